From an optimization exercise on the open Yosys and OpenROAD flow, aimed at small area, a short achievable clock period and few clock cycles; shortcuts taken in it are not production practice. In this exercise RTL edits were held to simulation tests only and were not proved equivalent to the original. Runs are listed by start time; runs that overlapped did not see each other's results, and the first one shown may already differ from the original design. The series may have gaps, and a smaller design here may also do less where the tests do not look. Power and IR drop assume default switching activity.

[flow/design.v]
module pae_divstep #(parameter S = 3) (
    input  wire [15:0]  r,
    input  wire [S-1:0] bits,
    input  wire [15:0]  d,
    output wire [15:0]  r_n,
    output wire [S-1:0] q
);
    wire [15:0] rr [0:S];
    assign rr[0] = r;
    genvar s;
    generate
        for (s = 0; s < S; s = s + 1) begin : g_s
            wire [16:0] t  = {rr[s], bits[S-1-s]};
            wire [17:0] t1 = {1'b0, t} - {2'b0, d};
            assign q[S-1-s] = !t1[17];
            assign rr[s+1]  = t1[17] ? t[15:0] : t1[15:0];
        end
    endgenerate
    assign r_n = rr[S];
endmodule
module pae_mulmod2 #(parameter S = 2, parameter W = 24) (
    input  wire [W-1:0] r,
    input  wire [S-1:0] b,
    input  wire [W+2:0] a0,      
    input  wire [W+2:0] a1,      
    input  wire [W+2:0] a2,      
    input  wire [W+2:0] n1,      
    input  wire [W+2:0] n2,      
    output wire [W-1:0] r_n,
    output wire [S-1:0] q_lo,
    output wire [S-1:0] q_hi
);
    wire [W-1:0] rr [0:S];
    assign rr[0] = r;
    genvar s;
    generate
        for (s = 0; s < S; s = s + 1) begin : g_s
            wire         bb = b[S-1-s];
            wire [W+2:0] tw = {2'b0, rr[s], 1'b0};
            wire [W+2:0] t0 = tw + (bb ? a0 : {(W+3){1'b0}});
            wire [W+2:0] t1 = tw + (bb ? a1 : n1);
            wire [W+2:0] t2 = tw + (bb ? a2 : n2);
            wire ge1 = !t1[W+2];
            wire ge2 = !t2[W+2];
            assign q_hi[S-1-s] = ge2;
            assign q_lo[S-1-s] = ge1 && !ge2;
            assign rr[s+1] = ge2 ? t2[W-1:0] : ge1 ? t1[W-1:0] : t0[W-1:0];
        end
    endgenerate
    assign r_n = rr[S];
endmodule
module pae_engine (
    input  wire        clk,
    input  wire        rst,
    input  wire        cmd_valid,
    output wire        cmd_ready,
    input  wire [63:0] cmd_data,
    input  wire [31:0] time_us,
    output reg         resp_valid,
    output reg  [31:0] resp_data,
    output wire [3:0]  pin
);
    localparam NCH = 4;
    localparam S   = 2;                          
    localparam NB  = ((32 + S - 1) / S) * S;     
    localparam NG  = 24 / S;                     
    localparam NGB = NB / S;                     
    localparam [3:0]  ABSMASK   = 4'b1000;
    localparam [15:0] INIT_FREQ = 16'd100;
    localparam [23:0] INIT_PER  = 24'd100000;
    localparam [23:0] TENM      = 24'd10000000;
    localparam [7:0] OP_BEGIN = 8'h01, OP_TICK  = 8'h02,
                     OP_SCHED = 8'h03, OP_SETF  = 8'h10, OP_SETD  = 8'h11,
                     OP_SETP  = 8'h12, OP_SETG  = 8'h13, OP_NXTF  = 8'h20,
                     OP_NXTD  = 8'h21, OP_NXTP  = 8'h22, OP_GET   = 8'h40;
    localparam [1:0] S_IDLE = 2'd0, S_RUN = 2'd1, S_WB = 2'd2, S_APREP = 2'd3;
    localparam [1:0] M_FREQ = 2'd0, M_REC = 2'd1, M_ABS = 2'd2;
    localparam [1:0] L_ONE = 2'd0, L_GFREQ = 2'd1, L_SCHED = 2'd2;
    reg [15:0] freq   [0:NCH-1];
    reg [13:0] duty   [0:NCH-1];
    reg [13:0] phase  [0:NCH-1];
    reg [23:0] period [0:NCH-1];
    reg [23:0] wstart [0:NCH-1];
    reg [23:0] wend   [0:NCH-1];
    reg [23:0] pos    [0:NCH-1];
    reg [NCH-1:0] wraps;
    reg [NCH-1:0] out;
    reg [NCH-1:0] fresh;      
    reg [15:0] pend_f [0:NCH-1];
    reg [13:0] pend_d [0:NCH-1];
    reg [13:0] pend_p [0:NCH-1];
    reg [NCH-1:0] dirty_f, dirty_d, dirty_p;
    reg        run;
    reg [31:0] lasttick;
    reg [31:0] reftime;
    reg        abs_ok;       
    reg [1:0]  state;
    reg [1:0]  mode;
    reg [1:0]  loop;
    reg [1:0]  ch;
    reg [4:0]  cnt;
    reg [15:0] fval;
    reg [NB-1:0] bs;
    reg [15:0] rd;
    reg [S-1:0] qp;           
    reg [23:0] qd;
    reg [23:0] rm, qma, qmb;
    reg [13:0] rw;
    reg [23:0] qw_a, qw_b, qs_a, qs_b;
    reg [13:0] rs;
    assign cmd_ready = (state == S_IDLE);
    wire [7:0]  c_op = cmd_data[63:56];
    wire [7:0]  c_ch = cmd_data[55:48];
    wire [1:0]  c_c  = cmd_data[49:48];
    wire [15:0] c_a  = cmd_data[47:32];
    wire        c_chok = (c_ch < NCH);
    wire        c_fok  = (c_a != 16'd0);
    wire [13:0] c_dcl  = (c_a > 16'd10000) ? 14'd10000 : c_a[13:0];
    wire [13:0] c_pcl  = (c_a > 16'd9999)  ? 14'd9999  : c_a[13:0];
    wire        c_zero_bc  = (cmd_data[31:0] == 32'd0);
    wire        c_zero_all = c_zero_bc && (c_ch == 8'd0) && (c_a == 16'd0);
    wire        acc = cmd_valid && (state == S_IDLE);
    wire [31:0] now = time_us;
    wire        now_ge_lt = (now >= lasttick);
    wire [31:0] xabs      = lasttick - reftime;
    wire        xabs_ok   = (xabs[31:26] != 6'h3f);
    wire [NCH-1:0] tok;
    wire [23:0] npos [0:NCH-1];
    wire [NCH-1:0] act;
    genvar ga;
    generate
        for (ga = 0; ga < NCH; ga = ga + 1) begin : g_act
            assign act[ga] = wraps[ga] ? ((pos[ga] >= wstart[ga]) || (pos[ga] < wend[ga]))
                                       : ((pos[ga] >= wstart[ga]) && (pos[ga] < wend[ga]));
        end
    endgenerate
    assign pin = (fresh & act) | (~fresh & out);
    genvar gc;
    generate
        for (gc = 0; gc < NCH; gc = gc + 1) begin : g_tick
            wire [23:0] p  = period[gc];
            wire [26:0] k0 = {3'd0, pos[gc]} - lasttick[26:0];
            wire [26:0] k1 = k0 - {3'd0, p};
            wire [26:0] k2 = k1 - {3'd0, p};
            wire [26:0] c0 = now[26:0] + k0;
            wire [26:0] c1 = now[26:0] + k1;
            wire [26:0] c2 = now[26:0] + k2;
            wire [32:0] m;
            wire [32:0] e  = {1'b0, lasttick} + m;
            wire        lt = (now < e[31:0]);
            assign tok[gc] = e[32] ? (now_ge_lt | lt) : (now_ge_lt & lt);
            wire [23:0] sel;
            if (ABSMASK[gc]) begin : g_abs
                wire [26:0] k3 = k2 - {3'd0, p};
                wire [26:0] c3 = now[26:0] + k3;
                wire [25:0] m4  = {p, 2'b00} - {2'd0, pos[gc]};
                assign m = {7'd0, m4};
                assign sel = !c3[26] ? c3[23:0] : !c2[26] ? c2[23:0] :
                             !c1[26] ? c1[23:0] : c0[23:0];
            end else begin : g_acc
                assign m = {8'd0, p, 1'b1};           
                assign sel = !c2[26] ? c2[23:0] : !c1[26] ? c1[23:0] : c0[23:0];
            end
            assign npos[gc] = tok[gc] ? sel : pos[gc];
        end
    endgenerate
    reg  [1:0]  lc;
    reg         lf;
    reg  [15:0] lv;
    function [4:0] bitlen16;
        input [15:0] v;
        integer k;
        begin
            bitlen16 = 5'd0;
            for (k = 0; k < 16; k = k + 1)
                if (v[k]) bitlen16 = k + 1;
        end
    endfunction
    function [4:0] lz24;
        input [23:0] v;
        integer k;
        begin
            lz24 = 5'd24;
            for (k = 0; k < 24; k = k + 1)
                if (v[k]) lz24 = 23 - k;
        end
    endfunction
    function [5:0] lzb;
        input [NB-1:0] v;
        integer k;
        begin
            lzb = NB;
            for (k = 0; k < NB; k = k + 1)
                if (v[k]) lzb = NB - 1 - k;
        end
    endfunction
    wire [4:0]  l_bl   = bitlen16(lv);
    wire [3:0]  l_gf   = (l_bl - 5'd1) / S;
    wire [23:0] l_p    = period[lc];
    wire [3:0]  l_gr   = lz24(l_p) / S;
    wire [3:0]  l_g    = lf ? l_gf : l_gr;
    wire [23:0] l_src  = lf ? TENM : l_p;
    wire [23:0] l_bs   = l_src << (l_g * S);
    wire [23:0] l_rd   = TENM >> (24 - l_g * S);
    wire [NB-1:0] bs_n;
    wire [15:0] rd_n;  wire [S-1:0] qd_b;
    wire [23:0] rm_n;  wire [S-1:0] qm_lo, qm_hi;
    wire [13:0] rw_n;  wire [S-1:0] qw_lo, qw_hi;
    wire [13:0] rs_n;  wire [S-1:0] qs_lo, qs_hi;
    wire [S-1:0] bstream = (mode == M_FREQ) ? qp : bs[NB-1 -: S];
    reg  [26:0] ma0, ma1, ma2, mn1, mn2;
    wire [13:0] w_a = duty[ch];
    wire [13:0] s_a = phase[ch];
    localparam [16:0] TK1 = 17'd10000, TK2 = 17'd20000;
    pae_divstep #(.S(S)) u_d (
        .r(rd), .bits(bs[NB-1 -: S]), .d(fval), .r_n(rd_n), .q(qd_b));
    pae_mulmod2 #(.S(S), .W(24)) u_m (
        .r(rm), .b(bstream), .a0(ma0), .a1(ma1), .a2(ma2), .n1(mn1), .n2(mn2),
        .r_n(rm_n), .q_lo(qm_lo), .q_hi(qm_hi));
    pae_mulmod2 #(.S(S), .W(14)) u_w (
        .r(rw), .b(bstream), .a0({3'd0, w_a}), .a1({3'd0, w_a} - TK1), .a2({3'd0, w_a} - TK2),
        .n1(17'd0 - TK1), .n2(17'd0 - TK2), .r_n(rw_n), .q_lo(qw_lo), .q_hi(qw_hi));
    pae_mulmod2 #(.S(S), .W(14)) u_s (
        .r(rs), .b(bstream), .a0({3'd0, s_a}), .a1({3'd0, s_a} - TK1), .a2({3'd0, s_a} - TK2),
        .n1(17'd0 - TK1), .n2(17'd0 - TK2), .r_n(rs_n), .q_lo(qs_lo), .q_hi(qs_hi));
    wire [23:0] wb_p     = (mode == M_FREQ) ? qd : period[ch];
    wire [23:0] wb_pos   = qma + {qmb[22:0], 1'b0};
    wire [23:0] wb_width = qw_a + {qw_b[22:0], 1'b0};
    wire [23:0] wb_start = qs_a + {qs_b[22:0], 1'b0};
    wire [24:0] wb_e     = {1'b0, wb_start} + {1'b0, wb_width};
    wire        wb_wrap  = (wb_e > {1'b0, wb_p});
    wire [24:0] wb_end   = wb_wrap ? (wb_e - {1'b0, wb_p}) : wb_e;
    wire [NCH-1:0] dirty_any = dirty_f | dirty_d | dirty_p;
    wire [NCH-1:0] later     = (ch == 2'd0) ? 4'b1110 : (ch == 2'd1) ? 4'b1100 :
                               (ch == 2'd2) ? 4'b1000 : 4'b0000;
    wire [NCH-1:0] sch_cand  = (state == S_IDLE) ? dirty_any : (dirty_any & later);
    wire [1:0]  sch_c = sch_cand[0] ? 2'd0 : sch_cand[1] ? 2'd1 : sch_cand[2] ? 2'd2 : 2'd3;
    wire        sch_more = |sch_cand;
    wire [5:0]  a_lz = lzb(bs);
    wire [4:0]  a_gr = a_lz / S;
    wire [4:0]  a_g  = (a_gr > NGB - 1) ? NGB - 1 : a_gr;
    function [31:0] regread;
        input [7:0]  rch;
        input [15:0] sel;
        reg   [1:0]  c;
        begin
            c = rch[1:0];
            regread = 32'd0;
            if (rch < NCH) begin
                case (sel)
                    16'h0000: regread = {16'd0, freq[c]};
                    16'h0001: regread = {18'd0, duty[c]};
                    16'h0002: regread = {18'd0, phase[c]};
                    16'h0003: regread = {8'd0, period[c]};
                    16'h0004: regread = {8'd0, wstart[c]};
                    16'h0005: regread = {8'd0, wend[c]};
                    16'h0006: regread = {8'd0, pos[c]};
                    16'h0007: regread = {29'd0, ABSMASK[c], wraps[c], pin[c]};
                    16'h0008: regread = {16'd0, pend_f[c]};
                    16'h0009: regread = {18'd0, pend_d[c]};
                    16'h000A: regread = {18'd0, pend_p[c]};
                    16'h000B: regread = {29'd0, dirty_p[c], dirty_d[c], dirty_f[c]};
                    default:  regread = 32'd0;
                endcase
            end
            if (rch == 8'd0) begin
                case (sel)
                    16'h0080: regread = {31'd0, run};
                    16'h0081: regread = lasttick;
                    16'h0082: regread = reftime;
                    16'h0083: regread = reftime;
                    16'h0084: regread = 32'd1000000;
                    16'h0085: regread = reftime;
                    16'h0088: regread = NCH;
                    16'h0089: regread = 32'd8;
                    16'h008A: regread = 32'd1000000;
                    16'h008C: regread = 32'hA5030A21;
                    16'h008D: regread = 32'hFFFF0001;
                    16'h008E: regread = {28'd0, ABSMASK};
                    16'h00C0, 16'h00C1, 16'h00C2, 16'h00C3,
                    16'h00C4, 16'h00C5, 16'h00C6, 16'h00C7:
                              regread = 32'd1000000;
                    default:  ;
                endcase
            end
        end
    endfunction
    reg        ld;           
    always @* begin
        ld = 1'b0;
        lc = c_c;
        lf = 1'b0;
        lv = c_a;
        if (state == S_IDLE) begin
            case (c_op)
            OP_SETF: begin lf = 1'b1; ld = acc && c_zero_bc && c_chok && c_fok; end
            OP_SETG: begin lf = 1'b1; lc = 2'd0; ld = acc && c_zero_bc && (c_ch == 8'd0) && c_fok; end
            OP_SETD, OP_SETP: ld = acc && c_zero_bc && c_chok;
            OP_SCHED: begin
                lc = sch_c; lf = dirty_f[sch_c]; lv = pend_f[sch_c];
                ld = acc && c_zero_all && run && sch_more;
            end
            default: ;
            endcase
        end else if (state == S_WB) begin
            if (loop == L_GFREQ) begin
                lc = ch + 2'd1; lf = 1'b1; lv = fval; ld = (ch != 2'd3);
            end else if (loop == L_SCHED) begin
                lc = sch_c; lf = dirty_f[sch_c]; lv = pend_f[sch_c]; ld = sch_more;
            end
        end
    end
    wire loop_sched_ld = ld && ((state == S_IDLE) ? (c_op == OP_SCHED) : (loop == L_SCHED));
    integer i;
    always @(posedge clk) begin
        if (rst) begin
            state      <= S_IDLE;
            loop       <= L_ONE;
            mode       <= M_FREQ;
            ch         <= 2'd0;
            resp_valid <= 1'b0;
            resp_data  <= 32'd0;
            run        <= 1'b0;
            lasttick   <= 32'd0;
            reftime    <= 32'd0;
            abs_ok     <= 1'b1;
            wraps      <= {NCH{1'b0}};
            out        <= {NCH{1'b0}};
            fresh      <= {NCH{1'b0}};
            dirty_f    <= {NCH{1'b0}};
            dirty_d    <= {NCH{1'b0}};
            dirty_p    <= {NCH{1'b0}};
            for (i = 0; i < NCH; i = i + 1) begin
                freq[i]   <= INIT_FREQ;
                duty[i]   <= 14'd0;
                phase[i]  <= 14'd0;
                period[i] <= INIT_PER;
                wstart[i] <= 24'd0;
                wend[i]   <= 24'd0;
                pos[i]    <= 24'd0;
                pend_f[i] <= 16'd0;
                pend_d[i] <= 14'd0;
                pend_p[i] <= 14'd0;
            end
        end else begin
            resp_valid <= 1'b0;
            out        <= pin;
            if (ld) begin
                ch    <= lc;
                mode  <= lf ? M_FREQ : M_REC;
                fval  <= lv;
                cnt   <= NG - l_g + (lf ? 5'd1 : 5'd0);
                qp    <= {S{1'b0}};
                bs    <= {l_bs, {(NB-24){1'b0}}};
                rd    <= l_rd[15:0];
                qd    <= 24'd0;
                rm    <= 24'd0; qma <= 24'd0; qmb <= 24'd0;
                ma0   <= {3'd0, pos[lc]};
                ma1   <= {3'd0, pos[lc]} - {3'd0, l_p};
                ma2   <= {3'd0, pos[lc]} - {2'd0, l_p, 1'b0};
                mn1   <= 27'd0 - {3'd0, l_p};
                mn2   <= 27'd0 - {2'd0, l_p, 1'b0};
                rw    <= 14'd0; qw_a <= 24'd0; qw_b <= 24'd0;
                rs    <= 14'd0; qs_a <= 24'd0; qs_b <= 24'd0;
                state <= S_RUN;
                if (lf && lc == 2'd3) abs_ok <= 1'b0;
                if (loop_sched_ld) begin
                    if (dirty_d[lc]) duty[lc]  <= pend_d[lc];
                    if (dirty_p[lc]) phase[lc] <= pend_p[lc];
                    dirty_f[lc] <= 1'b0;
                    dirty_d[lc] <= 1'b0;
                    dirty_p[lc] <= 1'b0;
                end
            end
            case (state)
            S_IDLE: if (cmd_valid) begin
                loop <= L_ONE;
                case (c_op)
                OP_BEGIN: if (c_zero_all && !run) begin
                    run      <= 1'b1;
                    lasttick <= now;
                    reftime  <= now;
                    abs_ok   <= (pos[3] == 24'd0);
                end
                OP_TICK: if (c_zero_all && run) begin
                    for (i = 0; i < NCH; i = i + 1)
                        if (!ABSMASK[i])
                            pos[i] <= npos[i];
                    fresh    <= 4'b1111;
                    lasttick <= now;
                    if (abs_ok && xabs_ok && tok[3]) begin
                        pos[3] <= npos[3];
                    end else begin
                        bs    <= {{NB{1'b0}}, now - reftime};
                        ch    <= 2'd3;
                        mode  <= M_ABS;
                        state <= S_APREP;
                    end
                end
                OP_SCHED: loop <= L_SCHED;
                OP_SETG:  loop <= L_GFREQ;
                OP_SETD: if (c_zero_bc && c_chok) duty[c_c]  <= c_dcl;
                OP_SETP: if (c_zero_bc && c_chok) phase[c_c] <= c_pcl;
                OP_NXTF: if (c_zero_bc && c_chok && c_fok) begin
                    pend_f[c_c]  <= c_a;
                    dirty_f[c_c] <= 1'b1;
                end
                OP_NXTD: if (c_zero_bc && c_chok) begin
                    pend_d[c_c]  <= c_dcl;
                    dirty_d[c_c] <= 1'b1;
                end
                OP_NXTP: if (c_zero_bc && c_chok) begin
                    pend_p[c_c]  <= c_pcl;
                    dirty_p[c_c] <= 1'b1;
                end
                OP_GET: if (c_zero_bc) begin
                    resp_valid <= 1'b1;
                    resp_data  <= regread(c_ch, c_a);
                end
                default: ;
                endcase
            end
            S_APREP: begin
                bs    <= bs << (a_g * S);
                cnt   <= NGB - a_g;
                rm    <= 24'd0;
                ma0   <= 27'd1;
                ma1   <= 27'd1 - {3'd0, period[3]};
                ma2   <= 27'd1 - {2'd0, period[3], 1'b0};
                mn1   <= 27'd0 - {3'd0, period[3]};
                mn2   <= 27'd0 - {2'd0, period[3], 1'b0};
                state <= S_RUN;
            end
            S_RUN: begin
                if (mode != M_FREQ || cnt != 5'd1) begin
                    bs  <= bs << S;
                    rd  <= rd_n;
                    qp  <= qd_b;
                    qd  <= {qd[23-S:0], qd_b};
                end
                rm  <= rm_n;
                qma <= {qma[23-S:0], qm_lo};
                qmb <= {qmb[23-S:0], qm_hi};
                rw  <= rw_n;
                qw_a <= {qw_a[23-S:0], qw_lo};
                qw_b <= {qw_b[23-S:0], qw_hi};
                rs  <= rs_n;
                qs_a <= {qs_a[23-S:0], qs_lo};
                qs_b <= {qs_b[23-S:0], qs_hi};
                cnt <= cnt - 5'd1;
                if (cnt == 5'd1) state <= S_WB;
            end
            S_WB: begin
                if (mode == M_ABS) begin
                    pos[3] <= rm;
                    abs_ok <= 1'b1;
                end else begin
                    if (mode == M_FREQ) begin
                        freq[ch]   <= fval;
                        period[ch] <= qd;
                        pos[ch]    <= wb_pos;
                    end
                    fresh[ch]  <= 1'b0;
                    wstart[ch] <= wb_start;
                    wend[ch]   <= wb_end[23:0];
                    wraps[ch]  <= wb_wrap;
                end
                if (!ld) state <= S_IDLE;
            end
            default: state <= S_IDLE;
            endcase
        end
    end
endmodule
[flow/run.sh]
#!/bin/bash
# synth_recipe.tcl (not shown) runs the flow's synth.tcl, then flattens the netlist and writes it again
# the make line also repeats each setting of config.mk as NAME=value (left out here)
make -C /OpenROAD-flow-scripts/flow DESIGN_CONFIG=/design/flow/config.mk WORK_HOME=/design/flow/orfs CLKGATE_MAP_FILE= SYNTH_SCRIPT=/design/flow/synth_recipe.tcl finish
[flow/config.mk]
export PLATFORM = sky130hd
export DESIGN_NAME = pae_engine
export DESIGN_NICKNAME = pae_engine
export VERILOG_FILES = /design/flow/design.v
export SDC_FILE = /design/flow/constraint.sdc
export NUM_CORES = 4
export LEC_CHECK = 0
export CAP_MARGIN = 20
export CORE_MARGIN = 2
export CORE_UTILIZATION = 30
export PLACE_DENSITY = 0.5
export SLEW_MARGIN = 20
[flow/constraint.sdc]
create_clock -name core_clock -period 12.0 [get_ports {clk}]
set_input_delay 2.4000 -clock core_clock [delete_from_list [all_inputs] [get_ports {clk}]]
set_output_delay 2.4000 -clock core_clock [all_outputs]
set_load 0.01 [all_outputs]
==> flow_metrics.env, run 1 <==
export IMPL_status="complete, no violations"
export IMPL_h_tree_depth=4
export IMPL_synth_comb_area_leader="compound AO/OA/AOI/OAI gates"
export IMPL_die_w_um=672
export IMPL_path_delay_family="compound AO/OA/AOI/OAI gates"
export IMPL_drive_above_1_share_pct=8.47
export IMPL_yosys_warnings=4
export IMPL_grt_setup_unrepaired="false"
export IMPL_synth_mux_area_share_pct=6.34
export IMPL_fin_crit_sh_pct=90.9
export IMPL_yosys_area_share_xor_xnor_pct=7.31
export IMPL_synth_top_flop_cell="edfxtp_1"
export IMPL_grt_pass1_vias=115000
export IMPL_synth_top_area_share_pct=25.8
export IMPL_worstSetupPathType="flip-flop to flip-flop"
export IMPL_nFillCells=46300
export IMPL_die_y_um=672
export IMPL_max_freq_ghz=0.0917
export IMPL_grt_max_degree=124
export IMPL_yosysTopAreaCell="edfxtp_1"
export IMPL_hold_end="reftime[27]"
export IMPL_leakage_uw=0.0608
export IMPL_r2r_start="pos[3][0]"
export IMPL_die_area_um2=451000
export IMPL_yosys_area_share_simple_pct=17.4
export IMPL_hp_class="flip-flop to flip-flop"
export IMPL_antenna_found_initial=74
export IMPL_worst_pin_slew_ns=1.29
export IMPL_areaGrowthSynthToFinish_pct=12.0
export IMPL_numCtsBuffers=166
export IMPL_synth_area_um2=134000
export IMPL_setup_viol_count_final=0
export IMPL_dr_pass1_iters=10
export IMPL_seqPwrFrac_pct=27.6
export IMPL_ir_drop_uv=117
export IMPL_synth_adder_area_share_pct=16.8
export IMPL_netSwitchingFraction_pct=40.1
export IMPL_avgSynthCellArea_um2=8.83
export IMPL_grt_pass1_wl_mm=899
export IMPL_cp_data_arrival_time_ns=11.59
export IMPL_synth_most_common_cell="ha_1"
export IMPL_max_cap_violations=0
export IMPL_core_um2=444000
export IMPL_antenna_left=0
export IMPL_utilization_pct=33.7
export IMPL_crit_buf_inv=3
export IMPL_synth_edff_count=1147
export IMPL_ctsHoldBuffers=0
export IMPL_rr_endpoint="pos[3][14]"
export IMPL_pin_count=137
export IMPL_vias=126000
export IMPL_reg2reg_slack_ns=1.09
export IMPL_switching_power_uw=7420
export IMPL_r2r_cells=39
export IMPL_hold_viol_final=0
export IMPL_path_max_fanout=17
export IMPL_crit_path_frequent_cell="a21oi_1"
export IMPL_nets=17100
export IMPL_power_total_uw=18500
export IMPL_grt_use_met3_pct=6.31
export IMPL_drcViolationCount=0
export IMPL_cts_resized_gates=0
export IMPL_cts_setup_buffers=0
export IMPL_power_frac_comb_pct=43.6
export IMPL_drt_wl_total_mm=656
export IMPL_cts_sinks=1278
export IMPL_fp_row_count=245
export IMPL_grt_usage_pct=27.9
export IMPL_fin_area_um2=150000
export IMPL_cts_buffer_depth=4
export IMPL_internal_power_uw=11100
export IMPL_top_usage_layer="met2"
export IMPL_ys_ff_latch=1278
export IMPL_hp_start="reftime[27]"
export IMPL_postSynthCellCount=15200
export IMPL_clockRootBuffer="clkbuf_16"
export IMPL_slew_viol_final=0
export IMPL_yosysSeqAreaShare_pct=27.7
export IMPL_maxSlewHeadroom_pct=13.6
export IMPL_ys_top_cells_by_count="1568 x ha_1, 1487 x nand2_1, 1376 x nor2_1, 1147 x edfxtp_1, 1115 x a21oi_1"
export IMPL_layout_min_cycle_time_ns=10.91
export IMPL_wl_per_cell_um=30.6
export IMPL_grt_overflow=0
export IMPL_grtUsageMet1_pct=37.6
export IMPL_cpPeakStageDelay_ns=0.62
export IMPL_port_buffers=136
export IMPL_synth_area_top_cells="edfxtp_1 26%, ha_1 15%, xnor2_1 4.8%, mux4_2 4.5%, nand2_1 4.2%"
export IMPL_clk_latency_ns=1.00
export IMPL_crit_required_ns=12.68
export IMPL_cts_tree="done"
export IMPL_synth_compound_area_share_pct=20.3
export IMPL_clockPowerShare_pct=28.7
export IMPL_placed_cell_area_um2=144000
export IMPL_clock_skew_ns=0.103
export IMPL_synth_nets=17000
export IMPL_critPathCaptureType="flip-flop"
export IMPL_via_per_inst=5.87
export IMPL_fin_tns_setup_ns=0
export IMPL_hpwlAfterDp_mm=516
export IMPL_async_flop_share_pct=0
export IMPL_gr_usage_met2_pct=40.4
export IMPL_power_density_nw_per_um2=123
export IMPL_clk_pin_slew_ns=0.07
export IMPL_drtIter0Drc=15900
export IMPL_hold_depth=2
export IMPL_initial_core_util_pct=30.1
export IMPL_cp_start_kind="flip-flop"
export IMPL_critPathSlowestCell="edfxtp_1"
export IMPL_yosys_cell_types_count=129
export IMPL_gp_congestion=1.06
[kinds of logic (layout without fill, tap and decap cells)]
kind of cell | after synthesis | in the layout
AND/OR/NAND/NOR | 4949 | 4949
other | 0 | 48
AO/OA/AOI/OAI | 4150 | 4150
flip-flops | 1278 | 1278
multiplexers | 508 | 508
buffers and inverters | 1445 | 1749
adder cells (fa/ha/maj) | 1709 | 1709
XOR/XNOR | 1111 | 1111
[through the flow]
stage | hold slack (ns) | worst slack, ns | cells
finish | 0.472 | 1.09 | 21400
global route | 0.488 | 0.531 | 21400
CTS | 0.472 | 1.27 | 21400
detailed placement | 0.464 | 1.29 | 21100
global placement | 0.456 | 1.21 | 21100
floorplan | 0.443 | 1.46 | 15200
[area by class of cell]
type                       instances  area (um^2)  share of cell area [%]
tap                             5928         7420                    4.95
clock inverter                    94         1070                   0.714
clock buffer                     206         4470                    2.98
timing repair buffer             580         4670                    3.12
sequential                      1278        37100                    24.7
multi-input combinational      12400        91700                    61.2
antenna                           48          120                  0.0802
inverter                         869         3270                    2.18
[sequential cells by signal, summed over array words and instances, names as in the netlist, 25 cells and up]
register / cells
pos: 96
mn1: 25
freq: 64
period: 96
bs: 32
resp_data: 32
ma1: 25
pend_f: 64
phase: 56
pend_p: 56
lasttick: 32
duty: 56
wstart: 96
wend: 96
pend_d: 56
reftime: 32
ma2: 25
[worst register-to-register path, delay by kind of cell, from the launching register on]
family / cells / cell delay [ns]
AND/OR/NAND/NOR: 7 / 1.74
adder cells (fa/ha/maj): 6 / 2.27
AO/OA/AOI/OAI: 18 / 3.88
XOR/XNOR: 5 / 1.44
flip-flops: 1 / 0.62
buffers and inverters: 3 / 0.68
[layout by cell type, fill, tap and decap left out, types with 55 or more instances in the layout]
cell,count
ha_1,1564
nand2_1,1479
nor2_1,1362
edfxtp_1,1147
a21oi_1,1108
inv_1,848
o21ai_0,800
xnor2_1,718
buf_4,438
a21o_1,398
and2_1,373
xor2_1,369
nor3_1,325
nand3_1,295
mux4_2,268
and3_1,208
mux2i_1,201
o21a_1,200
nand2b_1,190
nor2b_1,177
clkbuf_16,169
a211oi_1,163
a31oi_1,148
fa_1,138
o21bai_1,137
or3_1,135
dfxtp_1,129
a22oi_1,123
o211ai_1,120
clkdlybuf4s50_1,110
nand4_1,98
nor4_1,84
o22ai_1,72
or2_2,70
a21boi_0,68
o31ai_1,65
a221oi_1,58
a221o_1,55
[power groups by stage]
stage | Clock [uW] | Sequential (uW) | Combinational [uW]
6_report | 5310 | 5110 | 8070
3_5_place_dp | 0 | 5190 | 7810
4_1_cts | 5360 | 5100 | 7870
5_1_grt | 5510 | 5110 | 8730
3_3_place_gp | 0 | 5190 | 7830
2_1_floorplan | 0 | 5120 | 5520
[worst max-delay path by stage]
stage,from,to,slack [ns],cells after the start
CTS,pos[3][0],pos[3][14],1.27,39
detailed placement,pos[3][0],pos[3][14],1.29,39
floorplan,cmd_data[36],ma0[0],1.46,14
finish,pos[3][0],pos[3][14],1.09,39
global route,pos[3][0],pos[3][15],0.53,39
global placement,pos[3][0],pos[3][15],1.21,39
[layer usage]
metal  vias up  routed length (um)
met5         -                 293
met1     61600              274000
met3      1441               65100
li1      56300                   -
met4        36               47000
met2      6367              270000
Testbench counts, summed over its fixed seeds: cycles 55,297.
==> inputs of run 2 (changes only) <==
--- a/flow/design.v
+++ b/flow/design.v
@@ -1,4 +1,4 @@
-module pae_divstep #(parameter S = 3) (
+module pae_divstep #(parameter S = 4) (
     input  wire [15:0]  r,
     input  wire [S-1:0] bits,
     input  wire [15:0]  d,
@@ -18,36 +18,52 @@
     endgenerate
     assign r_n = rr[S];
 endmodule
-module pae_mulmod2 #(parameter S = 2, parameter W = 24) (
-    input  wire [W-1:0] r,
-    input  wire [S-1:0] b,
-    input  wire [W+2:0] a0,      
-    input  wire [W+2:0] a1,      
-    input  wire [W+2:0] a2,      
-    input  wire [W+2:0] n1,      
-    input  wire [W+2:0] n2,      
-    output wire [W-1:0] r_n,
-    output wire [S-1:0] q_lo,
-    output wire [S-1:0] q_hi
+module pae_mm4 #(parameter R = 2, parameter W = 24, parameter H = R) (
+    input  wire [W-1:0]     r,
+    input  wire [2*R-1:0]   b,
+    input  wire [W+3:0]     a1,
+    input  wire [W+3:0]     a3,
+    input  wire [W+3:0]     n1,
+    input  wire [W+3:0]     n3,
+    input  wire [W+3:0]     n5,
+    output wire [W-1:0]     r_n,
+    output wire [W-1:0]     r_h,     
+    output wire [2*R-1:0]   q_lo,
+    output wire [2*R-1:0]   q_hi
 );
-    wire [W-1:0] rr [0:S];
+    localparam WW = W + 4;
+    wire [W-1:0] rr [0:R];
     assign rr[0] = r;
+    wire [WW-1:0] a2 = {a1[WW-2:0], 1'b0};
+    wire [WW-1:0] n2 = {n1[WW-2:0], 1'b0};
+    wire [WW-1:0] n4 = {n1[WW-3:0], 2'b0};
+    wire [WW-1:0] n6 = {n3[WW-2:0], 1'b0};
     genvar s;
     generate
-        for (s = 0; s < S; s = s + 1) begin : g_s
-            wire         bb = b[S-1-s];
-            wire [W+2:0] tw = {2'b0, rr[s], 1'b0};
-            wire [W+2:0] t0 = tw + (bb ? a0 : {(W+3){1'b0}});
-            wire [W+2:0] t1 = tw + (bb ? a1 : n1);
-            wire [W+2:0] t2 = tw + (bb ? a2 : n2);
-            wire ge1 = !t1[W+2];
-            wire ge2 = !t2[W+2];
-            assign q_hi[S-1-s] = ge2;
-            assign q_lo[S-1-s] = ge1 && !ge2;
-            assign rr[s+1] = ge2 ? t2[W-1:0] : ge1 ? t1[W-1:0] : t0[W-1:0];
+        for (s = 0; s < R; s = s + 1) begin : g_s
+            wire [1:0]    j  = b[2*R-1-2*s -: 2];
+            wire [WW-1:0] ja = (j == 2'd0) ? {WW{1'b0}} : (j == 2'd1) ? a1 :
+                               (j == 2'd2) ? a2 : a3;
+            wire [WW-1:0] u4 = {2'b0, rr[s], 2'b0};
+            wire [WW-1:0] t0 = u4 + ja;
+            wire [WW-1:0] t1 = u4 + ja + n1;
+            wire [WW-1:0] t2 = u4 + ja + n2;
+            wire [WW-1:0] t3 = u4 + ja + n3;
+            wire [WW-1:0] t4 = u4 + ja + n4;
+            wire [WW-1:0] t5 = u4 + ja + n5;
+            wire [WW-1:0] t6 = u4 + ja + n6;
+            wire g1 = !t1[WW-1], g2 = !t2[WW-1], g3 = !t3[WW-1];
+            wire g4 = !t4[WW-1], g5 = !t5[WW-1], g6 = !t6[WW-1];
+            wire [2:0] q = g6 ? 3'd6 : g5 ? 3'd5 : g4 ? 3'd4 : g3 ? 3'd3 :
+                           g2 ? 3'd2 : g1 ? 3'd1 : 3'd0;
+            assign rr[s+1] = g6 ? t6[W-1:0] : g5 ? t5[W-1:0] : g4 ? t4[W-1:0] :
+                             g3 ? t3[W-1:0] : g2 ? t2[W-1:0] : g1 ? t1[W-1:0] : t0[W-1:0];
+            assign q_lo[2*R-1-2*s -: 2] = q[1:0];
+            assign q_hi[2*R-1-2*s -: 2] = {q[2], 1'b0};
         end
     endgenerate
-    assign r_n = rr[S];
+    assign r_n = rr[R];
+    assign r_h = rr[H];
 endmodule
 module pae_engine (
     input  wire        clk,
@@ -65,6 +81,8 @@
     localparam NB  = ((32 + S - 1) / S) * S;     
     localparam NG  = 24 / S;                     
     localparam NGB = NB / S;                     
+    localparam SR  = 2 * S;                      
+    localparam NGR = 24 / SR;
     localparam [3:0]  ABSMASK   = 4'b1000;
     localparam [15:0] INIT_FREQ = 16'd100;
     localparam [23:0] INIT_PER  = 24'd100000;
@@ -140,8 +158,8 @@
         for (gc = 0; gc < NCH; gc = gc + 1) begin : g_tick
             wire [23:0] p  = period[gc];
             wire [26:0] k0 = {3'd0, pos[gc]} - lasttick[26:0];
-            wire [26:0] k1 = k0 - {3'd0, p};
-            wire [26:0] k2 = k1 - {3'd0, p};
+            wire [26:0] k1 = {3'd0, pos[gc]} - lasttick[26:0] - {3'd0, p};
+            wire [26:0] k2 = {3'd0, pos[gc]} - lasttick[26:0] - {2'd0, p, 1'b0};
             wire [26:0] c0 = now[26:0] + k0;
             wire [26:0] c1 = now[26:0] + k1;
             wire [26:0] c2 = now[26:0] + k2;
@@ -151,10 +169,9 @@
             assign tok[gc] = e[32] ? (now_ge_lt | lt) : (now_ge_lt & lt);
             wire [23:0] sel;
             if (ABSMASK[gc]) begin : g_abs
-                wire [26:0] k3 = k2 - {3'd0, p};
+                wire [26:0] k3 = {3'd0, pos[gc]} - lasttick[26:0] - {2'd0, p, 1'b0} - {3'd0, p};
                 wire [26:0] c3 = now[26:0] + k3;
-                wire [25:0] m4  = {p, 2'b00} - {2'd0, pos[gc]};
-                assign m = {7'd0, m4};
+                assign m = {7'd0, p, 2'b00} - {9'd0, pos[gc]};
                 assign sel = !c3[26] ? c3[23:0] : !c2[26] ? c2[23:0] :
                              !c1[26] ? c1[23:0] : c0[23:0];
             end else begin : g_acc
@@ -164,6 +181,8 @@
             assign npos[gc] = tok[gc] ? sel : pos[gc];
         end
     endgenerate
+    reg         ld;           
+    wire        loop_sched_ld;
     reg  [1:0]  lc;
     reg         lf;
     reg  [15:0] lv;
@@ -197,32 +216,38 @@
     wire [4:0]  l_bl   = bitlen16(lv);
     wire [3:0]  l_gf   = (l_bl - 5'd1) / S;
     wire [23:0] l_p    = period[lc];
-    wire [3:0]  l_gr   = lz24(l_p) / S;
-    wire [3:0]  l_g    = lf ? l_gf : l_gr;
+    wire [3:0]  l_gr   = lz24(l_p) / SR;
+    wire [4:0]  l_sh   = lf ? l_gf * S : l_gr * SR;
     wire [23:0] l_src  = lf ? TENM : l_p;
-    wire [23:0] l_bs   = l_src << (l_g * S);
-    wire [23:0] l_rd   = TENM >> (24 - l_g * S);
+    wire [23:0] l_bs   = l_src << l_sh;
+    wire [23:0] l_rd   = TENM >> (24 - l_gf * S);
+    wire [13:0] l_duty  = (state == S_IDLE && c_op == OP_SETD) ? c_dcl :
+                          (loop_sched_ld && dirty_d[lc]) ? pend_d[lc] : duty[lc];
+    wire [13:0] l_phase = (state == S_IDLE && c_op == OP_SETP) ? c_pcl :
+                          (loop_sched_ld && dirty_p[lc]) ? pend_p[lc] : phase[lc];
+    wire [4:0]  l_cnt  = lf ? NG - l_gf + 1 : NGR - l_gr;
     wire [NB-1:0] bs_n;
     wire [15:0] rd_n;  wire [S-1:0] qd_b;
     wire [23:0] rm_n;  wire [S-1:0] qm_lo, qm_hi;
-    wire [13:0] rw_n;  wire [S-1:0] qw_lo, qw_hi;
-    wire [13:0] rs_n;  wire [S-1:0] qs_lo, qs_hi;
-    wire [S-1:0] bstream = (mode == M_FREQ) ? qp : bs[NB-1 -: S];
-    reg  [26:0] ma0, ma1, ma2, mn1, mn2;
-    wire [13:0] w_a = duty[ch];
-    wire [13:0] s_a = phase[ch];
-    localparam [16:0] TK1 = 17'd10000, TK2 = 17'd20000;
+    wire [13:0] rw_n, rw_h;  wire [SR-1:0] qw_lo, qw_hi;
+    wire [13:0] rs_n, rs_h;  wire [SR-1:0] qs_lo, qs_hi;
+    reg  [SR-1:0] wq;         
+    wire [S-1:0]  bstream = qp;
+    reg  [27:0] ma1, ma3, mn1, mn3, mn5;
+    reg  [17:0] wa1, wa3, sa1, sa3;
+    reg         first;
+    reg         pwb;         
     pae_divstep #(.S(S)) u_d (
         .r(rd), .bits(bs[NB-1 -: S]), .d(fval), .r_n(rd_n), .q(qd_b));
-    pae_mulmod2 #(.S(S), .W(24)) u_m (
-        .r(rm), .b(bstream), .a0(ma0), .a1(ma1), .a2(ma2), .n1(mn1), .n2(mn2),
-        .r_n(rm_n), .q_lo(qm_lo), .q_hi(qm_hi));
-    pae_mulmod2 #(.S(S), .W(14)) u_w (
-        .r(rw), .b(bstream), .a0({3'd0, w_a}), .a1({3'd0, w_a} - TK1), .a2({3'd0, w_a} - TK2),
-        .n1(17'd0 - TK1), .n2(17'd0 - TK2), .r_n(rw_n), .q_lo(qw_lo), .q_hi(qw_hi));
-    pae_mulmod2 #(.S(S), .W(14)) u_s (
-        .r(rs), .b(bstream), .a0({3'd0, s_a}), .a1({3'd0, s_a} - TK1), .a2({3'd0, s_a} - TK2),
-        .n1(17'd0 - TK1), .n2(17'd0 - TK2), .r_n(rs_n), .q_lo(qs_lo), .q_hi(qs_hi));
+    pae_mm4 #(.R(S/2), .W(24)) u_m (
+        .r(rm), .b(bstream), .a1(ma1), .a3(ma3), .n1(mn1), .n3(mn3), .n5(mn5),
+        .r_n(rm_n), .r_h(), .q_lo(qm_lo), .q_hi(qm_hi));
+    pae_mm4 #(.R(SR/2), .W(14), .H(S/2)) u_w (
+        .r(rw), .b(wq), .a1(wa1), .a3(wa3), .n1(-18'sd10000), .n3(-18'sd30000), .n5(-18'sd50000),
+        .r_n(rw_n), .r_h(rw_h), .q_lo(qw_lo), .q_hi(qw_hi));
+    pae_mm4 #(.R(SR/2), .W(14), .H(S/2)) u_s (
+        .r(rs), .b(wq), .a1(sa1), .a3(sa3), .n1(-18'sd10000), .n3(-18'sd30000), .n5(-18'sd50000),
+        .r_n(rs_n), .r_h(rs_h), .q_lo(qs_lo), .q_hi(qs_hi));
     wire [23:0] wb_p     = (mode == M_FREQ) ? qd : period[ch];
     wire [23:0] wb_pos   = qma + {qmb[22:0], 1'b0};
     wire [23:0] wb_width = qw_a + {qw_b[22:0], 1'b0};
@@ -238,13 +263,18 @@
     wire        sch_more = |sch_cand;
     wire [5:0]  a_lz = lzb(bs);
     wire [4:0]  a_gr = a_lz / S;
-    wire [4:0]  a_g  = (a_gr > NGB - 1) ? NGB - 1 : a_gr;
+    wire [4:0]  a_gp = (5'd23 - lz24(period[3])) / S;    
+    wire [5:0]  a_ts = a_gr + a_gp;
+    wire [4:0]  a_t  = (a_ts > NGB - 1) ? NGB - 1 : a_ts[4:0];
+    wire [2*NB-1:0] a_z = {{NB{1'b0}}, bs} << (a_t * S);
     function [31:0] regread;
         input [7:0]  rch;
         input [15:0] sel;
         reg   [1:0]  c;
+        reg          fw;
         begin
             c = rch[1:0];
+            fw = pwb && (c == ch);
             regread = 32'd0;
             if (rch < NCH) begin
                 case (sel)
@@ -252,10 +282,10 @@
                     16'h0001: regread = {18'd0, duty[c]};
                     16'h0002: regread = {18'd0, phase[c]};
                     16'h0003: regread = {8'd0, period[c]};
-                    16'h0004: regread = {8'd0, wstart[c]};
-                    16'h0005: regread = {8'd0, wend[c]};
+                    16'h0004: regread = {8'd0, fw ? wb_start : wstart[c]};
+                    16'h0005: regread = {8'd0, fw ? wb_end[23:0] : wend[c]};
                     16'h0006: regread = {8'd0, pos[c]};
-                    16'h0007: regread = {29'd0, ABSMASK[c], wraps[c], pin[c]};
+                    16'h0007: regread = {29'd0, ABSMASK[c], fw ? wb_wrap : wraps[c], pin[c]};
                     16'h0008: regread = {16'd0, pend_f[c]};
                     16'h0009: regread = {18'd0, pend_d[c]};
                     16'h000A: regread = {18'd0, pend_p[c]};
@@ -285,7 +315,6 @@
             end
         end
     endfunction
-    reg        ld;           
     always @* begin
         ld = 1'b0;
         lc = c_c;
@@ -310,7 +339,7 @@
             end
         end
     end
-    wire loop_sched_ld = ld && ((state == S_IDLE) ? (c_op == OP_SCHED) : (loop == L_SCHED));
+    assign loop_sched_ld = ld && ((state == S_IDLE) ? (c_op == OP_SCHED) : (loop == L_SCHED));
     integer i;
     always @(posedge clk) begin
         if (rst) begin
@@ -327,6 +356,7 @@
             wraps      <= {NCH{1'b0}};
             out        <= {NCH{1'b0}};
             fresh      <= {NCH{1'b0}};
+            pwb        <= 1'b0;
             dirty_f    <= {NCH{1'b0}};
             dirty_d    <= {NCH{1'b0}};
             dirty_p    <= {NCH{1'b0}};
@@ -345,21 +375,29 @@
         end else begin
             resp_valid <= 1'b0;
             out        <= pin;
+            pwb <= 1'b0;
+            if (pwb) begin
+                fresh[ch]  <= 1'b0;
+                wstart[ch] <= wb_start;
+                wend[ch]   <= wb_end[23:0];
+                wraps[ch]  <= wb_wrap;
+            end
             if (ld) begin
                 ch    <= lc;
                 mode  <= lf ? M_FREQ : M_REC;
                 fval  <= lv;
-                cnt   <= NG - l_g + (lf ? 5'd1 : 5'd0);
+                cnt   <= l_cnt;
                 qp    <= {S{1'b0}};
-                bs    <= {l_bs, {(NB-24){1'b0}}};
+                wq    <= lf ? {SR{1'b0}} : l_bs[23 -: SR];
+                bs    <= lf ? {l_bs, {(NB-24){1'b0}}} : {l_bs << SR, {(NB-24){1'b0}}};
                 rd    <= l_rd[15:0];
                 qd    <= 24'd0;
                 rm    <= 24'd0; qma <= 24'd0; qmb <= 24'd0;
-                ma0   <= {3'd0, pos[lc]};
-                ma1   <= {3'd0, pos[lc]} - {3'd0, l_p};
-                ma2   <= {3'd0, pos[lc]} - {2'd0, l_p, 1'b0};
-                mn1   <= 27'd0 - {3'd0, l_p};
-                mn2   <= 27'd0 - {2'd0, l_p, 1'b0};
+                first <= 1'b1;
+                wa1   <= {4'd0, l_duty};
+                wa3   <= {4'd0, l_duty} + {3'd0, l_duty, 1'b0};
+                sa1   <= {4'd0, l_phase};
+                sa3   <= {4'd0, l_phase} + {3'd0, l_phase, 1'b0};
                 rw    <= 14'd0; qw_a <= 24'd0; qw_b <= 24'd0;
                 rs    <= 14'd0; qs_a <= 24'd0; qs_b <= 24'd0;
                 state <= S_RUN;
@@ -421,40 +459,68 @@
                 endcase
             end
             S_APREP: begin
-                bs    <= bs << (a_g * S);
-                cnt   <= NGB - a_g;
-                rm    <= 24'd0;
-                ma0   <= 27'd1;
-                ma1   <= 27'd1 - {3'd0, period[3]};
-                ma2   <= 27'd1 - {2'd0, period[3], 1'b0};
-                mn1   <= 27'd0 - {3'd0, period[3]};
-                mn2   <= 27'd0 - {2'd0, period[3], 1'b0};
+                bs    <= a_z[NB-1:0] << S;
+                qp    <= a_z[NB-1 -: S];
+                cnt   <= NGB - a_t;
+                rm    <= a_z[NB+23:NB];
+                ma1   <= 28'd1;
+                ma3   <= 28'd3;
+                mn1   <= 28'd0 - {4'd0, period[3]};
+                mn3   <= 28'd0 - {4'd0, period[3]} - {3'd0, period[3], 1'b0};
+                mn5   <= 28'd0 - {4'd0, period[3]} - {2'd0, period[3], 2'b0};
+                first <= 1'b0;
                 state <= S_RUN;
             end
             S_RUN: begin
                 if (mode != M_FREQ || cnt != 5'd1) begin
-                    bs  <= bs << S;
+                    bs  <= (mode == M_REC) ? bs << SR : bs << S;
                     rd  <= rd_n;
-                    qp  <= qd_b;
+                    qp  <= (mode == M_FREQ) ? qd_b : bs[NB-1 -: S];
+                    wq  <= (mode == M_FREQ) ? {qd_b, {(SR-S){1'b0}}} : bs[NB-1 -: SR];
                     qd  <= {qd[23-S:0], qd_b};
                 end
-                rm  <= rm_n;
-                qma <= {qma[23-S:0], qm_lo};
-                qmb <= {qmb[23-S:0], qm_hi};
-                rw  <= rw_n;
-                qw_a <= {qw_a[23-S:0], qw_lo};
-                qw_b <= {qw_b[23-S:0], qw_hi};
-                rs  <= rs_n;
-                qs_a <= {qs_a[23-S:0], qs_lo};
-                qs_b <= {qs_b[23-S:0], qs_hi};
+                first <= 1'b0;
+                if (mode == M_FREQ && first) begin
+                    ma1 <= {4'd0, pos[ch]};
+                    ma3 <= {4'd0, pos[ch]} + {3'd0, pos[ch], 1'b0};
+                    mn1 <= 28'd0 - {4'd0, period[ch]};
+                    mn3 <= 28'd0 - {4'd0, period[ch]} - {3'd0, period[ch], 1'b0};
+                    mn5 <= 28'd0 - {4'd0, period[ch]} - {2'd0, period[ch], 2'b0};
+                end else begin
+                    rm  <= rm_n;
+                    qma <= {qma[23-S:0], qm_lo};
+                    qmb <= {qmb[23-S:0], qm_hi};
+                end
+                if (mode == M_REC) begin
+                    rw   <= rw_n;
+                    qw_a <= {qw_a[23-SR:0], qw_lo};
+                    qw_b <= {qw_b[23-SR:0], qw_hi};
+                    rs   <= rs_n;
+                    qs_a <= {qs_a[23-SR:0], qs_lo};
+                    qs_b <= {qs_b[23-SR:0], qs_hi};
+                end else begin
+                    rw   <= rw_h;
+                    qw_a <= {qw_a[23-S:0], qw_lo[SR-1 -: S]};
+                    qw_b <= {qw_b[23-S:0], qw_hi[SR-1 -: S]};
+                    rs   <= rs_h;
+                    qs_a <= {qs_a[23-S:0], qs_lo[SR-1 -: S]};
+                    qs_b <= {qs_b[23-S:0], qs_hi[SR-1 -: S]};
+                end
                 cnt <= cnt - 5'd1;
-                if (cnt == 5'd1) state <= S_WB;
+                if (cnt == 5'd1) begin
+                    if (mode == M_ABS) begin
+                        pos[3] <= rm_n;
+                        abs_ok <= 1'b1;
+                        state  <= S_IDLE;
+                    end else if (mode == M_REC && !(loop == L_SCHED && sch_more)) begin
+                        pwb    <= 1'b1;
+                        state  <= S_IDLE;
+                    end else
+                        state  <= S_WB;
+                end
             end
             S_WB: begin
-                if (mode == M_ABS) begin
-                    pos[3] <= rm;
-                    abs_ok <= 1'b1;
-                end else begin
+                begin
                     if (mode == M_FREQ) begin
                         freq[ch]   <= fval;
                         period[ch] <= qd;
--- a/flow/config.mk
+++ b/flow/config.mk
@@ -5,8 +5,10 @@
 export SDC_FILE = /design/flow/constraint.sdc
 export NUM_CORES = 4
 export LEC_CHECK = 0
+export ABC_AREA = 1
 export CAP_MARGIN = 20
 export CORE_MARGIN = 2
-export CORE_UTILIZATION = 30
-export PLACE_DENSITY = 0.5
+export CORE_UTILIZATION = 50
+export PLACE_DENSITY = 0.65
+export SETUP_SLACK_MARGIN = 4
 export SLEW_MARGIN = 20
==> flow_metrics.env, run 2 <==
export IMPL_switching_power_uw=8270
export IMPL_r2r_cells=35
export IMPL_cts_sinks=1322
export IMPL_critPathCaptureType="output port"
export IMPL_worst_pin_slew_ns=1.40
export IMPL_synth_top_area_share_pct=26.2
export IMPL_crit_buf_inv=5
export IMPL_die_area_um2=277000
export IMPL_worstSetupPathType="flip-flop to output port"
export IMPL_power_total_uw=19400
export IMPL_reg2reg_slack_ns=4.15
export IMPL_yosysSeqAreaShare_pct=28.2
export IMPL_setup_viol_count_final=0
export IMPL_h_tree_depth=4
export IMPL_power_density_nw_per_um2=127
export IMPL_synth_area_top_cells="edfxtp_1 26%, ha_1 14%, nand2_1 9.1%, a21oi_1 6.8%, inv_1 5.8%"
export IMPL_slew_viol_final=0
export IMPL_grt_pass1_wl_mm=967
export IMPL_grt_max_degree=164
export IMPL_hpwlAfterDp_mm=552
export IMPL_path_max_fanout=4
export IMPL_netSwitchingFraction_pct=42.6
export IMPL_critPathSlowestCell="o221ai_1"
export IMPL_clock_skew_ns=0.147
export IMPL_cp_data_arrival_time_ns=5.56
export IMPL_max_cap_violations=0
export IMPL_utilization_pct=56.4
export IMPL_synth_top_flop_cell="edfxtp_1"
export IMPL_ir_drop_uv=119
export IMPL_cp_start_kind="flip-flop"
export IMPL_drive_above_1_share_pct=8.71
export IMPL_synth_edff_count=1190
export IMPL_fin_area_um2=153000
export IMPL_layout_commonest_cell="nand2_1"
export IMPL_dpl_worst_slack_ns=1.89
export IMPL_synth_area_um2=136000
export IMPL_grt_setup_unrepaired="true"
export IMPL_yosysTopAreaCell="edfxtp_1"
export IMPL_clk_latency_ns=0.98
export IMPL_grt_usage_pct=48.6
export IMPL_vias=146000
export IMPL_hold_viol_final=0
export IMPL_antenna_left=0
export IMPL_drt_wl_total_mm=702
export IMPL_async_flop_share_pct=0
export IMPL_via_per_inst=6.54
export IMPL_wl_per_cell_um=31.6
export IMPL_port_buffers=136
export IMPL_cts_tree="done"
export IMPL_clk_pin_slew_ns=0.06
export IMPL_crit_end="pin[0]"
export IMPL_rr_endpoint="pos[3][1]"
export IMPL_areaGrowthSynthToFinish_pct=12.1
export IMPL_crit_required_ns=9.60
export IMPL_avgSynthCellArea_um2=7.51
export IMPL_fin_crit_sh_pct=66.3
export IMPL_power_frac_comb_pct=45.3
export IMPL_fp_row_count=191
export IMPL_gp_congestion=1.12
export IMPL_cts_buffer_depth=4
export IMPL_yosys_warnings=4
export IMPL_drtIter0Drc=22400
export IMPL_status="complete, no violations"
export IMPL_internal_power_uw=11200
export IMPL_max_freq_ghz=0.126
export IMPL_ys_ff_latch=1322
export IMPL_crit_cells=20
export IMPL_leakage_uw=0.0672
export IMPL_postSynthCellCount=18200
export IMPL_initial_core_util_pct=50.3
export IMPL_r2r_start="lasttick[2]"
export IMPL_antenna_found_initial=76
export IMPL_yosys_cell_types_count=96
export IMPL_numCtsBuffers=169
export IMPL_die_w_um=526
export IMPL_pin_count=137
export IMPL_grt_overflow=0
export IMPL_grt_pass1_vias=131000
export IMPL_path_delay_family="compound AO/OA/AOI/OAI gates"
export IMPL_dr_pass1_iters=7
export IMPL_drcViolationCount=0
export IMPL_die_y_um=526
export IMPL_path_cells="inv_1 -> ha_1 -> inv_1 -> nand2_1 -> a21oi_1 -> o21ai_0 -> nand3_1 -> nand2_1 -> nand3_1 -> nand2_1 -> nand4_1 -> nand2_1 -> a21oi_1 -> o221ai_1 -> o21ai_0 -> nand3_1 -> o21ai_0 -> buf_4 -> inv_1 -> clkdlybuf4s50_1"
export IMPL_placed_cell_area_um2=143000
export IMPL_clockPowerShare_pct=27.5
export IMPL_worstSetupStartpoint="pos[0][0]"
export IMPL_clockRootBuffer="clkbuf_16"
export IMPL_ys_top_cells_by_count="3317 x nand2_1, 2108 x inv_1, 1841 x a21oi_1, 1657 x nor2_1, 1564 x ha_1"
export IMPL_synth_nets=20100
export IMPL_hp_class="flip-flop to flip-flop"
export IMPL_crit_path_frequent_cell="nand2_1"
export IMPL_layout_min_cycle_time_ns=7.96
export IMPL_synth_most_common_cell="nand2_1"
export IMPL_fin_tns_setup_ns=0
export IMPL_maxSlewHeadroom_pct=5.64
export IMPL_final_cell_mix="3260 x nand2_1, 2044 x inv_1, 1799 x a21oi_1, 1619 x nor2_1, 1542 x ha_1"
export IMPL_setup_ws_ns=4.04
export IMPL_core_um2=271000
export IMPL_cpPeakStageDelay_ns=0.81
export IMPL_nets=20400
export IMPL_seqPwrFrac_pct=27.2
[run 2: changes by cell type in the layout (fill, tap and decap cells not counted), sizes merged, moves of 293 or more]
cell   previous run  this run
nand2          1489      3357
inv             874      2136
o21ai           857      1629
a21oi          1118      1855
nand3           298       723
xnor2           735       336
o22ai            72       465
and2            373         6
a21o            400        50
nor2           1378      1671
[run 2: per-layer routing]
layer / routed length [um] / share of wire [%] / track usage, % / vias to the layer above
met3: 109000 / 16 / 19.7 / 2296
met5: 476 / 0.068 / 0.364 / -
met2: 270000 / 38 / 65.5 / 10700
met1: 266000 / 38 / 63.4 / 68800
met4: 56700 / 8.1 / 32.1 / 44
li1: - / - / - / 63800
[run 2: kinds of logic after synthesis]
logic type               count (synthesis)  share of synthesized area [%]
AO/OA/AOI/OAI                         5059                           21.4
XOR/XNOR                               907                           5.85
adder cells (fa/ha/maj)               1794                           17.7
buffers and inverters                 2793                           7.85
flip-flops                            1322                           28.2
multiplexers                             3                         0.0220
AND/OR/NAND/NOR                       6282                           19.0
[run 2: area by class of cell]
type	instances	area (um^2)
fill	25800	118000
sequential	1322	38400
multi-input combinational	14000	89800
antenna	66	165
clock inverter	89	898
timing repair inverter	6	42.5
tap	3570	4470
clock buffer	223	4660
timing repair buffer	742	6040
inverter	2184	8390
[run 2: worst min-delay path by stage]
| stage | from | endpoint | slack [ns] | cells after the start |
|---|---|---|---|---|
| CTS | dirty_p[2] | dirty_p[2] | 0.47 | 2 |
| global route | dirty_p[2] | dirty_p[2] | 0.49 | 2 |
| floorplan | dirty_p[2] | dirty_p[2] | 0.44 | 2 |
| detailed placement | dirty_p[2] | dirty_p[2] | 0.46 | 2 |
| global placement | dirty_p[2] | dirty_p[2] | 0.46 | 2 |
| finish | dirty_p[2] | dirty_p[2] | 0.47 | 2 |
[run 2: power groups by stage]
| stage | logic (uW) | clock network [uW] | registers, uW |
|---|---|---|---|
| after floorplan | 5300 | 0 | 5290 |
| after global placement | 7650 | 0 | 5370 |
| after detailed placement | 7640 | 0 | 5370 |
| after CTS | 7900 | 5290 | 5270 |
| after global routing | 9470 | 5450 | 5280 |
| final | 8790 | 5340 | 5290 |
[run 2: timing repair]
| item | in CTS | in global routing |
|---|---|---|
| hold buffers | 0 | 0 |
| endpoints found under the setup margin | 206 | 327 |
| gates resized for setup | 180 | 393 |
| cloned | 7 | 5 |
| setup buffers | 77 | 137 |
| pin swaps | 30 | 115 |
[run 2: through the flow]
step	hold WS [ns]	instances
after floorplan	0.444	18200
after global placement	0.456	21600
after detailed placement	0.459	21600
after CTS	0.468	22000
after global routing	0.495	22200
final	0.469	22300
[run 2: worst register-to-register path, delay by kind of cell, from the launching register on]
| kind | cells | cell delay, ns |
|---|---|---|
| adder cells (fa/ha/maj) | 4 | 1.60 |
| AO/OA/AOI/OAI | 9 | 2.45 |
| AND/OR/NAND/NOR | 10 | 1.27 |
| XOR/XNOR | 4 | 0.88 |
| flip-flops | 1 | 0.30 |
| buffers and inverters | 8 | 1.08 |
Testbench counts for the RTL of run 2, summed over its fixed seeds: cycles 43,569.
==> inputs of run 3 (changes only) <==
--- a/flow/design.v
+++ b/flow/design.v
@@ -122,9 +122,11 @@
     reg [15:0] rd;
     reg [S-1:0] qp;           
     reg [23:0] qd;
-    reg [23:0] rm, qma, qmb;
+    reg [23:0] rm, qma;
+    reg [11:0] qmb;           
     reg [13:0] rw;
-    reg [23:0] qw_a, qw_b, qs_a, qs_b;
+    reg [23:0] qw_a, qs_a;
+    reg [11:0] qw_b, qs_b;
     reg [13:0] rs;
     assign cmd_ready = (state == S_IDLE);
     wire [7:0]  c_op = cmd_data[63:56];
@@ -249,9 +251,18 @@
         .r(rs), .b(wq), .a1(sa1), .a3(sa3), .n1(-18'sd10000), .n3(-18'sd30000), .n5(-18'sd50000),
         .r_n(rs_n), .r_h(rs_h), .q_lo(qs_lo), .q_hi(qs_hi));
     wire [23:0] wb_p     = (mode == M_FREQ) ? qd : period[ch];
-    wire [23:0] wb_pos   = qma + {qmb[22:0], 1'b0};
-    wire [23:0] wb_width = qw_a + {qw_b[22:0], 1'b0};
-    wire [23:0] wb_start = qs_a + {qs_b[22:0], 1'b0};
+    function [23:0] spread;       
+        input [11:0] v;
+        integer k;
+        begin
+            spread = 24'd0;
+            for (k = 0; k < 11; k = k + 1)
+                spread[2*k+2] = v[k];
+        end
+    endfunction
+    wire [23:0] wb_pos   = qma + spread(qmb);
+    wire [23:0] wb_width = qw_a + spread(qw_b);
+    wire [23:0] wb_start = qs_a + spread(qs_b);
     wire [24:0] wb_e     = {1'b0, wb_start} + {1'b0, wb_width};
     wire        wb_wrap  = (wb_e > {1'b0, wb_p});
     wire [24:0] wb_end   = wb_wrap ? (wb_e - {1'b0, wb_p}) : wb_e;
@@ -392,14 +403,14 @@
                 bs    <= lf ? {l_bs, {(NB-24){1'b0}}} : {l_bs << SR, {(NB-24){1'b0}}};
                 rd    <= l_rd[15:0];
                 qd    <= 24'd0;
-                rm    <= 24'd0; qma <= 24'd0; qmb <= 24'd0;
+                rm    <= 24'd0; qma <= 24'd0; qmb <= 12'd0;
                 first <= 1'b1;
                 wa1   <= {4'd0, l_duty};
                 wa3   <= {4'd0, l_duty} + {3'd0, l_duty, 1'b0};
                 sa1   <= {4'd0, l_phase};
                 sa3   <= {4'd0, l_phase} + {3'd0, l_phase, 1'b0};
-                rw    <= 14'd0; qw_a <= 24'd0; qw_b <= 24'd0;
-                rs    <= 14'd0; qs_a <= 24'd0; qs_b <= 24'd0;
+                rw    <= 14'd0; qw_a <= 24'd0; qw_b <= 12'd0;
+                rs    <= 14'd0; qs_a <= 24'd0; qs_b <= 12'd0;
                 state <= S_RUN;
                 if (lf && lc == 2'd3) abs_ok <= 1'b0;
                 if (loop_sched_ld) begin
@@ -489,22 +500,22 @@
                 end else begin
                     rm  <= rm_n;
                     qma <= {qma[23-S:0], qm_lo};
-                    qmb <= {qmb[23-S:0], qm_hi};
+                    qmb <= {qmb[10:0], qm_hi[1]};
                 end
                 if (mode == M_REC) begin
                     rw   <= rw_n;
                     qw_a <= {qw_a[23-SR:0], qw_lo};
-                    qw_b <= {qw_b[23-SR:0], qw_hi};
+                    qw_b <= {qw_b[9:0], qw_hi[3], qw_hi[1]};
                     rs   <= rs_n;
                     qs_a <= {qs_a[23-SR:0], qs_lo};
-                    qs_b <= {qs_b[23-SR:0], qs_hi};
+                    qs_b <= {qs_b[9:0], qs_hi[3], qs_hi[1]};
                 end else begin
                     rw   <= rw_h;
                     qw_a <= {qw_a[23-S:0], qw_lo[SR-1 -: S]};
-                    qw_b <= {qw_b[23-S:0], qw_hi[SR-1 -: S]};
+                    qw_b <= {qw_b[10:0], qw_hi[3]};
                     rs   <= rs_h;
                     qs_a <= {qs_a[23-S:0], qs_lo[SR-1 -: S]};
-                    qs_b <= {qs_b[23-S:0], qs_hi[SR-1 -: S]};
+                    qs_b <= {qs_b[10:0], qs_hi[3]};
                 end
                 cnt <= cnt - 5'd1;
                 if (cnt == 5'd1) begin
--- a/flow/config.mk
+++ b/flow/config.mk
@@ -10,5 +10,5 @@
 export CORE_MARGIN = 2
 export CORE_UTILIZATION = 50
 export PLACE_DENSITY = 0.65
-export SETUP_SLACK_MARGIN = 4
+export SETUP_SLACK_MARGIN = 5
 export SLEW_MARGIN = 20
==> flow_metrics.env, run 3 <==
export IMPL_status="complete, no violations"
export IMPL_dp_cells=21400
export IMPL_yosys_warnings=4
export IMPL_synth_nets=19800
export IMPL_grt_setup_unrepaired="true"
export IMPL_critPathSlowestCell="edfxtp_1"
export IMPL_postSynthCellCount=18000
export IMPL_core_um2=271000
export IMPL_dr_wl_met2_mm=280
export IMPL_hold_viol_final=0
export IMPL_synth_most_common_cell="nand2_1"
export IMPL_antenna_left=0
export IMPL_placed_cell_area_um2=142000
export IMPL_fin_tns_setup_ns=0
export IMPL_grt_overflow=0
export IMPL_yosys_cell_types_count=96
export IMPL_wl_per_cell_um=31.2
export IMPL_worst_pin_slew_ns=1.40
export IMPL_clock_skew_ns=0.117
export IMPL_clockRootBuffer="clkbuf_16"
export IMPL_via_per_inst=6.51
export IMPL_multi_input_area_um2=93500
export IMPL_async_flop_share_pct=0
export IMPL_power_density_nw_per_um2=129
export IMPL_cpPeakStageDelay_ns=0.44
export IMPL_leakage_uw=0.0694
export IMPL_vias=146000
export IMPL_met3WireLength_mm=100
export IMPL_avgSynthCellArea_um2=7.56
export IMPL_path_max_fanout=7
export IMPL_synth_area_top_cells="edfxtp_1 26%, ha_1 14%, nand2_1 8.4%, a21oi_1 6.7%, inv_1 5.8%"
export IMPL_numCtsBuffers=169
export IMPL_synth_area_um2=136000
export IMPL_crit_path_frequent_cell="nand2_2"
export IMPL_pin_count=137
export IMPL_cp_data_arrival_time_ns=8.14
export IMPL_cts_sinks=1310
export IMPL_fp_row_count=191
export IMPL_cts_buffer_depth=4
export IMPL_drive_above_1_share_pct=13.6
export IMPL_areaGrowthSynthToFinish_pct=18.2
export IMPL_yosysSeqAreaShare_pct=28.0
export IMPL_die_w_um=525
export IMPL_hpwlAfterDp_mm=533
export IMPL_synth_top_area_share_pct=26.1
export IMPL_grt_pass1_wl_mm=960
export IMPL_drt_wl_total_mm=700
export IMPL_port_buffers=136
export IMPL_crit_required_ns=12.67
export IMPL_cts_tree="done"
export IMPL_yosysTopAreaCell="edfxtp_1"
export IMPL_grt_usage_pct=48.1
export IMPL_antenna_found_initial=51
export IMPL_final_cell_mix="2897 x nand2_1, 1973 x inv_1, 1700 x a21oi_1, 1630 x nor2_1, 1483 x ha_1"
export IMPL_worstSetupPathType="flip-flop to flip-flop"
export IMPL_clk_pin_slew_ns=0.06
export IMPL_h_tree_depth=4
export IMPL_gp_congestion=1.10
export IMPL_regArea_um2=38000
export IMPL_ys_top_cells_by_count="3047 x nand2_1, 2092 x inv_1, 1830 x a21oi_1, 1703 x nor2_1, 1554 x ha_1"
export IMPL_reg2reg_slack_ns=4.53
export IMPL_max_cap_violations=0
export IMPL_maxSlewHeadroom_pct=6.19
export IMPL_setup_ws_ns=4.53
export IMPL_synth_edff_count=1178
export IMPL_setup_viol_count_final=0
export IMPL_nets=20500
export IMPL_fin_area_um2=161000
export IMPL_ctsHoldBuffers=0
export IMPL_die_y_um=525
export IMPL_max_freq_ghz=0.134
export IMPL_synth_top_flop_cell="edfxtp_1"
export IMPL_cp_start_kind="flip-flop"
export IMPL_wl_met1_mm=254
export IMPL_critPathCaptureType="flip-flop"
export IMPL_final_cells=22400
export IMPL_ir_drop_uv=153
export IMPL_die_area_um2=276000
export IMPL_initial_core_util_pct=50.2
export IMPL_fin_crit_sh_pct=62.2
export IMPL_nFillCells=24900
export IMPL_dpl_worst_slack_ns=2.44
export IMPL_grt_max_degree=151
export IMPL_ys_ff_latch=1310
export IMPL_grt_pass1_vias=133000
export IMPL_dr_pass1_iters=10
export IMPL_drcViolationCount=0
export IMPL_drtIter0Drc=20300
export IMPL_layout_min_cycle_time_ns=7.47
export IMPL_clk_latency_ns=0.96
export IMPL_hp_class="flip-flop to flip-flop"
export IMPL_layout_commonest_cell="nand2_1"
export IMPL_highest_layer="met5"
export IMPL_slew_viol_final=0
export IMPL_whs_ns=0.472
-- run 3: final timing paths --
check,from,end,cells past startpoint
setup / recovery,wq[2],rs[12],59
hold / removal,resp_data[24],resp_data[24],2
setup reg to reg,wq[2],rs[12],59
hold reg to reg,resp_data[24],resp_data[24],2
-- run 3: cell type report --
| class | instances | share of cell area, % |
|---|---|---|
| Tap cell | 3570 | 2.78 |
| Sequential cell | 1310 | 23.7 |
| Inverter | 2162 | 5.30 |
| Antenna cell | 53 | 0.0826 |
| Timing Repair Buffer | 1104 | 6.25 |
| Timing Repair inverter | 16 | 0.0920 |
| Multi-Input combinational cell | 13900 | 58.2 |
| Clock buffer | 228 | 2.91 |
| Clock inverter | 82 | 0.659 |
-- run 3: logic make-up after synthesis --
family	after synthesis	synth area share [%]
and+or+nand+nor	5959	18.2
adders and majority gates	1783	17.7
buffers and inverters	2759	7.88
AOI/OAI and AO/OA	5208	22.2
DFF	1310	28.0
xor gates and xnor gates	933	6.03
muxes	5	0.0396
-- run 3: what timing repair did --
item / CTS / global route
setup buffers: 336 / 271
cloned: 29 / 20
pin swaps: 304 / 433
resized for setup: 862 / 779
endpoints found under the setup margin: 529 / 503
-- run 3: layer usage --
layer,up-vias,track usage (%)
li1,64200,-
met1,69300,60.0
met2,10000,67.8
met3,2318,17.9
met4,24,34.8
met5,-,0
-- run 3: critical path: cells and delay by family, from the launching register on --
kind            cells  cell delay [ns]
simple gates       32             2.87
fa+ha+maj           2             0.53
compound gates     13             1.90
flops               1             0.44
xor+xnor            2             0.37
buf+inv            10             1.08
-- run 3: report_power, final --
group	internal (uW)	leakage [uW]	total, uW	switching, uW
combinational	3640	0.0540	9900	6260
clock	3210	0.00278	5520	2320
sequential	5080	0.0126	5220	138
-- run 3: stage by stage --
stage               util [%]  power (uW)
finish                  59.3       20600
CTS                     57.1       19500
floorplan                  -       10600
global route            59.3       21400
global placement        52.5       12900
detailed placement      52.6       12900
Testbench counts for the RTL of run 3, summed over its fixed seeds: cycles 43,569.
==> inputs of run 4 (changes only) <==
--- a/flow/design.v
+++ b/flow/design.v
@@ -144,6 +144,10 @@
     wire        now_ge_lt = (now >= lasttick);
     wire [31:0] xabs      = lasttick - reftime;
     wire        xabs_ok   = (xabs[31:26] != 6'h3f);
+    wire [32:0] e25       = {1'b0, lasttick} + 33'h2000000;
+    wire        lt25      = (now < e25[31:0]);
+    wire        u_small   = e25[32] ? (now_ge_lt | lt25) : (now_ge_lt & lt25);
+    wire [26:0] x3;
     wire [NCH-1:0] tok;
     wire [23:0] npos [0:NCH-1];
     wire [NCH-1:0] act;
@@ -174,6 +178,7 @@
                 wire [26:0] k3 = {3'd0, pos[gc]} - lasttick[26:0] - {2'd0, p, 1'b0} - {3'd0, p};
                 wire [26:0] c3 = now[26:0] + k3;
                 assign m = {7'd0, p, 2'b00} - {9'd0, pos[gc]};
+                assign x3  = c0;
                 assign sel = !c3[26] ? c3[23:0] : !c2[26] ? c2[23:0] :
                              !c1[26] ? c1[23:0] : c0[23:0];
             end else begin : g_acc
@@ -440,7 +445,8 @@
                     if (abs_ok && xabs_ok && tok[3]) begin
                         pos[3] <= npos[3];
                     end else begin
-                        bs    <= {{NB{1'b0}}, now - reftime};
+                        bs    <= (abs_ok && xabs_ok && u_small) ? {{(NB-27){1'b0}}, x3}
+                                                                : {{NB{1'b0}}, now - reftime};
                         ch    <= 2'd3;
                         mode  <= M_ABS;
                         state <= S_APREP;
--- a/flow/config.mk
+++ b/flow/config.mk
@@ -8,7 +8,7 @@
 export ABC_AREA = 1
 export CAP_MARGIN = 20
 export CORE_MARGIN = 2
-export CORE_UTILIZATION = 50
-export PLACE_DENSITY = 0.65
-export SETUP_SLACK_MARGIN = 5
+export CORE_UTILIZATION = 45
+export PLACE_DENSITY = 0.6
+export SETUP_SLACK_MARGIN = 4.5
 export SLEW_MARGIN = 20
==> flow_metrics.env, run 4 <==
export IMPL_synth_area_um2=137000
export IMPL_cts_tree="done"
export IMPL_ctsHoldBuffers=0
export IMPL_grt_pass1_vias=134000
export IMPL_gp_congestion=1.08
export IMPL_layout_commonest_cell="nand2_1"
export IMPL_final_cell_mix="3274 x nand2_1, 2003 x inv_1, 1720 x a21oi_1, 1578 x nor2_1, 1521 x ha_1"
export IMPL_slew_viol_final=0
export IMPL_rr_endpoint="rs[5]"
export IMPL_postSynthCellCount=18300
export IMPL_hold_viol_final=0
export IMPL_die_area_um2=308000
export IMPL_power_total_uw=20100
export IMPL_core_um2=303000
export IMPL_clk_pin_slew_ns=0.06
export IMPL_synth_top_flop_cell="edfxtp_1"
export IMPL_initial_core_util_pct=45.2
export IMPL_clockRootBuffer="clkbuf_16"
export IMPL_clock_skew_ns=0.148
export IMPL_r2r_start="wq[3]"
export IMPL_yosysTopAreaCell="edfxtp_1"
export IMPL_critPathSlowestCell="edfxtp_1"
export IMPL_antenna_left=0
export IMPL_crit_required_ns=12.74
export IMPL_yosys_cell_types_count=86
export IMPL_critPathCaptureType="flip-flop"
export IMPL_die_w_um=555
export IMPL_drtIter0Drc=19700
export IMPL_via_per_inst=6.32
export IMPL_reg2reg_slack_ns=4.30
export IMPL_die_y_um=555
export IMPL_utilization_pct=52.5
export IMPL_cts_buffer_depth=4
export IMPL_cp_start_kind="flip-flop"
export IMPL_worstSetupPathType="flip-flop to flip-flop"
export IMPL_synth_most_common_cell="nand2_1"
export IMPL_grt_usage_pct=45.0
export IMPL_avgSynthCellArea_um2=7.47
export IMPL_fp_row_count=202
export IMPL_status="complete, no violations"
export IMPL_hp_class="flip-flop to flip-flop"
export IMPL_path_max_fanout=5
export IMPL_fin_area_um2=159000
export IMPL_dr_pass1_iters=9
export IMPL_hold_end="resp_data[28]"
export IMPL_crit_path_frequent_cell="buf_6"
export IMPL_drcViolationCount=0
export IMPL_synth_edff_count=1178
export IMPL_dpl_worst_slack_ns=1.78
export IMPL_yosys_warnings=4
export IMPL_grt_overflow=0
export IMPL_cp_data_arrival_time_ns=8.44
export IMPL_maxSlewHeadroom_pct=13.8
export IMPL_grt_setup_unrepaired="true"
export IMPL_drive_above_1_share_pct=11.8
export IMPL_setup_viol_count_final=0
export IMPL_leakage_uw=0.0693
export IMPL_yosysSeqAreaShare_pct=27.8
export IMPL_synth_area_top_cells="edfxtp_1 26%, ha_1 14%, nand2_1 9.4%, a21oi_1 6.7%, inv_1 5.8%"
export IMPL_clk_latency_ns=0.99
export IMPL_wl_per_cell_um=31.5
export IMPL_layout_min_cycle_time_ns=7.70
export IMPL_cts_sinks=1310
export IMPL_grt_pass1_wl_mm=991
export IMPL_max_cap_violations=0
export IMPL_vias=146000
export IMPL_nFillCells=29400
export IMPL_pin_count=137
export IMPL_port_buffers=136
export IMPL_hold_depth=2
export IMPL_fin_tns_setup_ns=0
export IMPL_max_freq_ghz=0.130
export IMPL_hpwlAfterDp_mm=573
export IMPL_antenna_found_initial=57
export IMPL_ir_drop_uv=134
export IMPL_fin_crit_sh_pct=64.1
export IMPL_synth_nets=20200
export IMPL_drt_wl_total_mm=727
export IMPL_grt_max_degree=112
export IMPL_hp_start="resp_data[28]"
export IMPL_async_flop_share_pct=0
export IMPL_h_tree_depth=4
export IMPL_worst_pin_slew_ns=1.29
export IMPL_cpPeakStageDelay_ns=0.43
export IMPL_ys_top_cells_by_count="3434 x nand2_1, 2103 x inv_1, 1837 x a21oi_1, 1643 x nor2_1, 1565 x ha_1"
export IMPL_synth_top_area_share_pct=25.9
export IMPL_power_density_nw_per_um2=127
export IMPL_setup_ws_ns=4.30
export IMPL_ys_ff_latch=1310
export IMPL_placed_cell_area_um2=144000
export IMPL_nets=20800
export IMPL_numCtsBuffers=176
export IMPL_areaGrowthSynthToFinish_pct=16.3
export IMPL_r2r_cells=53
[run 4: final cells by class]
class,count,area [um^2],area share [%]
Sequential cell,1310,38000,23.9
Antenna cell,49,123,0.0772
Multi-Input combinational cell,14200,92900,58.5
Inverter,2177,8500,5.35
Clock buffer,226,4700,2.96
Timing Repair inverter,7,80.1,0.0504
Tap cell,3978,4980,3.13
Clock inverter,97,1050,0.659
Timing Repair Buffer,983,8480,5.34
[run 4: power breakdown]
part           internal (uW)  switching [uW]  total [uW]
clock network           3040            2440        5490
registers               5080             133        5210
logic                   3410            6010        9420
[run 4: how the worst max path moves through the flow]
stage	from	endpoint	slack, ns	cells after the start
6_report	wq[3]	rs[5]	4.30	53
5_1_grt	wq[3]	rs[5]	3.96	53
4_1_cts	wq[3]	rs[8]	4.47	48
3_5_place_dp	wq[2]	rs[5]	1.78	47
3_3_place_gp	wq[2]	rs[5]	1.68	47
2_1_floorplan	wq[3]	rs[8]	4.53	56
[run 4: metrics by stage]
stage	std cells	hold WS (ns)
after global routing	23000	0.482
final	23000	0.466
after global placement	22200	0.454
after floorplan	18300	0.444
after detailed placement	22200	0.458
after CTS	22800	0.468
[run 4: what timing repair did]
action / CTS / global route
endpoints found under the setup margin: 521 / 390
resized for setup: 555 / 752
setup buffers: 197 / 216
pin swaps: 114 / 323
gates cloned: 13 / 16
[run 4: logic make-up after synthesis]
group | count (synthesis) | synth area share, %
adder cells (fa/ha/maj) | 1794 | 17.7
multiplexers | 2 | 0.0147
AND/OR/NAND/NOR | 6384 | 19.2
XOR/XNOR | 919 | 5.90
flip-flops | 1310 | 27.8
AO/OA/AOI/OAI | 5109 | 21.5
buffers and inverters | 2778 | 7.81
[run 4: layer usage]
| layer | wire length [um] | vias to the layer above | GRT usage (%) |
|---|---|---|---|
| li1 | - | 64900 | - |
| met1 | 282000 | 69900 | 58.6 |
| met2 | 294000 | 9095 | 64.2 |
| met3 | 95700 | 1778 | 14.5 |
| met4 | 55100 | 28 | 28.2 |
| met5 | 182 | - | 0 |
[run 4: worst max-delay path: cells and delay by family (launching register included)]
kind                       cells  cell delay (ns)
adders and majority gates      3             0.90
DFF                            1             0.43
and+or+nand+nor               15             1.65
buffers and inverters         16             1.63
AOI/OAI and AO/OA             16             2.28
xor gates and xnor gates       3             0.58
Testbench counts for the RTL of run 4, summed over its fixed seeds: cycles 42,673.
==> inputs of run 5 (changes only) <==
--- a/flow/config.mk
+++ b/flow/config.mk
@@ -8,7 +8,7 @@
 export ABC_AREA = 1
 export CAP_MARGIN = 20
 export CORE_MARGIN = 2
-export CORE_UTILIZATION = 45
-export PLACE_DENSITY = 0.6
-export SETUP_SLACK_MARGIN = 4.5
+export CORE_UTILIZATION = 50
+export PLACE_DENSITY = 0.65
+export SETUP_SLACK_MARGIN = 4
 export SLEW_MARGIN = 20
==> flow_metrics.env, run 5 <==
export IMPL_crit_path_frequent_cell="nor2_1"
export IMPL_ys_ff_latch=1310
export IMPL_crit_required_ns=12.49
export IMPL_drt_wl_total_mm=684
export IMPL_yosys_warnings=4
export IMPL_max_freq_ghz=0.125
export IMPL_drcViolationCount=0
export IMPL_die_area_um2=277000
export IMPL_grt_usage_pct=47.3
export IMPL_dpl_worst_slack_ns=1.66
export IMPL_drive_above_1_share_pct=7.92
export IMPL_nFillCells=25900
export IMPL_path_cells="clkdlybuf4s50_1 -> inv_1 -> nand4_4 -> nor2_4 -> inv_2 -> nor2_1 -> inv_2 -> nor2_4 -> inv_2 -> nor3_4 -> nand2_1 -> nor2_1 -> inv_1 -> nor2_1 -> inv_1 -> nor2_1 -> nand2_1 -> nand2_2"
export IMPL_cp_data_arrival_time_ns=8.49
export IMPL_wl_per_cell_um=30.6
export IMPL_cts_buffer_depth=4
export IMPL_cts_sinks=1310
export IMPL_initial_core_util_pct=50.4
export IMPL_max_cap_violations=0
export IMPL_antenna_left=0
export IMPL_slew_viol_final=0
export IMPL_clock_skew_ns=0.164
export IMPL_yosys_cell_types_count=86
export IMPL_grt_max_degree=177
export IMPL_leakage_uw=0.0672
export IMPL_crit_buf_inv=7
export IMPL_crit_cells=18
export IMPL_synth_nets=20200
export IMPL_r2r_start="period[3][1]"
export IMPL_grt_overflow=0
export IMPL_cts_tree="done"
export IMPL_synth_most_common_cell="nand2_1"
export IMPL_antenna_found_initial=53
export IMPL_yosysSeqAreaShare_pct=27.8
export IMPL_h_tree_depth=4
export IMPL_grt_setup_unrepaired="true"
export IMPL_clk_pin_slew_ns=0.06
export IMPL_layout_min_cycle_time_ns=8.00
export IMPL_power_density_nw_per_um2=126
export IMPL_gp_congestion=1.11
export IMPL_fin_tns_setup_ns=0
export IMPL_drtIter0Drc=21500
export IMPL_worstSetupPathType="primary input to flip-flop"
export IMPL_worst_pin_slew_ns=1.38
export IMPL_r2r_cells=34
export IMPL_vias=144000
export IMPL_avgSynthCellArea_um2=7.47
export IMPL_cp_start_kind="primary input"
export IMPL_worstSetupStartpoint="cmd_data[42]"
export IMPL_reg2reg_slack_ns=4.11
export IMPL_synth_area_um2=137000
export IMPL_critPathSlowestCell="nor2_1"
export IMPL_maxSlewHeadroom_pct=7.05
export IMPL_async_flop_share_pct=0
export IMPL_setup_ws_ns=4.00
export IMPL_status="complete, no violations"
export IMPL_path_max_fanout=24
export IMPL_pin_count=137
export IMPL_synth_top_flop_cell="edfxtp_1"
export IMPL_ys_top_cells_by_count="3434 x nand2_1, 2103 x inv_1, 1837 x a21oi_1, 1643 x nor2_1, 1565 x ha_1"
export IMPL_grt_pass1_wl_mm=946
export IMPL_port_buffers=136
export IMPL_hpwlAfterDp_mm=543
export IMPL_fp_row_count=191
export IMPL_synth_edff_count=1178
export IMPL_dr_pass1_iters=9
export IMPL_hold_viol_final=0
export IMPL_areaGrowthSynthToFinish_pct=11.8
export IMPL_synth_top_area_share_pct=25.9
export IMPL_clk_latency_ns=0.97
export IMPL_nets=20500
export IMPL_postSynthCellCount=18300
export IMPL_numCtsBuffers=170
export IMPL_via_per_inst=6.47
export IMPL_hold_depth=2
export IMPL_ir_drop_uv=122
export IMPL_setup_viol_count_final=0
export IMPL_cpPeakStageDelay_ns=0.83
export IMPL_hp_start="dirty_p[2]"
export IMPL_grt_pass1_vias=131000
export IMPL_ctsHoldBuffers=0
export IMPL_path_delay_family="simple AND/OR/NAND/NOR gates"
export IMPL_final_cell_mix="3374 x nand2_1, 2053 x inv_1, 1812 x a21oi_1, 1604 x nor2_1, 1542 x ha_1"
export IMPL_fin_crit_sh_pct=66.7
export IMPL_layout_commonest_cell="nand2_1"
export IMPL_die_y_um=527
export IMPL_core_um2=271000
export IMPL_clockRootBuffer="clkbuf_16"
export IMPL_synth_area_top_cells="edfxtp_1 26%, ha_1 14%, nand2_1 9.4%, a21oi_1 6.7%, inv_1 5.8%"
export IMPL_yosysTopAreaCell="edfxtp_1"
export IMPL_die_w_um=527
export IMPL_critPathCaptureType="flip-flop"
export IMPL_hp_class="flip-flop to flip-flop"
run 5: changes by cell type in the layout (fill, tap and decap cells not counted), moves of 35 or more:
| cell | change |
|---|---|
| nand2_2 | -67 |
| inv_1 | +50 |
| nand3_2 | -35 |
| o21ai_0 | +97 |
| buf_6 | -38 |
| nand2_1 | +100 |
| o21ai_2 | -40 |
| nand3_1 | +42 |
| buf_4 | -211 |
| a21oi_1 | +92 |
| o21ai_1 | -51 |
| a21oi_2 | -70 |
run 5: final cells by class:
| cell class | count | area [um^2] | share of cell area, % |
|---|---|---|---|
| repair inverters | 5 | 31.3 | 0.0205 |
| repair buffers | 705 | 5830 | 3.82 |
| clock buffers | 218 | 4620 | 3.03 |
| well taps | 3570 | 4470 | 2.93 |
| clock inverters | 91 | 1110 | 0.724 |
| flip-flops and latches | 1310 | 38000 | 24.9 |
| multi-input cells | 14200 | 90100 | 59.0 |
| diodes | 43 | 108 | 0.0705 |
| inverters | 2177 | 8330 | 5.46 |
run 5: worst min-delay path, stage by stage, from the launching register on:
cell	delay (ns)
dfxtp_1	0.31
nand3_1	0.07
nand2_1	0.04
run 5: cells by family (layout without fill, tap and decap cells):
group / Yosys count / count (layout) / share of synthesized area (%)
and+or+nand+nor: 6384 / 6385 / 19.2
AOI/OAI and AO/OA: 5109 / 5109 / 21.5
buffers and inverters: 2778 / 3196 / 7.81
adders and majority gates: 1794 / 1794 / 17.7
DFF: 1310 / 1310 / 27.8
xor gates and xnor gates: 919 / 919 / 5.90
muxes: 2 / 2 / 0.0147
other: 0 / 43 / 0
run 5: repair_timing:
item	in CTS	in global routing
setup endpoints to repair	215	294
setup buffers	50	109
pin swaps	17	78
cloned	5	2
resized for setup	156	347
endpoints found under the hold margin	0	0
run 5: report_power, final:
group / internal [uW] / total, uW / switching [uW] / leakage, uW
clock: 3150 / 5480 / 2330 / 0.00276
combinational: 2920 / 8520 / 5600 / 0.0518
sequential: 5080 / 5210 / 133 / 0.0126
total: 11200 / 19200 / 8070 / 0.0672
run 5: final timing paths:
check	to
setup / recovery	pos[0][2]
hold / removal	dirty_p[2]
setup reg to reg	bs[23]
hold reg to reg	dirty_p[2]
run 5: per-layer routing:
metal	up-vias	track usage, %	part of all wire, %
li1	64200	-	-
met1	68400	60.3	37
met2	9712	66.3	40
met3	2067	16.0	14
met4	26	34.0	8.9
met5	-	0	0.053
run 5: stage by stage:
stage	cell area, um^2	util, %	hold slack [ns]	power, uW	instances
2_1_floorplan	137000	-	0.444	10500	18300
3_3_place_gp	143000	52.8	0.455	12900	21800
3_5_place_dp	143000	52.9	0.458	12800	21800
4_1_cts	150000	55.3	0.466	18400	22200
5_1_grt	153000	56.2	0.491	20000	22300
6_report	153000	56.3	0.465	19200	22300
==> inputs of run 6 (changes only) <==
--- a/flow/design.v
+++ b/flow/design.v
@@ -221,7 +221,9 @@
         end
     endfunction
     wire [4:0]  l_bl   = bitlen16(lv);
-    wire [3:0]  l_gf   = (l_bl - 5'd1) / S;
+    wire [3:0]  l_gh   = l_bl / S;
+    wire [23:0] l_ph   = TENM >> (24 - l_gh * S);
+    wire [3:0]  l_gf   = (l_ph[15:0] < lv) ? l_gh : (l_bl - 5'd1) / S;
     wire [23:0] l_p    = period[lc];
     wire [3:0]  l_gr   = lz24(l_p) / SR;
     wire [4:0]  l_sh   = lf ? l_gf * S : l_gr * SR;
--- a/flow/config.mk
+++ b/flow/config.mk
@@ -10,5 +10,5 @@
 export CORE_MARGIN = 2
 export CORE_UTILIZATION = 50
 export PLACE_DENSITY = 0.65
-export SETUP_SLACK_MARGIN = 4
+export SETUP_SLACK_MARGIN = 5
 export SLEW_MARGIN = 20
==> flow_metrics.env, run 6 <==
export IMPL_status="complete, no violations"
export IMPL_maxSlewHeadroom_pct=7.54
export IMPL_synth_area_top_cells="edfxtp_1 26%, ha_1 15%, nand2_1 8.5%, a21oi_1 6.6%, inv_1 5.8%"
export IMPL_gp_congestion=1.09
export IMPL_final_cell_mix="2798 x nand2_1, 1944 x inv_1, 1624 x a21oi_1, 1511 x ha_1, 1410 x nor2_1"
export IMPL_antenna_left=0
export IMPL_yosys_warnings=4
export IMPL_max_cap_violations=0
export IMPL_dr_pass1_iters=10
export IMPL_fin_crit_sh_pct=63.5
export IMPL_fp_row_count=190
export IMPL_vias=142000
export IMPL_nets=20300
export IMPL_ir_drop_uv=154
export IMPL_cpPeakStageDelay_ns=0.44
export IMPL_crit_path_frequent_cell="nand2_1"
export IMPL_synth_area_um2=134000
export IMPL_cp_data_arrival_time_ns=8.23
export IMPL_max_freq_ghz=0.131
export IMPL_r2r_cells=55
export IMPL_drt_wl_total_mm=667
export IMPL_cp_start_kind="flip-flop"
export IMPL_antenna_found_initial=61
export IMPL_wl_per_cell_um=30.2
export IMPL_via_per_inst=6.45
export IMPL_hp_class="flip-flop to flip-flop"
export IMPL_critPathSlowestCell="edfxtp_1"
export IMPL_power_density_nw_per_um2=128
export IMPL_synth_edff_count=1178
export IMPL_nFillCells=24500
export IMPL_path_max_fanout=5
export IMPL_grt_setup_unrepaired="true"
export IMPL_drive_above_1_share_pct=14.9
export IMPL_ctsHoldBuffers=0
export IMPL_setup_viol_count_final=0
export IMPL_hpwlAfterDp_mm=501
export IMPL_yosys_cell_types_count=84
export IMPL_clockRootBuffer="clkbuf_16"
export IMPL_dpl_worst_slack_ns=1.93
export IMPL_avgSynthCellArea_um2=7.62
export IMPL_h_tree_depth=4
export IMPL_yosysTopAreaCell="edfxtp_1"
export IMPL_clk_latency_ns=0.98
export IMPL_fin_tns_setup_ns=0
export IMPL_die_area_um2=272000
export IMPL_ys_top_cells_by_count="3024 x nand2_1, 2083 x inv_1, 1769 x a21oi_1, 1581 x ha_1, 1488 x nor2_1"
export IMPL_setup_ws_ns=4.38
export IMPL_core_um2=267000
export IMPL_grt_usage_pct=46.5
export IMPL_layout_min_cycle_time_ns=7.62
export IMPL_async_flop_share_pct=0
export IMPL_slew_viol_final=0
export IMPL_worst_pin_slew_ns=1.38
export IMPL_drcViolationCount=0
export IMPL_pin_count=137
export IMPL_hold_depth=2
export IMPL_grt_pass1_vias=128000
export IMPL_grt_max_degree=161
export IMPL_synth_top_area_share_pct=26.4
export IMPL_drtIter0Drc=20100
export IMPL_clk_pin_slew_ns=0.06
export IMPL_synth_top_flop_cell="edfxtp_1"
export IMPL_hold_viol_final=0
export IMPL_synth_nets=19500
export IMPL_grt_pass1_wl_mm=914
export IMPL_fin_area_um2=161000
export IMPL_synth_most_common_cell="nand2_1"
export IMPL_cts_buffer_depth=4
export IMPL_die_y_um=522
export IMPL_cts_sinks=1310
export IMPL_numCtsBuffers=169
export IMPL_critPathCaptureType="flip-flop"
export IMPL_areaGrowthSynthToFinish_pct=19.7
export IMPL_worstSetupPathType="flip-flop to flip-flop"
export IMPL_placed_cell_area_um2=141000
export IMPL_yosysSeqAreaShare_pct=28.3
export IMPL_grt_overflow=0
export IMPL_die_w_um=522
export IMPL_ys_ff_latch=1310
export IMPL_initial_core_util_pct=50.2
export IMPL_leakage_uw=0.0698
export IMPL_clock_skew_ns=0.123
export IMPL_port_buffers=136
export IMPL_layout_commonest_cell="nand2_1"
export IMPL_postSynthCellCount=17600
export IMPL_crit_required_ns=12.61
export IMPL_cts_tree="done"
[run 6: cell types whose count changed in the layout (fill, tap and decap cells not counted), sizes merged, moves of 27 or more]
cell / delta
o311ai: +37
nand2: -384
o211ai: +31
a21oi: -75
nor2: -163
o22ai: +58
inv: -60
nand3: -68
buf: +433
clkinvlp: +27
o21ai: -83
o21bai: +45
a211oi: -28
xor2: +35
[run 6: critical path: cells and delay by family (launching register included)]
kind	cells	cell delay (ns)
compound gates	17	2.27
xor+xnor	4	0.70
fa+ha+maj	3	0.95
buf+inv	13	1.35
flops	1	0.44
simple gates	18	1.63
[run 6: final cells by class]
type                            count  area [um^2]  area share [%]
Clock buffer                      208         4530            2.82
Multi-Input combinational cell  13500        92800            57.8
Inverter                         2142         8480            5.28
Tap cell                         3552         4440            2.77
Sequential cell                  1310        38000            23.7
Clock inverter                    100         1170           0.727
Timing Repair Buffer             1158        10900            6.79
Antenna cell                       55          138          0.0857
Timing Repair inverter             11         72.6          0.0452
[run 6: kinds of logic after synthesis]
logic type	after synthesis	synth area share [%]
compound gates	5042	21.8
xor+xnor	937	6.13
fa+ha+maj	1811	18.2
buf+inv	2760	7.92
flops	1310	28.3
mux	5	0.0373
other cells	1	0.00280
simple gates	5737	17.6
[run 6: path summary, 6_finish.rpt]
kind	from	slack (ns)	endpoint
setup / recovery	wq[3]	4.38	rw[8]
hold / removal	resp_data[25]	0.47	resp_data[25]
setup reg to reg	wq[3]	4.38	rw[8]
hold reg to reg	resp_data[25]	0.47	resp_data[25]
[run 6: power breakdown]
| group | switching, uW | internal (uW) | leakage [uW] |
|---|---|---|---|
| sequential | 121 | 5080 | 0.0126 |
| clock | 2370 | 3140 | 0.00277 |
| combinational | 6040 | 3860 | 0.0545 |
| total | 8540 | 12100 | 0.0698 |
[run 6: per-layer routing]
layer / vias up / share of wire (%) / global-route usage, %
met2: 9570 / 39 / 63.9
met1: 67700 / 37 / 59.7
met5: - / 0.074 / 0.597
met4: 34 / 8.7 / 32.3
met3: 2089 / 14 / 17.4
li1: 63100 / - / -
[run 6: stage by stage]
| stage | utilization (%) | hold WS (ns) | instances | total power (uW) |
|---|---|---|---|---|
| final | 60.0 | 0.469 | 22100 | 20600 |
| after global routing | 60.0 | 0.487 | 22000 | 21500 |
| after CTS | 57.7 | 0.472 | 21700 | 19300 |
| after detailed placement | 52.6 | 0.463 | 21000 | 12500 |
| after global placement | 52.6 | 0.453 | 21000 | 12500 |
| after floorplan | - | 0.440 | 17600 | 10400 |
[run 6: repair_timing]
item | CTS | global route
resized for setup | 1082 | 912
setup buffers | 377 | 258
pin swaps | 309 | 451
cloned | 31 | 19
endpoints found under the setup margin | 671 | 468
Testbench counts for the RTL of run 6, summed over its fixed seeds: cycles 42,067.
==> inputs of run 7 (changes only) <==
--- a/flow/design.v
+++ b/flow/design.v
@@ -122,8 +122,7 @@
     reg [15:0] rd;
     reg [S-1:0] qp;           
     reg [23:0] qd;
-    reg [23:0] rm, qma;
-    reg [11:0] qmb;           
+    reg [23:0] rm, qm;        
     reg [13:0] rw;
     reg [23:0] qw_a, qs_a;
     reg [11:0] qw_b, qs_b;
@@ -267,7 +266,8 @@
                 spread[2*k+2] = v[k];
         end
     endfunction
-    wire [23:0] wb_pos   = qma + spread(qmb);
+    wire [21:0] qm_inc   = qm[21:0] + 22'd1;
+    wire [23:0] qm_n     = {qm_hi[1] ? qm_inc : qm[21:0], qm_lo};
     wire [23:0] wb_width = qw_a + spread(qw_b);
     wire [23:0] wb_start = qs_a + spread(qs_b);
     wire [24:0] wb_e     = {1'b0, wb_start} + {1'b0, wb_width};
@@ -410,7 +410,7 @@
                 bs    <= lf ? {l_bs, {(NB-24){1'b0}}} : {l_bs << SR, {(NB-24){1'b0}}};
                 rd    <= l_rd[15:0];
                 qd    <= 24'd0;
-                rm    <= 24'd0; qma <= 24'd0; qmb <= 12'd0;
+                rm    <= 24'd0; qm <= 24'd0;
                 first <= 1'b1;
                 wa1   <= {4'd0, l_duty};
                 wa3   <= {4'd0, l_duty} + {3'd0, l_duty, 1'b0};
@@ -507,8 +507,7 @@
                     mn5 <= 28'd0 - {4'd0, period[ch]} - {2'd0, period[ch], 2'b0};
                 end else begin
                     rm  <= rm_n;
-                    qma <= {qma[23-S:0], qm_lo};
-                    qmb <= {qmb[10:0], qm_hi[1]};
+                    qm  <= qm_n;
                 end
                 if (mode == M_REC) begin
                     rw   <= rw_n;
@@ -531,9 +530,15 @@
                         pos[3] <= rm_n;
                         abs_ok <= 1'b1;
                         state  <= S_IDLE;
-                    end else if (mode == M_REC && !(loop == L_SCHED && sch_more)) begin
-                        pwb    <= 1'b1;
-                        state  <= S_IDLE;
+                    end else if (loop == L_ONE || (loop == L_SCHED && !sch_more)) begin
+                        if (mode == M_FREQ) begin
+                            freq[ch]   <= fval;
+                            period[ch] <= qd;
+                            pos[ch]    <= qm_n;
+                        end
+                        fresh[ch] <= 1'b0;
+                        pwb       <= 1'b1;
+                        state     <= S_IDLE;
                     end else
                         state  <= S_WB;
                 end
@@ -543,7 +548,7 @@
                     if (mode == M_FREQ) begin
                         freq[ch]   <= fval;
                         period[ch] <= qd;
-                        pos[ch]    <= wb_pos;
+                        pos[ch]    <= qm;
                     end
                     fresh[ch]  <= 1'b0;
                     wstart[ch] <= wb_start;
--- a/flow/config.mk
+++ b/flow/config.mk
@@ -8,7 +8,7 @@
 export ABC_AREA = 1
 export CAP_MARGIN = 20
 export CORE_MARGIN = 2
-export CORE_UTILIZATION = 50
-export PLACE_DENSITY = 0.65
-export SETUP_SLACK_MARGIN = 5
+export CORE_UTILIZATION = 45
+export PLACE_DENSITY = 0.6
+export SETUP_SLACK_MARGIN = 4.5
 export SLEW_MARGIN = 20
==> flow_metrics.env, run 7 <==
export IMPL_status="complete, no violations"
export IMPL_initial_core_util_pct=45.1
export IMPL_cpPeakStageDelay_ns=0.44
export IMPL_drt_wl_total_mm=652
export IMPL_pin_count=137
export IMPL_postSynthCellCount=17900
export IMPL_grt_pass1_wl_mm=901
export IMPL_async_flop_share_pct=0
export IMPL_vias=140000
export IMPL_power_density_nw_per_um2=128
export IMPL_drcViolationCount=0
export IMPL_areaGrowthSynthToFinish_pct=15.5
export IMPL_synth_area_top_cells="edfxtp_1 26%, ha_1 15%, nand2_1 8.7%, a21oi_1 6.8%, inv_1 5.9%"
export IMPL_yosysTopAreaCell="edfxtp_1"
export IMPL_ys_ff_latch=1299
export IMPL_dp_cells=21700
export IMPL_crit_cells=50
export IMPL_fin_crit_sh_pct=65.4
export IMPL_yosys_warnings=4
export IMPL_layout_min_cycle_time_ns=7.85
export IMPL_crit_buf_inv=12
export IMPL_fp_row_count=201
export IMPL_synth_top_flop_cell="edfxtp_1"
export IMPL_wl_per_cell_um=29.0
export IMPL_grt_setup_unrepaired="true"
export IMPL_cts_buffer_depth=4
export IMPL_final_cell_mix="2998 x nand2_1, 2045 x inv_1, 1752 x a21oi_1, 1536 x ha_1, 1486 x nor2_1"
export IMPL_placed_cell_area_um2=142000
export IMPL_grt_pass1_vias=127000
export IMPL_rr_endpoint="rs[5]"
export IMPL_path_delay_family="compound AO/OA/AOI/OAI gates"
export IMPL_avgSynthCellArea_um2=7.54
export IMPL_port_buffers=136
export IMPL_final_cells=22500
export IMPL_drtIter0Drc=18800
export IMPL_grt_usage_pct=40.9
export IMPL_r2r_start="wq[3]"
export IMPL_worst_pin_slew_ns=1.31
export IMPL_max_freq_ghz=0.127
export IMPL_via_per_inst=6.23
export IMPL_die_area_um2=304000
export IMPL_fin_area_um2=156000
export IMPL_fin_tns_setup_ns=0
export IMPL_numCtsBuffers=165
export IMPL_maxSlewHeadroom_pct=11.8
export IMPL_r2r_cells=50
export IMPL_setup_viol_count_final=0
export IMPL_grt_max_degree=130
export IMPL_ir_drop_uv=158
export IMPL_utilization_pct=52.1
export IMPL_antenna_left=0
export IMPL_drive_above_1_share_pct=11.1
export IMPL_h_tree_depth=4
export IMPL_power_total_uw=19900
export IMPL_dr_pass1_iters=10
export IMPL_nets=20200
export IMPL_hp_class="flip-flop to flip-flop"
export IMPL_hold_viol_final=0
export IMPL_ys_top_cells_by_count="3113 x nand2_1, 2134 x inv_1, 1843 x a21oi_1, 1569 x ha_1, 1546 x nor2_1"
export IMPL_path_max_fanout=6
export IMPL_synth_nets=19800
export IMPL_synth_edff_count=1167
export IMPL_clk_pin_slew_ns=0.06
export IMPL_clock_skew_ns=0.0961
export IMPL_worstSetupPathType="flip-flop to flip-flop"
export IMPL_core_um2=299000
export IMPL_cp_start_kind="flip-flop"
export IMPL_layout_commonest_cell="nand2_1"
export IMPL_cts_tree="done"
export IMPL_synth_area_um2=135000
export IMPL_crit_path_frequent_cell="nand2_2"
export IMPL_clk_latency_ns=0.92
export IMPL_die_y_um=551
export IMPL_crit_required_ns=12.58
export IMPL_synth_most_common_cell="nand2_1"
export IMPL_critPathCaptureType="flip-flop"
export IMPL_crit_end="rs[5]"
export IMPL_gp_congestion=1.07
export IMPL_hpwlAfterDp_mm=505
export IMPL_reg2reg_slack_ns=4.15
export IMPL_clockRootBuffer="clkbuf_16"
export IMPL_die_w_um=551
export IMPL_yosys_cell_types_count=84
export IMPL_critPathSlowestCell="edfxtp_1"
export IMPL_max_cap_violations=0
export IMPL_yosysSeqAreaShare_pct=27.9
export IMPL_slew_viol_final=0
export IMPL_worstSetupStartpoint="wq[3]"
export IMPL_leakage_uw=0.0674
export IMPL_cp_data_arrival_time_ns=8.43
export IMPL_antenna_found_initial=66
export IMPL_synth_top_area_share_pct=26.0
export IMPL_cts_sinks=1299
export IMPL_grt_overflow=0
-- run 7: power breakdown --
group | switching, uW | total [uW] | leakage, uW | internal, uW
Clock | 2290 | 5460 | 0.00272 | 3170
Sequential | 118 | 5150 | 0.0125 | 5040
Combinational | 5800 | 9270 | 0.0521 | 3460
Total | 8200 | 19900 | 0.0674 | 11700
-- run 7: per-layer routing --
metal | track usage, % | up-vias | routed length (um)
li1 | - | 63300 | -
met1 | 52.8 | 66500 | 249000
met2 | 58.7 | 8400 | 264000
met3 | 13.8 | 1729 | 88100
met4 | 25.1 | 48 | 49600
met5 | 0.578 | - | 560
-- run 7: per-stage QoR --
step	hold slack, ns	setup WS (ns)
after CTS	0.464	4.43
after global placement	0.452	1.89
after floorplan	0.440	4.51
final	0.463	4.15
after global routing	0.484	3.76
after detailed placement	0.456	1.82
-- run 7: kinds of logic after synthesis --
logic type	after synthesis	synth area share, %
xor+xnor	944	6.14
flops	1299	27.9
other cells	1	0.00278
compound gates	5135	21.9
simple gates	5892	18.0
mux	10	0.0742
fa+ha+maj	1799	18.0
buf+inv	2802	7.92
-- run 7: how the worst min path moves through the flow --
stage | slack, ns | from | end | cells after the start
finish | 0.46 | resp_data[26] | resp_data[26] | 2
global route | 0.48 | resp_data[25] | resp_data[25] | 2
CTS | 0.46 | resp_data[27] | resp_data[27] | 2
detailed placement | 0.46 | resp_data[27] | resp_data[27] | 2
global placement | 0.45 | dirty_p[0] | dirty_p[0] | 2
floorplan | 0.44 | dirty_p[0] | dirty_p[0] | 2
-- run 7: tightest hold or removal path, cell delays in order, from the launching register on --
cell     delay (ns)
dfxtp_1        0.31
nand2_1        0.06
a21oi_1        0.05
-- run 7: final cells by class --
cell class              instances  area (um^2)
diodes                         56          140
clock buffers                 190         4320
clock inverters               108         1320
fillers                     29000       143000
inverters                    2193         8470
multi-input cells           13800        91200
flip-flops and latches       1299        37700
well taps                    3958         4950
repair buffers                878         7720
repair inverters                5         33.8
-- run 7: repair_timing --
| item | in CTS | in global routing |
|---|---|---|
| setup buffers | 162 | 183 |
| resized for setup | 539 | 713 |
| endpoints found under the setup margin | 439 | 428 |
| gates cloned | 11 | 12 |
| hold buffers | 0 | 0 |
| pin swaps | 121 | 264 |
Testbench counts for the RTL of run 7, summed over its fixed seeds: cycles 41,048.
==> inputs of run 8 (changes only) <==
--- a/flow/design.v
+++ b/flow/design.v
@@ -243,7 +243,7 @@
     wire [S-1:0]  bstream = qp;
     reg  [27:0] ma1, ma3, mn1, mn3, mn5;
     reg  [17:0] wa1, wa3, sa1, sa3;
-    reg         first;
+    reg         first;       
     reg         pwb;         
     pae_divstep #(.S(S)) u_d (
         .r(rd), .bits(bs[NB-1 -: S]), .d(fval), .r_n(rd_n), .q(qd_b));
@@ -530,7 +530,8 @@
                         pos[3] <= rm_n;
                         abs_ok <= 1'b1;
                         state  <= S_IDLE;
-                    end else if (loop == L_ONE || (loop == L_SCHED && !sch_more)) begin
+                    end else if (loop == L_ONE || (loop == L_SCHED && !sch_more) ||
+                                 (loop == L_GFREQ && ch == 2'd3)) begin
                         if (mode == M_FREQ) begin
                             freq[ch]   <= fval;
                             period[ch] <= qd;
==> flow_metrics.env, run 8 <==
export IMPL_drtIter0Drc=20900
export IMPL_r2r_cells=50
export IMPL_async_flop_share_pct=0
export IMPL_power_total_uw=19900
export IMPL_cpPeakStageDelay_ns=0.60
export IMPL_placed_cell_area_um2=143000
export IMPL_synth_adder_area_share_pct=17.9
export IMPL_power_density_nw_per_um2=125
export IMPL_final_cells=22600
export IMPL_port_buffers=136
export IMPL_layout_min_cycle_time_ns=7.83
export IMPL_nets=20400
export IMPL_highest_layer="met5"
export IMPL_synth_comb_area_leader="compound AO/OA/AOI/OAI gates"
export IMPL_hp_class="flip-flop to flip-flop"
export IMPL_via_per_inst=6.29
export IMPL_critPathCaptureType="flip-flop"
export IMPL_grt_pass1_wl_mm=936
export IMPL_yosysTopAreaCell="edfxtp_1"
export IMPL_ctsHoldBuffers=0
export IMPL_dr_wl_met2_mm=271
export IMPL_die_area_um2=306000
export IMPL_cts_tree="done"
export IMPL_cp_start_kind="flip-flop"
export IMPL_avgSynthCellArea_um2=7.55
export IMPL_drive_above_1_share_pct=12.5
export IMPL_yosys_area_share_xor_xnor_pct=6.15
export IMPL_hold_viol_final=0
export IMPL_path_max_fanout=8
export IMPL_clockRootBuffer="clkbuf_16"
export IMPL_worstSetupPathType="flip-flop to flip-flop"
export IMPL_max_cap_violations=0
export IMPL_drcViolationCount=0
export IMPL_clk_pin_slew_ns=0.06
export IMPL_layout_commonest_cell="nand2_1"
export IMPL_numCtsBuffers=167
export IMPL_cts_buffer_depth=4
export IMPL_hpwlAfterDp_mm=528
export IMPL_ir_drop_uv=120
export IMPL_synth_compound_area_share_pct=21.8
export IMPL_antenna_left=0
export IMPL_yosys_area_share_simple_pct=18.5
export IMPL_maxSlewHeadroom_pct=11.1
export IMPL_dr_pass1_iters=10
export IMPL_die_y_um=553
export IMPL_clock_skew_ns=0.148
export IMPL_worst_pin_slew_ns=1.32
export IMPL_fin_area_um2=158000
export IMPL_h_tree_depth=4
export IMPL_setup_viol_count_final=0
export IMPL_initial_core_util_pct=45.2
export IMPL_critPathSlowestCell="a221oi_1"
export IMPL_synth_most_common_cell="nand2_1"
export IMPL_grt_usage_pct=42.3
export IMPL_pin_count=137
export IMPL_core_um2=300000
export IMPL_ys_ff_latch=1299
export IMPL_die_w_um=553
export IMPL_wl_per_cell_um=30.1
export IMPL_grt_setup_unrepaired="true"
export IMPL_max_freq_ghz=0.128
export IMPL_synth_top_area_share_pct=25.9
export IMPL_postSynthCellCount=18000
export IMPL_areaGrowthSynthToFinish_pct=16.8
export IMPL_status="complete, no violations"
export IMPL_synth_nets=19900
export IMPL_yosysSeqAreaShare_pct=27.8
export IMPL_cts_sinks=1299
export IMPL_gp_congestion=1.10
export IMPL_grt_pass1_vias=129000
export IMPL_yosys_warnings=4
export IMPL_synth_area_um2=136000
export IMPL_clk_latency_ns=0.97
export IMPL_crit_path_frequent_cell="nand2_1"
export IMPL_wl_met1_mm=267
export IMPL_grt_overflow=0
export IMPL_whs_ns=0.466
export IMPL_grt_max_degree=165
export IMPL_synth_mux_area_share_pct=0.0369
export IMPL_drt_wl_total_mm=681
export IMPL_fin_tns_setup_ns=0
export IMPL_fp_row_count=201
export IMPL_dp_cells=21800
export IMPL_leakage_uw=0.0685
export IMPL_vias=142000
export IMPL_nFillCells=29500
export IMPL_crit_required_ns=12.66
export IMPL_final_cell_mix="3000 x nand2_1, 1987 x inv_1, 1711 x a21oi_1, 1524 x ha_1, 1406 x nor2_1"
export IMPL_antenna_found_initial=54
export IMPL_met3WireLength_mm=93.3
export IMPL_synth_top_flop_cell="edfxtp_1"
export IMPL_synth_area_top_cells="edfxtp_1 26%, ha_1 14%, nand2_1 8.7%, a21oi_1 6.8%, inv_1 5.8%"
export IMPL_synth_edff_count=1167
export IMPL_fin_crit_sh_pct=65.3
export IMPL_ys_top_cells_by_count="3139 x nand2_1, 2084 x inv_1, 1842 x a21oi_1, 1569 x ha_1, 1479 x o21ai_0"
export IMPL_hold_depth=2
export IMPL_cp_data_arrival_time_ns=8.49
export IMPL_slew_viol_final=0
export IMPL_yosys_cell_types_count=91
-- run 8: cell count changes in the layout (fill, tap and decap cells not counted), sizes merged, moves of 21 or more --
cell / change
nor2: -68
o21ai: +25
inv: -44
nor3: +108
xor2: +21
a21boi: -26
buf: +124
nand2: +42
diode: -24
o211ai: +27
o22ai: -38
-- run 8: worst max-delay path: cells and delay by family (launching register included) --
family,cells,cell delay (ns)
simple gates,23,3.00
compound gates,13,2.28
buf+inv,12,1.39
fa+ha+maj,2,0.48
flops,1,0.44
-- run 8: layout make-up --
cell class	instances	area (um^2)	share of cell area, %
clock buffer	198	4400	2.78
multi-input combinational	13900	92700	58.5
inverter	2163	8410	5.31
antenna	32	80.1	0.0506
timing repair buffer	989	8780	5.54
timing repair inverter	5	32.5	0.0205
clock inverter	107	1370	0.867
sequential	1299	37700	23.8
tap	3958	4950	3.13
-- run 8: metrics by stage --
| step | setup WS, ns | util, % |
|---|---|---|
| finish | 4.17 | 52.8 |
| global route | 3.80 | 52.8 |
| CTS | 4.42 | 50.8 |
| detailed placement | 2.01 | 47.6 |
| global placement | 2.09 | 47.6 |
| floorplan | 4.57 | - |
-- run 8: cell families after synthesis --
logic type,Yosys count
AND/OR/NAND/NOR,5999
other,1
multiplexers,5
flip-flops,1299
XOR/XNOR,949
adder cells (fa/ha/maj),1799
buffers and inverters,2790
AO/OA/AOI/OAI,5114
-- run 8: path summary, 6_finish.rpt --
kind | from | to | slack (ns)
setup / recovery | wq[3] | rw[8] | 4.17
hold / removal | dirty_p[0] | dirty_p[0] | 0.47
hold reg to reg | dirty_p[0] | dirty_p[0] | 0.47
setup reg to reg | wq[3] | rw[8] | 4.17
-- run 8: routing by layer --
layer  global-route usage (%)  vias to the layer above
met2                     59.1                     8627
met3                     14.2                     1615
met1                     56.4                    68200
met4                     24.8                       18
li1                         -                    63800
met5                     1.22                        -
-- run 8: power breakdown --
part	leakage (uW)	internal, uW	switching, uW
clock	0.00280	3220	2330
combinational	0.0532	3350	5810
sequential	0.0125	5040	114
-- run 8: repair_timing --
action                     in CTS  in global routing
resized for setup             574                858
cloned                         11                 12
setup buffers                 199                237
setup endpoints to repair     467                417
pin swaps                     142                298
Testbench counts for the RTL of run 8, summed over its fixed seeds: cycles 40,896.
==> inputs of run 9 (changes only) <==
--- a/flow/config.mk
+++ b/flow/config.mk
@@ -8,7 +8,7 @@
 export ABC_AREA = 1
 export CAP_MARGIN = 20
 export CORE_MARGIN = 2
-export CORE_UTILIZATION = 45
-export PLACE_DENSITY = 0.6
-export SETUP_SLACK_MARGIN = 4.5
+export CORE_UTILIZATION = 40
+export PLACE_DENSITY = 0.55
+export SETUP_SLACK_MARGIN = 4
 export SLEW_MARGIN = 20
==> flow_metrics.env, run 9 <==
export IMPL_hpwlAfterDp_mm=542
export IMPL_h_tree_depth=4
export IMPL_power_density_nw_per_um2=123
export IMPL_grt_use_met3_pct=11.3
export IMPL_synth_top_flop_cell="edfxtp_1"
export IMPL_utilization_pct=45.8
export IMPL_antenna_found_initial=58
export IMPL_grt_max_degree=126
export IMPL_yosysTopAreaCell="edfxtp_1"
export IMPL_grt_overflow=0
export IMPL_avgSynthCellArea_um2=7.55
export IMPL_cp_start_kind="flip-flop"
export IMPL_async_flop_share_pct=0
export IMPL_areaGrowthSynthToFinish_pct=13.8
export IMPL_clk_latency_ns=0.96
export IMPL_dp_cells=22400
export IMPL_status="complete, no violations"
export IMPL_numCtsBuffers=172
export IMPL_drtIter0Drc=19100
export IMPL_die_area_um2=344000
export IMPL_worstSetupPathType="flip-flop to output port"
export IMPL_postSynthCellCount=18000
export IMPL_hold_viol_final=0
export IMPL_drcViolationCount=0
export IMPL_grt_pass1_wl_mm=945
export IMPL_drive_above_1_share_pct=9.48
export IMPL_slew_viol_final=0
export IMPL_yosys_warnings=4
export IMPL_setup_viol_count_final=0
export IMPL_synth_top_area_share_pct=25.9
export IMPL_grt_setup_unrepaired="true"
export IMPL_fp_row_count=213
export IMPL_crit_required_ns=9.60
export IMPL_synth_nets=19900
export IMPL_path_max_fanout=4
export IMPL_gp_congestion=1.10
export IMPL_worst_pin_slew_ns=1.27
export IMPL_cts_buffer_depth=4
export IMPL_top_usage_layer="met2"
export IMPL_antenna_left=0
export IMPL_pin_count=137
export IMPL_grt_pass1_vias=127000
export IMPL_fin_area_um2=154000
export IMPL_hp_class="flip-flop to flip-flop"
export IMPL_grt_usage_pct=38.5
export IMPL_fin_crit_sh_pct=66.9
export IMPL_ctsHoldBuffers=0
export IMPL_ys_ff_latch=1299
export IMPL_via_per_inst=6.07
export IMPL_maxSlewHeadroom_pct=14.6
export IMPL_yosysSeqAreaShare_pct=27.8
export IMPL_synth_area_top_cells="edfxtp_1 26%, ha_1 14%, nand2_1 8.7%, a21oi_1 6.8%, inv_1 5.8%"
export IMPL_initial_core_util_pct=40.2
export IMPL_gr_usage_met2_pct=54.2
export IMPL_cp_data_arrival_time_ns=5.63
export IMPL_placed_cell_area_um2=144000
export IMPL_layout_min_cycle_time_ns=8.03
export IMPL_vias=140000
export IMPL_wl_per_cell_um=30.1
export IMPL_nets=20200
export IMPL_synth_edff_count=1167
export IMPL_grtUsageMet1_pct=52.4
export IMPL_power_total_uw=19000
export IMPL_cts_sinks=1299
export IMPL_layout_commonest_cell="nand2_1"
export IMPL_dr_pass1_iters=9
export IMPL_max_freq_ghz=0.124
export IMPL_fin_tns_setup_ns=0
export IMPL_yosys_cell_types_count=91
export IMPL_ir_drop_uv=141
export IMPL_clock_skew_ns=0.139
export IMPL_ys_top_cells_by_count="3139 x nand2_1, 2084 x inv_1, 1842 x a21oi_1, 1569 x ha_1, 1479 x o21ai_0"
export IMPL_final_cells=23000
export IMPL_clk_pin_slew_ns=0.07
export IMPL_core_um2=337000
export IMPL_critPathCaptureType="output port"
export IMPL_cts_tree="done"
export IMPL_die_y_um=586
export IMPL_final_cell_mix="3077 x nand2_1, 2017 x inv_1, 1782 x a21oi_1, 1548 x ha_1, 1422 x nor2_1"
export IMPL_die_w_um=586
export IMPL_clockRootBuffer="clkbuf_16"
export IMPL_max_cap_violations=0
export IMPL_port_buffers=136
export IMPL_leakage_uw=0.0667
export IMPL_drt_wl_total_mm=691
export IMPL_synth_most_common_cell="nand2_1"
export IMPL_synth_area_um2=136000
## run 9: cell count changes in the layout (fill, tap and decap cells not counted), sizes merged, moves of 5 or more
cell / previous run / this run
buf: 865 / 677
clkinvlp: 55 / 50
clkbuf: 204 / 216
inv: 2099 / 2112
diode: 32 / 27
clkdlybuf4s50: 104 / 113
dlymetal6s2s: 9 / 3
bufinv: 27 / 13
## run 9: kinds of logic after synthesis
family / Yosys count / share of synthesized area (%)
AO/OA/AOI/OAI: 5114 / 21.8
XOR/XNOR: 949 / 6.15
adder cells (fa/ha/maj): 1799 / 17.9
buffers and inverters: 2790 / 7.88
flip-flops: 1299 / 27.8
multiplexers: 5 / 0.0369
other: 1 / 0.00277
AND/OR/NAND/NOR: 5999 / 18.5
## run 9: final timing paths
path	startpoint	end	slack [ns]	cells past startpoint
worst max-delay path	pos[3][0]	pin[3]	3.97	21
worst min-delay path	dirty_p[0]	dirty_p[0]	0.47	2
worst max register to register	lasttick[6]	pos[3][1]	4.17	42
worst min register to register	dirty_p[0]	dirty_p[0]	0.47	2
## run 9: timing repair
item / 4_1_cts / 5_1_grt
setup buffers: 73 / 163
gates cloned: 2 / 11
gates resized for setup: 208 / 492
pin swaps: 22 / 127
setup endpoints to repair: 290 / 343
## run 9: where the power goes
part / internal (uW) / switching, uW
registers: 5040 / 112
logic: 3000 / 5480
clock network: 2980 / 2410
## run 9: through the flow
| stage | hold slack (ns) | worst slack (ns) |
|---|---|---|
| final | 0.471 | 3.97 |
| after global routing | 0.499 | 3.85 |
| after CTS | 0.468 | 3.96 |
| after detailed placement | 0.459 | 2.13 |
| after global placement | 0.457 | 2.15 |
| after floorplan | 0.440 | 4.46 |
## run 9: metal layers
layer  vias to the layer above  wire length, um
met5                         -              125
li1                      63400                -
met4                        16            47500
met1                     67100           280000
met2                      7714           276000
met3                      1359            87400
## run 9: layout make-up
cell class | instances | area [um^2]
Multi-Input combinational cell | 13900 | 90100
Inverter | 2163 | 8320
Antenna cell | 27 | 67.6
Clock buffer | 209 | 4530
Fill cell | 34400 | 183000
Clock inverter | 103 | 1010
Sequential cell | 1299 | 37700
Tap cell | 4515 | 5650
Timing Repair Buffer | 802 | 6890
Timing Repair inverter | 3 | 22.5
## run 9: critical path, stage by stage, from the launching register on
cell             delay, ns
edfxtp_1              0.37
buf_12                0.14
clkinvlp_4            0.13
buf_4                 0.21
ha_1                  0.29
inv_1                 0.05
nand2_1               0.04
a21oi_1               0.12
o21ai_0               0.09
nand2_1               0.06
a21boi_0              0.07
o211ai_1              0.16
nand2_1               0.17
a21oi_1               0.79
o211ai_1              0.27
nand4_1               0.15
o211ai_1              0.12
nand2_1               0.08
o211ai_1              0.07
o21ai_0               0.34
inv_1                 0.40
clkdlybuf4s50_1       0.60
==> inputs of run 10 (changes only) <==
--- a/flow/config.mk
+++ b/flow/config.mk
@@ -8,7 +8,8 @@
 export ABC_AREA = 1
 export CAP_MARGIN = 20
 export CORE_MARGIN = 2
-export CORE_UTILIZATION = 40
-export PLACE_DENSITY = 0.55
-export SETUP_SLACK_MARGIN = 4
+export CORE_UTILIZATION = 45
+export CTS_BUF_LIST = sky130_fd_sc_hd__clkbuf_4 sky130_fd_sc_hd__clkbuf_8
+export PLACE_DENSITY = 0.6
+export SETUP_SLACK_MARGIN = 4.5
 export SLEW_MARGIN = 20
==> flow_metrics.env, run 10 <==
export IMPL_synth_nets=19900
export IMPL_yosysTopAreaCell="edfxtp_1"
export IMPL_dp_cells=21800
export IMPL_yosys_warnings=4
export IMPL_leakage_uw=0.0685
export IMPL_max_cap_violations=0
export IMPL_power_density_nw_per_um2=122
export IMPL_worst_pin_slew_ns=1.45
export IMPL_drive_above_1_share_pct=13.2
export IMPL_postSynthCellCount=18000
export IMPL_layout_commonest_cell="nand2_1"
export IMPL_final_cells=22800
export IMPL_worstSetupPathType="flip-flop to flip-flop"
export IMPL_synth_top_area_share_pct=25.9
export IMPL_synth_most_common_cell="nand2_1"
export IMPL_numCtsBuffers=264
export IMPL_synth_edff_count=1167
export IMPL_grt_pass1_vias=129000
export IMPL_cp_start_kind="flip-flop"
export IMPL_fin_crit_sh_pct=63.9
export IMPL_dr_pass1_iters=7
export IMPL_yosys_area_share_xor_xnor_pct=6.15
export IMPL_slew_viol_final=0
export IMPL_cts_buffer_depth=4
export IMPL_gp_congestion=1.10
export IMPL_path_max_fanout=7
export IMPL_nFillCells=29600
export IMPL_drt_wl_total_mm=681
export IMPL_grt_usage_pct=42.4
export IMPL_layout_min_cycle_time_ns=7.66
export IMPL_clockRootBuffer="clkbuf_8"
export IMPL_worstSetupStartpoint="wq[2]"
export IMPL_initial_core_util_pct=45.2
export IMPL_grt_setup_unrepaired="true"
export IMPL_clock_skew_ns=0.124
export IMPL_clk_latency_ns=1.09
export IMPL_avgSynthCellArea_um2=7.55
export IMPL_ys_top_cells_by_count="3139 x nand2_1, 2084 x inv_1, 1842 x a21oi_1, 1569 x ha_1, 1479 x o21ai_0"
export IMPL_core_um2=300000
export IMPL_r2r_cells=47
export IMPL_synth_top_flop_cell="edfxtp_1"
export IMPL_ir_drop_uv=119
export IMPL_synth_comb_area_leader="compound AO/OA/AOI/OAI gates"
export IMPL_grt_max_degree=165
export IMPL_die_w_um=553
export IMPL_fin_tns_setup_ns=0
export IMPL_ys_ff_latch=1299
export IMPL_final_cell_mix="2995 x nand2_1, 1986 x inv_1, 1710 x a21oi_1, 1524 x ha_1, 1415 x nor2_1"
export IMPL_nets=20500
export IMPL_critPathSlowestCell="nor4_1"
export IMPL_maxSlewHeadroom_pct=3.06
export IMPL_clk_pin_slew_ns=0.07
export IMPL_synth_area_top_cells="edfxtp_1 26%, ha_1 14%, nand2_1 8.7%, a21oi_1 6.8%, inv_1 5.8%"
export IMPL_synth_mux_area_share_pct=0.0369
export IMPL_pin_count=137
export IMPL_die_y_um=553
export IMPL_hpwlAfterDp_mm=528
export IMPL_ctsHoldBuffers=0
export IMPL_antenna_found_initial=54
export IMPL_hp_start="dirty_p[0]"
export IMPL_grt_overflow=0
export IMPL_drtIter0Drc=20000
export IMPL_cpPeakStageDelay_ns=0.51
export IMPL_cp_data_arrival_time_ns=8.45
export IMPL_hp_class="flip-flop to flip-flop"
export IMPL_synth_compound_area_share_pct=21.8
export IMPL_rr_endpoint="rw[13]"
export IMPL_cts_tree="done"
export IMPL_areaGrowthSynthToFinish_pct=16.6
export IMPL_synth_area_um2=136000
export IMPL_async_flop_share_pct=0
export IMPL_critPathCaptureType="flip-flop"
export IMPL_die_area_um2=306000
export IMPL_r2r_start="wq[2]"
export IMPL_vias=143000
export IMPL_drcViolationCount=0
export IMPL_h_tree_depth=5
export IMPL_yosys_area_share_simple_pct=18.5
export IMPL_crit_required_ns=12.79
export IMPL_wl_per_cell_um=29.9
export IMPL_status="complete, no violations"
export IMPL_port_buffers=136
export IMPL_crit_end="rw[13]"
export IMPL_setup_viol_count_final=0
export IMPL_cts_sinks=1299
export IMPL_reg2reg_slack_ns=4.34
export IMPL_fp_row_count=201
export IMPL_via_per_inst=6.26
export IMPL_synth_adder_area_share_pct=17.9
export IMPL_yosysSeqAreaShare_pct=27.8
export IMPL_antenna_left=0
export IMPL_yosys_cell_types_count=91
export IMPL_hold_viol_final=0
export IMPL_max_freq_ghz=0.131
export IMPL_grt_pass1_wl_mm=937
run 10: metrics by stage:
stage | total power (uW) | util (%) | instance area, um^2 | worst slack (ns) | hold slack (ns)
floorplan | 10500 | - | 136000 | 4.57 | 0.440
CTS | 18100 | 50.6 | 152000 | 4.40 | 0.468
finish | 19300 | 52.7 | 158000 | 4.34 | 0.467
global route | 20200 | 52.7 | 158000 | 3.87 | 0.497
detailed placement | 12700 | 47.6 | 143000 | 2.01 | 0.460
global placement | 12600 | 47.6 | 143000 | 2.09 | 0.456
run 10: final cells by class:
| type | instances | area, um^2 | share of cell area, % |
|---|---|---|---|
| Tap cell | 3958 | 4950 | 3.13 |
| Timing Repair Buffer | 1004 | 8910 | 5.64 |
| Clock inverter | 118 | 798 | 0.505 |
| Multi-Input combinational cell | 13900 | 92800 | 58.7 |
| Timing Repair inverter | 4 | 27.5 | 0.0174 |
| Inverter | 2163 | 8410 | 5.32 |
| Sequential cell | 1299 | 37700 | 23.9 |
| Antenna cell | 21 | 52.6 | 0.0332 |
| Clock buffer | 354 | 4400 | 2.79 |
run 10: cell families after synthesis:
group,Yosys count
adder cells (fa/ha/maj),1799
flip-flops,1299
buffers and inverters,2790
other,1
AO/OA/AOI/OAI,5114
multiplexers,5
XOR/XNOR,949
AND/OR/NAND/NOR,5999
run 10: repair_timing:
action / CTS / global route
setup buffers: 184 / 266
resized for setup: 538 / 880
endpoints found under the setup margin: 422 / 421
pin swaps: 119 / 305
cloned: 9 / 11
run 10: power breakdown:
group	internal (uW)	switching, uW	total [uW]
Sequential	5040	113	5150
Clock	2550	2330	4880
Combinational	3420	5830	9240
run 10: worst min-delay path by stage:
stage	to	slack, ns	depth (start not counted)
2_1_floorplan	dirty_p[0]	0.44	2
3_3_place_gp	dirty_p[0]	0.46	2
3_5_place_dp	resp_data[24]	0.46	2
4_1_cts	resp_data[31]	0.47	2
5_1_grt	resp_data[31]	0.50	2
6_report	dirty_p[0]	0.47	2
run 10: metal layers:
metal  track usage (%)  up-vias  wire length [um]
met4              25.0       38             49900
met2              58.8     8712            269000
met1              56.6    68300            266000
met3              14.3     1694             94800
li1                  -    64000                 -
met5                 0        -               372
run 10: worst max-delay path, delay by kind of cell (launching register included):
kind | cells | cell delay (ns)
and+or+nand+nor | 21 | 2.92
AOI/OAI and AO/OA | 12 | 1.85
buffers and inverters | 11 | 1.50
adders and majority gates | 2 | 0.52
DFF | 1 | 0.45
xor gates and xnor gates | 1 | 0.16
==> inputs of run 11 (changes only) <==
--- a/flow/config.mk
+++ b/flow/config.mk
@@ -8,8 +8,8 @@
 export ABC_AREA = 1
 export CAP_MARGIN = 20
 export CORE_MARGIN = 2
-export CORE_UTILIZATION = 45
+export CORE_UTILIZATION = 40
 export CTS_BUF_LIST = sky130_fd_sc_hd__clkbuf_4 sky130_fd_sc_hd__clkbuf_8
-export PLACE_DENSITY = 0.6
-export SETUP_SLACK_MARGIN = 4.5
+export PLACE_DENSITY = 0.55
+export SETUP_SLACK_MARGIN = 4
 export SLEW_MARGIN = 20
==> flow_metrics.env, run 11 <==
export IMPL_status="complete, no violations"
export IMPL_layout_commonest_cell="nand2_1"
export IMPL_crit_required_ns=12.79
export IMPL_synth_area_um2=136000
export IMPL_drive_above_1_share_pct=10.4
export IMPL_ir_drop_uv=149
export IMPL_yosysTopAreaCell="edfxtp_1"
export IMPL_die_w_um=586
export IMPL_h_tree_depth=5
export IMPL_clockRootBuffer="clkbuf_8"
export IMPL_seqPwrFrac_pct=27.2
export IMPL_hold_viol_final=0
export IMPL_synth_top_area_share_pct=25.9
export IMPL_drcViolationCount=0
export IMPL_clk_pin_slew_ns=0.07
export IMPL_path_delay_family="compound AO/OA/AOI/OAI gates"
export IMPL_netSwitchingFraction_pct=42.2
export IMPL_ctsHoldBuffers=0
export IMPL_wl_per_cell_um=29.9
export IMPL_grt_overflow=0
export IMPL_cp_start_kind="primary input"
export IMPL_hp_class="flip-flop to flip-flop"
export IMPL_layout_min_cycle_time_ns=7.99
export IMPL_slew_viol_final=0
export IMPL_fin_crit_sh_pct=66.6
export IMPL_gp_congestion=1.10
export IMPL_setup_ws_ns=4.01
export IMPL_path_max_fanout=32
export IMPL_grt_max_degree=126
export IMPL_fin_tns_setup_ns=0
export IMPL_port_buffers=136
export IMPL_clock_skew_ns=0.181
export IMPL_pin_count=137
export IMPL_hpwlAfterDp_mm=542
export IMPL_max_cap_violations=0
export IMPL_switching_power_uw=8000
export IMPL_antenna_left=0
export IMPL_max_freq_ghz=0.125
export IMPL_postSynthCellCount=18000
export IMPL_antenna_found_initial=65
export IMPL_async_flop_share_pct=0
export IMPL_ys_top_cells_by_count="3139 x nand2_1, 2084 x inv_1, 1842 x a21oi_1, 1569 x ha_1, 1479 x o21ai_0"
export IMPL_synth_nets=19900
export IMPL_placed_cell_area_um2=144000
export IMPL_die_y_um=586
export IMPL_cts_sinks=1299
export IMPL_synth_area_top_cells="edfxtp_1 26%, ha_1 14%, nand2_1 8.7%, a21oi_1 6.8%, inv_1 5.8%"
export IMPL_cp_data_arrival_time_ns=8.77
export IMPL_grt_pass1_wl_mm=948
export IMPL_setup_viol_count_final=0
export IMPL_crit_path_frequent_cell="nand2_1"
export IMPL_areaGrowthSynthToFinish_pct=14.0
export IMPL_fp_row_count=213
export IMPL_grt_usage_pct=38.6
export IMPL_cts_tree="done"
export IMPL_yosysSeqAreaShare_pct=27.8
export IMPL_clockPowerShare_pct=27.9
export IMPL_cpPeakStageDelay_ns=0.90
export IMPL_worst_pin_slew_ns=1.35
export IMPL_dpl_worst_slack_ns=2.13
export IMPL_drt_wl_total_mm=692
export IMPL_internal_power_uw=10900
export IMPL_nFillCells=34400
export IMPL_fin_area_um2=155000
export IMPL_core_um2=337000
export IMPL_critPathCaptureType="flip-flop"
export IMPL_critPathSlowestCell="o211ai_1"
export IMPL_dr_pass1_iters=7
export IMPL_avgSynthCellArea_um2=7.55
export IMPL_leakage_uw=0.0669
export IMPL_ys_ff_latch=1299
export IMPL_nets=20300
export IMPL_numCtsBuffers=270
export IMPL_synth_top_flop_cell="edfxtp_1"
export IMPL_drtIter0Drc=19000
export IMPL_power_total_uw=19000
export IMPL_vias=140000
export IMPL_worstSetupPathType="primary input to flip-flop"
export IMPL_initial_core_util_pct=40.2
export IMPL_maxSlewHeadroom_pct=9.02
export IMPL_power_density_nw_per_um2=123
export IMPL_synth_edff_count=1167
export IMPL_path_cells="clkdlybuf4s50_1 -> buf_4 -> inv_1 -> ha_1 -> inv_1 -> a21oi_1 -> o21ai_0 -> nand2_1 -> a31o_2 -> o2111ai_1 -> nand2_1 -> nand2_1 -> nor2_1 -> o21ai_1 -> maj3_1 -> nand3_1 -> buf_4 -> clkinvlp_4 -> o211ai_1 -> nor2_1 -> o21ai_0 -> nand2_1"
export IMPL_yosys_warnings=4
export IMPL_grt_setup_unrepaired="true"
export IMPL_yosys_cell_types_count=91
export IMPL_synth_most_common_cell="nand2_1"
export IMPL_grt_pass1_vias=128000
export IMPL_crit_buf_inv=6
export IMPL_clk_latency_ns=1.14
export IMPL_die_area_um2=344000
export IMPL_cts_buffer_depth=4
export IMPL_final_cell_mix="3074 x nand2_1, 2013 x inv_1, 1778 x a21oi_1, 1546 x ha_1, 1421 x nor2_1"
export IMPL_power_frac_comb_pct=44.9
export IMPL_via_per_inst=6.07
==> run 11: cell counts after synthesis <==
No cell type changed its count.
==> run 11: final timing paths <==
check,from,cells past startpoint,endpoint,slack [ns]
min reg2reg,dirty_p[0],2,dirty_p[0],0.47
max,time_us[0],22,bs[15],4.01
min,dirty_p[0],2,dirty_p[0],0.47
max reg2reg,pos[3][3],45,pos[3][9],4.21
==> run 11: timing repair <==
item                                    in CTS  in global routing
cloned                                       1                  8
gates resized for setup                    204                537
pin swaps                                   25                146
setup buffers                               62                167
endpoints found under the setup margin     291                341
==> run 11: cell type report <==
class,count,area (um^2),area share [%]
flip-flops and latches,1299,37700,24.4
well taps,4515,5650,3.66
clock inverters,109,1050,0.681
clock buffers,375,4610,2.98
diodes,32,80.1,0.0518
inverters,2163,8340,5.40
repair inverters,3,22.5,0.0146
repair buffers,792,6730,4.36
multi-input cells,13900,90300,58.5
==> run 11: worst min-delay path, cell delays in order (launching register included) <==
cell and delay, ns:
dfxtp_1 0.31, nand2_1 0.06, a21oi_1 0.05
==> run 11: metal layers <==
layer	up-vias	part of all wire [%]	wire length, um	track usage [%]
met5	-	0.030	207	0.0841
met4	28	6.7	46300	21.3
met3	1388	13	87400	11.3
met2	8054	40	277000	54.4
met1	67400	41	281000	52.5
li1	63600	-	-	-
==> run 11: metrics by stage <==
step / hold WS [ns] / cells / util (%)
after floorplan: 0.440 / 18000 / -
after global placement: 0.457 / 22400 / 42.6
after detailed placement: 0.459 / 22400 / 42.6
after CTS: 0.469 / 22900 / 44.7
after global routing: 0.500 / 23100 / 45.9
final: 0.470 / 23200 / 45.9
==> run 11: logic make-up after synthesis <==
logic type | count (synthesis) | share of synthesized area (%)
AOI/OAI and AO/OA | 5114 | 21.8
xor gates and xnor gates | 949 | 6.15
adders and majority gates | 1799 | 17.9
buffers and inverters | 2790 | 7.88
DFF | 1299 | 27.8
muxes | 5 | 0.0369
other | 1 | 0.00277
and+or+nand+nor | 5999 | 18.5
==> run 11: power groups by stage <==
| stage | Sequential [uW] | Clock, uW | Combinational [uW] |
|---|---|---|---|
| finish | 5150 | 5300 | 8500 |
| global route | 5150 | 5490 | 9310 |
| CTS | 5140 | 5290 | 7720 |
| detailed placement | 5240 | 0 | 7440 |
| global placement | 5240 | 0 | 7480 |
| floorplan | 5190 | 0 | 5270 |

## what the ideal ports hide
No port has a modelled driver above. Below, the same layouts with a new extraction and two added sets of constraints. Step 1, drivers: a clkbuf_16 drives clk and a buf_2 each remaining input, both assumed. Step 2 also shifts input and output timing later by t, the mid clock arrival at the registers, as if the neighbouring blocks saw the same clock. a / b / c = ideal / step 1 / step 2; a / b = the first two.
run | t, ns | slack for setup (ns) | latest minus earliest clock arrival (ns)
run 1 | 1.044 | 1.093 / 1.093 / 1.093 | 0.104 / 0.104
run 2 | 1.000 | 4.045 / 3.951 / 3.162 | 0.148 / 0.148
run 3 | 1.020 | 4.532 / 4.532 / 3.838 | 0.125 / 0.126
run 4 | 1.034 | 4.303 / 4.300 / 3.431 | 0.164 / 0.165
run 5 | 1.001 | 4.002 / 3.960 / 3.089 | 0.167 / 0.168
run 6 | 1.032 | 4.381 / 4.381 / 3.654 | 0.129 / 0.129
run 7 | 0.989 | 4.151 / 4.151 / 3.582 | 0.098 / 0.099
run 8 | 1.002 | 4.166 / 4.166 / 3.573 | 0.148 / 0.148
run 9 | 0.998 | 3.967 / 3.861 / 3.112 | 0.140 / 0.141
run 10 | 1.131 | 4.338 / 4.338 / 3.498 | 0.127 / 0.127
run 11 | 1.153 | 4.012 / 3.921 / 2.768 | 0.185 / 0.185
After both steps every run listed still meets setup and hold. For run 11, which loses most, drivers alone change the setup slack by -0.091 ns; drivers and shift together by -1.244 ns.
